From an optimization exercise on the open Yosys and OpenROAD flow, aimed at small area, a short achievable clock period and few clock cycles; shortcuts taken in it are not production practice.
In this exercise RTL edits were held to simulation tests only and were not proved equivalent to the original.
Runs are listed by start time; runs that overlapped did not see each other's results, and the first one shown may already differ from the original design.
Not every run is shown, and edits may drop behaviour that the tests do not exercise.

### flow/run.sh
#!/bin/bash
# synth_recipe.tcl (not shown) runs the flow's synth.tcl, then flattens the netlist and writes it again
# the make line also repeats each setting of config.mk as NAME=value (left out here)
make -C /OpenROAD-flow-scripts/flow DESIGN_CONFIG=/design/flow/config.mk WORK_HOME=/design/flow/orfs CLKGATE_MAP_FILE= SYNTH_SCRIPT=/design/flow/synth_recipe.tcl finish
### flow/config.mk
export PLATFORM = sky130hd
export DESIGN_NAME = pmcct
export DESIGN_NICKNAME = pmcct
export VERILOG_FILES = /design/flow/design.v
export SDC_FILE = /design/flow/constraint.sdc
export NUM_CORES = 4
export LEC_CHECK = 0
export CAP_MARGIN = 20
export CORE_MARGIN = 2
export CORE_UTILIZATION = 40
export PLACE_DENSITY = 0.6
export SLEW_MARGIN = 20
### flow/constraint.sdc
create_clock -name core_clock -period 200.0 [get_ports {clk}]
set_input_delay 40.0000 -clock core_clock [delete_from_list [all_inputs] [get_ports {clk}]]
set_output_delay 40.0000 -clock core_clock [all_outputs]
set_load 0.01 [all_outputs]
### flow/design.v
module pmcct (
    input  wire        clk,
    input  wire        rst,
    input  wire        bus_valid,
    input  wire        bus_write,
    input  wire [4:0]  bus_addr,       
    input  wire [31:0] bus_wdata,
    output reg         bus_ready,
    output reg  [31:0] bus_rdata,
    input  wire        env_mckrdy,     
    input  wire        env_locka,      
    input  wire [2:0]  env_pck         
);
    localparam [31:0] F_SLOW_RC   = 32'd32000;
    localparam [31:0] F_SLOW_XTAL = 32'd32768;
    localparam [31:0] F_MAIN_RC   = 32'd8000000;
    localparam [31:0] F_MAIN_XTAL = 32'd12000000;
    localparam integer N_PERIPH   = 16;
    localparam integer SETTLE_ITER = 4;
    localparam [31:0] CFG_MASK    = 32'hFFFFEF80;
    function [7:0] periph_div;
        input [7:0] id;
        begin
            case (id)
                8'd2:  periph_div = 8'd1;
                8'd3:  periph_div = 8'd2;
                8'd4:  periph_div = 8'd4;
                8'd6:  periph_div = 8'd1;
                8'd7:  periph_div = 8'd8;
                8'd8:  periph_div = 8'd3;
                8'd9:  periph_div = 8'd5;
                8'd10: periph_div = 8'd6;
                8'd11: periph_div = 8'd16;
                8'd13: periph_div = 8'd12;
                8'd14: periph_div = 8'd7;
                8'd15: periph_div = 8'd10;
                default: periph_div = 8'd0;
            endcase
        end
    endfunction
    function periph_valid;
        input [7:0] id;
        periph_valid = (id >= 8'd2) && ({24'd0, id} < N_PERIPH);
    endfunction
    localparam [4:0] A_CMD = 5'd0,  A_ARG0 = 5'd1,  A_ARG1 = 5'd2,  A_RESULT = 5'd3,
                     A_FSR = 5'd4,  A_MCKC = 5'd5,  A_SR   = 5'd6,
                     A_MCKR = 5'd8, A_PLLAR = 5'd9, A_CPR  = 5'd10, A_OSCR   = 5'd11,
                     A_PCR = 5'd12, A_PCKENR = 5'd13, A_PCK0 = 5'd14, A_PCK1 = 5'd15,
                     A_PCK2 = 5'd16;
    localparam [7:0] OP_GETMCK = 8'h01, OP_GETCPU = 8'h02, OP_GETSLCK = 8'h03,
                     OP_GETMAINCK = 8'h04, OP_GETPLLA = 8'h05, OP_INVAL = 8'h06,
                     OP_SWMAIN = 8'h10, OP_SWPLL = 8'h11, OP_SWSLCK = 8'h12,
                     OP_SETPRES = 8'h13, OP_SETMDIV = 8'h14, OP_SETPLLADIV2 = 8'h15,
                     OP_SELXSLCK = 8'h16, OP_SELISLCK = 8'h17,
                     OP_SETPLLA = 8'h20, OP_DISPLLA = 8'h21,
                     OP_ENP = 8'h30, OP_DISP = 8'h31, OP_ISENP = 8'h32,
                     OP_GETPCLK = 8'h33, OP_DISALLP = 8'h34,
                     OP_CFGPCK = 8'h40, OP_ENPCK = 8'h41, OP_DISPCK = 8'h42,
                     OP_GETPCK = 8'h43;
    localparam [3:0] C_PERIPH = 4'd1, C_DIVIDER = 4'd2, C_ILLEGAL = 4'd3, C_PCK = 4'd4;
    localparam [1:0] S_IDLE = 2'd0, S_RUN = 2'd1, S_FAULT = 2'd2;
    reg [31:0] cmd_r, arg0, arg1, result, mckcache;
    reg        fsr_fault;
    reg [3:0]  fsr_cause;
    reg [7:0]  fsr_info;
    reg [31:0] mckr, pllar, cpr, oscr, pckenr;
    reg [31:0] pck [0:2];
    reg [6:0]  pcr_sel;
    reg [31:0] pcfg [0:N_PERIPH-1];
    reg        sr_locka, sr_mckrdy;
    reg [2:0]  sr_pckrdy;
    reg [1:0]  state;
    reg [7:0]  op, opa, opb, opc;
    reg [2:0]  step;
    reg        was_slow;
    reg [6:0]  idx;
    reg [2:0]  cnt;
    reg [31:0] t;
    wire [31:0] sr_word = {21'd0, sr_pckrdy, 4'd0, sr_mckrdy, 1'b0, sr_locka, 1'b0};
    wire [31:0] fsr_word = {8'd0, fsr_info, 4'd0, fsr_cause, 7'd0, fsr_fault};
    wire [31:0] f_slow = oscr[0] ? F_SLOW_XTAL : F_SLOW_RC;
    wire [31:0] f_main = oscr[1] ? F_MAIN_XTAL : F_MAIN_RC;
    wire [7:0]  plla_div  = pllar[7:0];
    wire [6:0]  plla_mul  = pllar[24:18];
    wire [31:0] plla_prod = f_main * ({25'd0, plla_mul} + 32'd1);
    wire [31:0] plla_quot = (plla_div == 8'd0) ? 32'd0 : plla_prod / {24'd0, plla_div};
    wire [31:0] f_plla    = mckr[12] ? (plla_quot >> 1) : plla_quot;
    function [31:0] f_src;
        input [2:0] code;
        input [31:0] slow, main, plla;
        case (code)
            3'd0: f_src = slow;
            3'd1: f_src = main;
            3'd2: f_src = plla;
            default: f_src = 32'd0;
        endcase
    endfunction
    wire [31:0] mck_src  = f_src({1'b0, mckr[1:0]}, f_slow, f_main, f_plla);
    wire [2:0]  mck_pres = mckr[6:4];
    wire [31:0] mck_pre  = (mck_pres == 3'd7) ? mck_src : (mck_src >> mck_pres);
    reg  [31:0] mck_compute;
    reg  [31:0] mdiv_factor;
    always @* begin
        case (mckr[9:8])
            2'd0: begin mck_compute = mck_pre;        mdiv_factor = 32'd1; end
            2'd1: begin mck_compute = mck_pre >> 1;   mdiv_factor = 32'd2; end
            2'd2: begin mck_compute = mck_pre >> 2;   mdiv_factor = 32'd4; end
            default: begin mck_compute = mck_pre / 32'd3; mdiv_factor = 32'd3; end
        endcase
    end
    wire [31:0] pck_sel  = pck[opa[1:0]];
    wire [31:0] pck_src  = f_src(pck_sel[2:0], f_slow, f_main, f_plla);
    wire [31:0] pck_freq = pck_src / ({24'd0, pck_sel[11:4]} + 32'd1);
    wire [7:0]  pdiv      = periph_div(opa);
    wire [31:0] pclk_freq = (pdiv == 8'd0) ? 32'd0 : mckcache / {24'd0, pdiv};
    wire [31:0] cpu_freq = mckcache * mdiv_factor;
    wire [31:0] pcr_read = periph_valid({1'b0, pcr_sel}) ? (pcfg[pcr_sel[3:0]] | {25'd0, pcr_sel})
                                                       : {25'd0, pcr_sel};
    wire [31:0] w = bus_wdata;
    reg         dec_legal;
    reg  [3:0]  dec_cause;      
    always @* begin
        dec_legal = 1'b0;
        dec_cause = 4'd0;
        case (w[7:0])
            OP_GETMCK, OP_GETCPU, OP_GETSLCK, OP_GETMAINCK, OP_GETPLLA, OP_INVAL,
            OP_SWMAIN, OP_SWPLL, OP_SWSLCK, OP_SELXSLCK, OP_SELISLCK,
            OP_SETPLLA, OP_DISPLLA, OP_DISALLP:
                dec_legal = (w[31:8] == 24'd0);
            OP_SETPRES: begin
                dec_legal = (w[31:16] == 16'd0);
                if (w[15:8] > 8'd6) dec_cause = C_DIVIDER;
            end
            OP_SETMDIV: begin
                dec_legal = (w[31:16] == 16'd0);
                if (w[15:8] > 8'd3) dec_cause = C_DIVIDER;
            end
            OP_SETPLLADIV2: begin
                dec_legal = (w[31:16] == 16'd0);
                if (w[15:8] > 8'd1) dec_cause = C_DIVIDER;
            end
            OP_ENP, OP_DISP, OP_ISENP, OP_GETPCLK: begin
                dec_legal = (w[31:16] == 16'd0);
                if (!periph_valid(w[15:8])) dec_cause = C_PERIPH;
            end
            OP_CFGPCK: begin
                dec_legal = (w[23:19] == 5'd0);
                if (w[15:8] > 8'd2) dec_cause = C_PCK;
            end
            OP_ENPCK, OP_DISPCK, OP_GETPCK: begin
                dec_legal = (w[31:16] == 16'd0);
                if (w[15:8] > 8'd2) dec_cause = C_PCK;
            end
            default: dec_legal = 1'b0;
        endcase
    end
    wire host_fire  = bus_valid && (state != S_RUN);
    wire host_write = host_fire && bus_write && (state == S_IDLE);
    reg        mckr_we, pllar_we, cpr_we, oscr_we, pcr_we, pckenr_we, result_we, mckc_we;
    reg [31:0] mckr_wv, pllar_wv, cpr_wv, oscr_wv, pcr_wv, pckenr_wv, result_wv, mckc_wv;
    reg        pck_we;
    reg [1:0]  pck_wi;
    reg [31:0] pck_wv;
    reg        start, fault, done;
    reg [2:0]  step_n;
    reg        was_slow_n;
    reg [6:0]  idx_n;
    reg [2:0]  cnt_n;
    reg [31:0] t_n;
    always @* begin
        mckr_we = 1'b0;   mckr_wv = mckr;
        pllar_we = 1'b0;  pllar_wv = pllar;
        cpr_we = 1'b0;    cpr_wv = cpr;
        oscr_we = 1'b0;   oscr_wv = oscr;
        pcr_we = 1'b0;    pcr_wv = 32'd0;
        pckenr_we = 1'b0; pckenr_wv = pckenr;
        result_we = 1'b0; result_wv = result;
        mckc_we = 1'b0;   mckc_wv = mckcache;
        pck_we = 1'b0;    pck_wi = opa[1:0]; pck_wv = 32'd0;
        start = 1'b0; fault = 1'b0; done = 1'b0;
        step_n = step; was_slow_n = was_slow; idx_n = idx; cnt_n = cnt; t_n = t;
        bus_ready = 1'b0;
        if (host_fire) begin
            bus_ready = 1'b1;
            if (host_write) begin
                case (bus_addr)
                    A_CMD: begin
                        if (!dec_legal || dec_cause != 4'd0) fault = 1'b1;
                        else begin
                            start = 1'b1;
                            bus_ready = 1'b0;
                            step_n = 3'd0;
                            idx_n = 7'd2;
                        end
                    end
                    A_MCKR:   begin mckr_we = 1'b1;   mckr_wv = bus_wdata; end
                    A_PLLAR:  begin pllar_we = 1'b1;  pllar_wv = bus_wdata; end
                    A_CPR:    begin cpr_we = 1'b1;    cpr_wv = bus_wdata; end
                    A_OSCR:   begin oscr_we = 1'b1;   oscr_wv = bus_wdata; end
                    A_PCR:    begin pcr_we = 1'b1;    pcr_wv = bus_wdata; end
                    A_PCKENR: begin pckenr_we = 1'b1; pckenr_wv = bus_wdata; end
                    A_PCK0:   begin pck_we = 1'b1; pck_wi = 2'd0; pck_wv = bus_wdata; end
                    A_PCK1:   begin pck_we = 1'b1; pck_wi = 2'd1; pck_wv = bus_wdata; end
                    A_PCK2:   begin pck_we = 1'b1; pck_wi = 2'd2; pck_wv = bus_wdata; end
                    default: ;
                endcase
            end
        end else if (state == S_RUN) begin
            case (op)
                OP_GETMCK, OP_GETCPU: begin
                    if (step == 3'd0) begin
                        if (mckcache == 32'd0) begin mckc_we = 1'b1; mckc_wv = mck_compute; end
                        step_n = 3'd1;
                    end else begin
                        result_we = 1'b1;
                        result_wv = (op == OP_GETMCK) ? mckcache : cpu_freq;
                        done = 1'b1;
                    end
                end
                OP_GETSLCK:   begin result_we = 1'b1; result_wv = f_slow; done = 1'b1; end
                OP_GETMAINCK: begin result_we = 1'b1; result_wv = f_main; done = 1'b1; end
                OP_GETPLLA:   begin result_we = 1'b1; result_wv = f_plla; done = 1'b1; end
                OP_INVAL:     begin mckc_we = 1'b1; mckc_wv = 32'd0; done = 1'b1; end
                OP_SWMAIN, OP_SWPLL, OP_SWSLCK, OP_SETPRES, OP_SETMDIV, OP_SETPLLADIV2: begin
                    if (step == 3'd0) begin
                        mckr_we = 1'b1;
                        case (op)
                            OP_SWMAIN:  mckr_wv = {mckr[31:2], 2'd1};
                            OP_SWPLL:   mckr_wv = {mckr[31:2], 2'd2};
                            OP_SWSLCK:  mckr_wv = {mckr[31:2], 2'd0};
                            OP_SETPRES: mckr_wv = {mckr[31:7], opa[2:0], mckr[3:0]};
                            OP_SETMDIV: mckr_wv = {mckr[31:10], opa[1:0], mckr[7:0]};
                            default:    mckr_wv = {mckr[31:13], opa[0], mckr[11:0]};
                        endcase
                        if (op == OP_SETPLLADIV2 && mckr[12] == opa[0]) begin
                            mckr_we = 1'b0;       
                            done = 1'b1;
                        end
                        step_n = 3'd1;
                    end else if (sr_mckrdy) begin
                        mckc_we = 1'b1; mckc_wv = 32'd0;
                        done = 1'b1;
                    end
                end
                OP_SELXSLCK, OP_SELISLCK: begin
                    case (step)
                        3'd0: begin
                            was_slow_n = (mckr[1:0] == 2'd0);
                            if (mckr[1:0] == 2'd0) begin
                                mckr_we = 1'b1; mckr_wv = {mckr[31:2], 2'd1};
                            end
                            step_n = 3'd1;
                        end
                        3'd1: if (!was_slow || sr_mckrdy) step_n = 3'd2;
                        3'd2: begin
                            oscr_we = 1'b1;
                            oscr_wv = {oscr[31:1], (op == OP_SELXSLCK)};
                            cnt_n = 3'd0;
                            step_n = 3'd3;
                        end
                        3'd3: begin
                            if ({29'd0, cnt} == SETTLE_ITER) step_n = 3'd4;
                            else cnt_n = cnt + 3'd1;
                        end
                        3'd4: begin
                            if (was_slow) begin
                                mckr_we = 1'b1; mckr_wv = {mckr[31:2], 2'd0};
                            end
                            step_n = 3'd5;
                        end
                        default: if (!was_slow || sr_mckrdy) begin
                            mckc_we = 1'b1; mckc_wv = 32'd0;
                            done = 1'b1;
                        end
                    endcase
                end
                OP_SETPLLA: begin
                    case (step)
                        3'd0: begin pllar_we = 1'b1; pllar_wv = arg0; step_n = 3'd1; end
                        3'd1: begin cpr_we = 1'b1; cpr_wv = arg1; step_n = 3'd2; end
                        default: if (sr_locka) begin
                            mckc_we = 1'b1; mckc_wv = 32'd0;
                            done = 1'b1;
                        end
                    endcase
                end
                OP_DISPLLA: begin
                    pllar_we = 1'b1; pllar_wv = {pllar[31:25], 7'd0, pllar[17:0]};
                    mckc_we = 1'b1; mckc_wv = 32'd0;
                    done = 1'b1;
                end
                OP_ENP, OP_DISP, OP_ISENP, OP_DISALLP: begin
                    case (step)
                        3'd0: begin
                            pcr_we = 1'b1;
                            pcr_wv = (op == OP_DISALLP) ? {25'd0, idx} : {24'd0, opa};
                            step_n = 3'd1;
                        end
                        3'd1: begin t_n = pcr_read; step_n = 3'd2; end
                        default: begin
                            case (op)
                                OP_ENP: begin
                                    pcr_we = 1'b1; pcr_wv = t | 32'h10001000;
                                    done = 1'b1;
                                end
                                OP_ISENP: begin
                                    result_we = 1'b1; result_wv = {31'd0, t[28]};
                                    done = 1'b1;
                                end
                                default: begin    
                                    pcr_we = 1'b1; pcr_wv = (t & ~32'h10000000) | 32'h00001000;
                                    if (op == OP_DISP || {25'd0, idx} == N_PERIPH - 1) done = 1'b1;
                                    else begin
                                        idx_n = idx + 7'd1;
                                        step_n = 3'd0;
                                    end
                                end
                            endcase
                        end
                    endcase
                end
                OP_GETPCLK: begin
                    if (step == 3'd0) begin
                        if (pdiv == 8'd0) begin
                            result_we = 1'b1; result_wv = 32'd0;
                            done = 1'b1;
                        end else begin
                            if (mckcache == 32'd0) begin mckc_we = 1'b1; mckc_wv = mck_compute; end
                            step_n = 3'd1;
                        end
                    end else begin
                        result_we = 1'b1; result_wv = pclk_freq;
                        done = 1'b1;
                    end
                end
                OP_CFGPCK, OP_DISPCK: begin
                    case (step)
                        3'd0: begin
                            pckenr_we = 1'b1; pckenr_wv = pckenr & ~(32'd1 << opa[1:0]);
                            step_n = 3'd1;
                        end
                        default: if (!sr_pckrdy[opa[1:0]]) begin
                            if (op == OP_CFGPCK) begin
                                pck_we = 1'b1;
                                pck_wv = {20'd0, opc, 1'b0, opb[2:0]};
                            end
                            done = 1'b1;
                        end
                    endcase
                end
                OP_ENPCK: begin
                    if (step == 3'd0) begin
                        pckenr_we = 1'b1; pckenr_wv = pckenr | (32'd1 << opa[1:0]);
                        step_n = 3'd1;
                    end else if (sr_pckrdy[opa[1:0]]) done = 1'b1;
                end
                OP_GETPCK: begin result_we = 1'b1; result_wv = pck_freq; done = 1'b1; end
                default: done = 1'b1;
            endcase
            bus_ready = done && bus_valid;
        end
    end
    always @* begin
        case (bus_addr)
            A_CMD:    bus_rdata = cmd_r;
            A_ARG0:   bus_rdata = arg0;
            A_ARG1:   bus_rdata = arg1;
            A_RESULT: bus_rdata = result;
            A_FSR:    bus_rdata = fsr_word;
            A_MCKC:   bus_rdata = mckcache;
            A_SR:     bus_rdata = sr_word;
            A_MCKR:   bus_rdata = mckr;
            A_PLLAR:  bus_rdata = pllar;
            A_CPR:    bus_rdata = cpr;
            A_OSCR:   bus_rdata = oscr;
            A_PCR:    bus_rdata = pcr_read;
            A_PCKENR: bus_rdata = pckenr;
            A_PCK0:   bus_rdata = pck[0];
            A_PCK1:   bus_rdata = pck[1];
            A_PCK2:   bus_rdata = pck[2];
            default:  bus_rdata = 32'd0;
        endcase
    end
    integer i;
    always @(posedge clk) begin
        if (rst) begin
            state <= S_IDLE;
            cmd_r <= 32'd0; arg0 <= 32'd0; arg1 <= 32'd0; result <= 32'd0;
            mckcache <= 32'd0;
            fsr_fault <= 1'b0; fsr_cause <= 4'd0; fsr_info <= 8'd0;
            mckr <= 32'd0; pllar <= 32'd0; cpr <= 32'd0; oscr <= 32'd0; pckenr <= 32'd0;
            pck[0] <= 32'd0; pck[1] <= 32'd0; pck[2] <= 32'd0;
            pcr_sel <= 7'd0;
            for (i = 0; i < N_PERIPH; i = i + 1) pcfg[i] <= 32'd0;
            sr_locka <= 1'b0; sr_mckrdy <= 1'b1; sr_pckrdy <= 3'd0;
            op <= 8'd0; opa <= 8'd0; opb <= 8'd0; opc <= 8'd0;
            step <= 3'd0; was_slow <= 1'b0; idx <= 7'd0; cnt <= 3'd0; t <= 32'd0;
        end else begin
            step <= step_n; was_slow <= was_slow_n; idx <= idx_n; cnt <= cnt_n; t <= t_n;
            if (host_write && bus_addr == A_CMD) cmd_r <= bus_wdata;
            if (fault) begin
                state <= S_FAULT;
                fsr_fault <= 1'b1;
                fsr_cause <= dec_legal ? dec_cause : C_ILLEGAL;
                fsr_info  <= dec_legal ? bus_wdata[15:8] : bus_wdata[7:0];
            end else if (start) begin
                state <= S_RUN;
                op <= bus_wdata[7:0]; opa <= bus_wdata[15:8];
                opb <= bus_wdata[23:16]; opc <= bus_wdata[31:24];
            end else if (done) begin
                state <= S_IDLE;
            end
            if (host_write && bus_addr == A_ARG0) arg0 <= bus_wdata;
            if (host_write && bus_addr == A_ARG1) arg1 <= bus_wdata;
            if (result_we) result <= result_wv;
            if (mckc_we)   mckcache <= mckc_wv;
            if (mckr_we)   mckr <= mckr_wv;
            if (pllar_we)  pllar <= pllar_wv;
            if (cpr_we)    cpr <= cpr_wv;
            if (oscr_we)   oscr <= oscr_wv;
            if (pckenr_we) pckenr <= pckenr_wv;
            if (pck_we)    pck[pck_wi] <= pck_wv;
            if (pcr_we) begin
                pcr_sel <= pcr_wv[6:0];
                if (pcr_wv[12] && periph_valid({1'b0, pcr_wv[6:0]}))
                    pcfg[pcr_wv[3:0]] <= pcr_wv & CFG_MASK;
            end
            if (mckr_we)         sr_mckrdy <= 1'b0;
            else if (env_mckrdy) sr_mckrdy <= 1'b1;
            if (pllar_we)        sr_locka <= 1'b0;
            else if (env_locka)  sr_locka <= 1'b1;
            for (i = 0; i < 3; i = i + 1)
                if (env_pck[i]) sr_pckrdy[i] <= pckenr[i];
        end
    end
endmodule
==> reports/metrics.yaml, run 1 <==
outcome: "no timing/DRC/antenna violations"
setup.worst_path.end: "result[0]$_SDFFE_PP0P_"
synth_most_common_cell: "nor2_1"
vias_per_cell: 6.21
drt-initial-drc-count: 11322
dp_hpwl_mm: 282
cts_htree_levels: 3
finalCritPeriodShare_pct: 86.1
cts_hold_buf: 0
drc: 0
yosysSeqAreaShare_pct: 22.4
min_path_type: "reg -> reg"
hold_viol: 0
synthTopCellsByCount: "nor2_1 (1,705), nand2_1 (1,491), a21oi_1 (1,065), ha_1 (729), nor3_1 (647)"
io_buffers: 78
drt-total-wl_mm: 379
syn_area_per_cell_sq_um: 7.73
wire_per_inst_um: 22.6
post_cts_buffers: 0
grt_pass1_vias: 95971
cts_tree: "done"
path_delay_family: "compound AO/OA/AOI/OAI gates"
start_kind: "register"
setup_viol: 0
max_freq_mhz: 5.81
grt_pass1_wl_mm: 578
synthCells: 13483
min_from: "t[8]$_SDFFE_PP0P_"
crit_required_ns: 200.62
die_area_sq_um: 265000
syn_to_final_growth_pct: 7.34
r2r_slack_ns: 27.81
synth_area_sq_um: 104000
globalplace.congestion: 0.977
cpMaxStageDelayCell: "nor2_1"
postRouteAntennaNets: 0
gr-usage-all-layers_pct: 27.5
grt_setup_unrepaired: "no"
vias: 104142
grt_max_degree: 146
min_period_ns: 172.19
path_class: "reg -> reg"
tightest_slew_ns: 1.26
gr-total-overflow: 0
r2r-end: "result[0]$_SDFFE_PP0P_"
clk_pin_slew_ns: 0.07
cts.sinks: 920
nFillCells: 26503
cp.depth: 942
numCtsBuffers: 95
yosys.area.top_type_share_pct: 14.1
drv_slew: 0
start_util_pct: 40.2
cpMostUsedCell: "o21a_1"
hold_path_depth: 2
crit_arrival_ns: 172.81
slew_headroom_pct: 15.7
synthArstFlopShare_pct: 0
crit_path_start: "pllar[18]$_SDFFE_PP0P_"
ys_types: 160
synth_area_leader_cell: "edfxtp_1"
end_kind: "register"
ys_ff_latch: 920
core_area_sq_um: 259000
yosys-top-cells-area: "edfxtp_1 (14%), ha_1 (8.8%), dfxtp_1 (8.2%), nor2_1 (6.1%), nand2_1 (5.4%)"
root_buffer: "clkbuf_16"
multiInputGateArea_sq_um: 76700
yosysWarnings: 1
rows: 187
antenna_found_initial: 22
clockBufferDepth: 3
die_h_um: 514
skew_ns: 0.0671
slowest_delay_ns: 0.97
clk_latency_ns: 0.77
critPathBufInv: 117
drive_gt1_share_pct: 7.66
drv_cap: 0
crit_fanout: 33
die_w_um: 514
synthFlopType: "edfxtp_1"
tns_ns: 0
ctsResizeCount: 0
ff_latch_area_sq_um: 23300
holdPathEnd: "t[8]$_SDFFE_PP0P_"
ios: 79
synth_edf_count: 491
first_pass_iters: 7
reg2reg_from: "pllar[18]$_SDFFE_PP0P_"
nets: 14126
reg2reg_depth: 750
[per-layer routing]
metal  vias up  GRT usage [%]  share of wire [%]
li1      49711              -                  -
met1     49428           38.1                 44
met2      4324           42.9                 43
met3       671           4.85                9.3
met4         8           8.91                3.6
met5         -              0              0.015
[flip-flops by register name, summed over array words and instances (netlist names), 28 cells and up, named ones only]
name,count
pckenr,28
cpr,32
oscr,32
result,32
mckcache,32
pllar,32
t,31
pck,107
pcfg,384
arg1,32
cmd_r,32
arg0,32
mckr,32
[through the flow]
stage | instances | utilization [%] | hold slack (ns) | instance area (sq um) | worst slack [ns]
final | 16773 | 43.1 | 0.454 | 112000 | 27.81
after global routing | 16763 | 43.1 | 0.468 | 112000 | 10.19
after CTS | 16758 | 43.1 | 0.454 | 112000 | 29.70
after detailed placement | 16580 | 42.0 | 0.446 | 109000 | 30.28
after global placement | 16579 | 42.0 | 0.442 | 109000 | 34.73
after floorplan | 13531 | - | 0.432 | 104000 | 51.63
[layout make-up]
type	count	share of cell area, %
clock buffer	130	2.29
clock inverter	48	0.353
multi-input combinational	11434	68.5
tap	3402	3.81
timing repair buffer	341	2.49
sequential	920	20.9
antenna	15	0.0336
inverter	483	1.62
[cell usage in the layout (no fill, tap or decap), types with 97 or more instances in the layout]
master    netlist  routed
a211oi_1      106     103
a21o_1        167     167
a21oi_1      1065    1059
a221oi_1      131     131
a22oi_1        97      97
a311oi_1       98      98
a31oi_1       120     120
and2_1        157     156
and3_1        129     129
buf_4          49     261
dfxtp_1       429     422
edfxtp_1      491     491
ha_1          729     727
inv_1         480     480
mux2_2        146     146
mux2i_1       213     213
mux4_2        120     120
nand2_1      1491    1488
nand2b_1      201     198
nand3_1       302     301
nand4_1       188     188
nor2_1       1705    1694
nor2b_1       110     110
nor3_1        647     634
o211ai_1      110     110
o21a_1        398     398
o21ai_0       529     528
o31ai_1       170     170
or3_1         109     109
xnor2_1       401     398
xor2_1        238     235
[cells by family after synthesis]
| family | after synthesis | share of synthesized area [%] |
|---|---|---|
| DFF | 920 | 22.4 |
| buffers and inverters | 1177 | 4.56 |
| other | 2 | 0.00721 |
| xor gates and xnor gates | 643 | 5.43 |
| AOI/OAI and AO/OA | 3852 | 25.3 |
| muxes | 489 | 6.34 |
| adders and majority gates | 825 | 10.4 |
| and+or+nand+nor | 5575 | 25.6 |
Testbench counts, summed over its fixed seeds: cycles 10,745.
Power of run 1 is not shown: the default activity estimate is doubtful for this run.
==> run 2: changes to the inputs <==
==> flow/design.v (replaced) <==
module pmcct (
    input  wire        clk,
    input  wire        rst,
    input  wire        bus_valid,
    input  wire        bus_write,
    input  wire [4:0]  bus_addr,       
    input  wire [31:0] bus_wdata,
    output reg         bus_ready,
    output reg  [31:0] bus_rdata,
    input  wire        env_mckrdy,     
    input  wire        env_locka,      
    input  wire [2:0]  env_pck         
);
    localparam [30:0] F_SLOW_RC   = 31'd32000;
    localparam [30:0] F_SLOW_XTAL = 31'd32768;
    localparam [30:0] F_MAIN_RC   = 31'd8000000;
    localparam [30:0] F_MAIN_XTAL = 31'd12000000;
    localparam [4:0] A_CMD = 5'd0,  A_ARG0 = 5'd1,  A_ARG1 = 5'd2,  A_RESULT = 5'd3,
                     A_FSR = 5'd4,  A_MCKC = 5'd5,  A_SR   = 5'd6,
                     A_MCKR = 5'd8, A_PLLAR = 5'd9, A_CPR  = 5'd10, A_OSCR   = 5'd11,
                     A_PCR = 5'd12, A_PCKENR = 5'd13, A_PCK0 = 5'd14, A_PCK1 = 5'd15,
                     A_PCK2 = 5'd16;
    localparam [7:0] OP_GETMCK = 8'h01, OP_GETCPU = 8'h02, OP_GETSLCK = 8'h03,
                     OP_GETMAINCK = 8'h04, OP_GETPLLA = 8'h05, OP_INVAL = 8'h06,
                     OP_SWMAIN = 8'h10, OP_SWPLL = 8'h11, OP_SWSLCK = 8'h12,
                     OP_SETPRES = 8'h13, OP_SETMDIV = 8'h14, OP_SETPLLADIV2 = 8'h15,
                     OP_SELXSLCK = 8'h16, OP_SELISLCK = 8'h17,
                     OP_SETPLLA = 8'h20, OP_DISPLLA = 8'h21,
                     OP_ENP = 8'h30, OP_DISP = 8'h31, OP_ISENP = 8'h32,
                     OP_GETPCLK = 8'h33, OP_DISALLP = 8'h34,
                     OP_CFGPCK = 8'h40, OP_ENPCK = 8'h41, OP_DISPCK = 8'h42,
                     OP_GETPCK = 8'h43;
    localparam [3:0] C_PERIPH = 4'd1, C_DIVIDER = 4'd2, C_ILLEGAL = 4'd3, C_PCK = 4'd4;
    localparam [2:0] P_IDLE = 3'd0, P_MCKW = 3'd1, P_LOCKW = 3'd2, P_PCKW = 3'd3,
                     P_SEL1 = 3'd4, P_PCK2 = 3'd5, P_PCLK2 = 3'd6;
    function [5:0] pdiv_code;    
        input [3:0] id;
        pdiv_code = (id == 4'd2)  ? {3'd0, 3'd1}      
                  : (id == 4'd3)  ? {3'd1, 3'd1}      
                  : (id == 4'd4)  ? {3'd2, 3'd1}      
                  : (id == 4'd6)  ? {3'd0, 3'd1}      
                  : (id == 4'd7)  ? {3'd3, 3'd1}      
                  : (id == 4'd8)  ? {3'd0, 3'd3}      
                  : (id == 4'd9)  ? {3'd0, 3'd5}      
                  : (id == 4'd10) ? {3'd1, 3'd3}      
                  : (id == 4'd11) ? {3'd4, 3'd1}      
                  : (id == 4'd13) ? {3'd2, 3'd3}      
                  : (id == 4'd14) ? {3'd0, 3'd7}      
                  : (id == 4'd15) ? {3'd1, 3'd5}      
                  : 6'd0;                             
    endfunction
    function [31:0] radd;
        input [31:0] a, b;
        input        cin;
        reg   [32:0] c;
        integer j;
        begin
            c[0] = cin;
            for (j = 0; j < 32; j = j + 1) begin
                radd[j] = a[j] ^ b[j] ^ c[j];
                c[j+1]  = (a[j] & b[j]) | (c[j] & (a[j] ^ b[j]));
            end
        end
    endfunction
    reg [31:0] cmd_r, arg0, arg1, result;
    reg [30:0] mckcache;                  
    reg        fsr_fault;
    reg [3:0]  fsr_cause;
    reg [7:0]  fsr_info;
    reg [31:0] mckr, pllar, cpr, oscr, pckenr;
    reg [31:0] pck0, pck1, pck2;
    reg [6:0]  pcr_sel;
    reg        sr_locka, sr_mckrdy;
    reg [2:0]  sr_pckrdy;
    reg [2:0]  ph;
    wire [31:0] sr_word  = {21'd0, sr_pckrdy, 4'd0, sr_mckrdy, 1'b0, sr_locka, 1'b0};
    wire [31:0] fsr_word = {8'd0, fsr_info, 4'd0, fsr_cause, 7'd0, fsr_fault};
    reg [23:0] cfg_sel;      
    always @* begin
        case (pcr_sel)
            7'd2: cfg_sel = cf[2].r;   7'd3: cfg_sel = cf[3].r;   7'd4: cfg_sel = cf[4].r;
            7'd5: cfg_sel = cf[5].r;   7'd6: cfg_sel = cf[6].r;   7'd7: cfg_sel = cf[7].r;
            7'd8: cfg_sel = cf[8].r;   7'd9: cfg_sel = cf[9].r;   7'd10: cfg_sel = cf[10].r;
            7'd11: cfg_sel = cf[11].r; 7'd12: cfg_sel = cf[12].r; 7'd13: cfg_sel = cf[13].r;
            7'd14: cfg_sel = cf[14].r; 7'd15: cfg_sel = cf[15].r;
            default: cfg_sel = 24'd0;
        endcase
    end
    wire [31:0] pcr_read = {cfg_sel[23:5], 1'b0, cfg_sel[4:0], pcr_sel};
    wire [15:0] en28 = {cf[15].r[20], cf[14].r[20], cf[13].r[20], cf[12].r[20], cf[11].r[20],
                        cf[10].r[20], cf[9].r[20], cf[8].r[20], cf[7].r[20], cf[6].r[20],
                        cf[5].r[20], cf[4].r[20], cf[3].r[20], cf[2].r[20], 2'd0};
    wire [31:0] w   = bus_wdata;
    wire [7:0]  op  = w[7:0];
    wire [7:0]  wa  = w[15:8];
    wire [1:0]  wa2 = w[9:8];
    wire [5:0]  wpc = pdiv_code(w[11:8]);
    wire [30:0] f_slow = oscr[0] ? F_SLOW_XTAL : F_SLOW_RC;
    wire [30:0] f_main = oscr[1] ? F_MAIN_XTAL : F_MAIN_RC;
    wire [31:0] mul1   = radd({24'd0, 1'b0, pllar[24:18]}, 32'd0, 1'b1);
    wire [31:0] xa     = radd(mul1 << 13, mul1 << 12, 1'b0);
    wire [31:0] xb     = radd(mul1 << 11, mul1 << 10, 1'b0);
    wire [31:0] xc     = radd(mul1 << 8, mul1 << 3, 1'b0);
    wire [31:0] xd     = radd(xa, xb, 1'b0);
    wire [31:0] xe     = radd(xc, mul1, 1'b0);
    wire [31:0] x15625 = radd(xd, xe, 1'b0);
    wire [31:0] x2     = x15625 << 1;
    wire [31:0] x3     = radd(x2, oscr[1] ? x15625 : 32'd0, 1'b0);
    wire [22:0] xmain  = x3[22:0];
    wire [30:0] p_plla = {xmain, 8'd0};
    wire ph_mckw = (ph == P_MCKW), ph_lockw = (ph == P_LOCKW), ph_pckw = (ph == P_PCKW),
         ph_sel1 = (ph == P_SEL1), ph_pck2 = (ph == P_PCK2), ph_pclk2 = (ph == P_PCLK2);
    wire [1:0]  ra     = cmd_r[9:8];
    wire [7:0]  pres_a = (ra == 2'd0) ? pck0[11:4] : (ra == 2'd1) ? pck1[11:4] : pck2[11:4];
    wire [5:0]  pc_run = pdiv_code(cmd_r[11:8]);    
    localparam [1:0] PL_OK = 2'd0, PL_P1 = 2'd1, PL_P2 = 2'd2;
    reg  [30:0] plla_r;
    reg  [1:0]  pst;
    reg  [7:0]  rem_r;                    
    wire        pl_ok = (pst == PL_OK);
    wire [30:0] f_plla = (pllar[7:0] == 8'd0) ? 31'd0
                       : mckr[12] ? {1'b0, plla_r[30:1]} : plla_r;
    function [30:0] f_src;
        input [2:0]  code;
        input [30:0] slow, main, plla;
        case (code)
            3'd0: f_src = slow;
            3'd1: f_src = main;
            3'd2: f_src = plla;
            default: f_src = 31'd0;
        endcase
    endfunction
    wire [2:0]  pres   = (mckr[6:4] == 3'd7) ? 3'd0 : mckr[6:4];
    wire [31:0] msh32  = radd({29'd0, pres}, {30'd0, (mckr[9:8] == 2'd2), (mckr[9:8] == 2'd1)}, 1'b0);
    wire [3:0]  msh    = msh32[3:0];
    wire [30:0] mck_src = f_src({1'b0, mckr[1:0]}, f_slow, f_main, f_plla);
    wire [30:0] mck_sh = mck_src >> msh;
    wire [30:0] mck_d3;
    pmcct_div3 u_div3 (.n(mck_sh), .q(mck_d3));
    wire [30:0] mck     = (mckr[9:8] == 2'd3) ? mck_d3 : mck_sh;
    wire [30:0] cache_n = (mckcache == 31'd0) ? mck : mckcache;
    wire        cache_hit = (mckcache != 31'd0);
    wire [2:0]  src_code = (w[7:0] == OP_GETPCK) ?
                          ((w[9:8] == 2'd0) ? pck0[2:0] : (w[9:8] == 2'd1) ? pck1[2:0] : pck2[2:0])
                        : {1'b0, ~w[1] & w[0], ~w[1] & ~w[0]};    
    wire [30:0] src_v = f_src(src_code, f_slow, f_main, f_plla);
    wire        dv2 = ph_pck2 || ph_pclk2;
    wire [7:0]  pres_w = (wa2 == 2'd0) ? pck0[11:4] : (wa2 == 2'd1) ? pck1[11:4] : pck2[11:4];
    wire [30:0] csh = cache_n >> wpc[5:3];
    reg  [7:0]  dv_ri;
    reg  [15:0] dv_n;
    reg  [7:0]  dv_d;
    reg         dv_b;
    always @* begin
        if (dv2) begin
            dv_ri = rem_r; dv_n = result[15:0];
            dv_d = ph_pck2 ? pres_a : {5'd0, pc_run[2:0]}; dv_b = ph_pck2;
        end else if (pst == PL_P1) begin
            dv_ri = 8'd0; dv_n = {1'b0, p_plla[30:16]}; dv_d = pllar[7:0]; dv_b = 1'b0;
        end else if (pst == PL_P2) begin
            dv_ri = rem_r; dv_n = p_plla[15:0]; dv_d = pllar[7:0]; dv_b = 1'b0;
        end else if (op == OP_GETPCK) begin
            dv_ri = 8'd0; dv_n = {1'b0, src_v[30:16]}; dv_d = pres_w; dv_b = 1'b1;
        end else begin
            dv_ri = 8'd0; dv_n = {1'b0, csh[30:16]}; dv_d = {5'd0, wpc[2:0]}; dv_b = 1'b0;
        end
    end
    wire [15:0] dv_q;
    wire [7:0]  dv_ro;
    pmcct_hdiv u_div (.ri(dv_ri), .n(dv_n), .d(dv_d), .b(dv_b), .q(dv_q), .ro(dv_ro));
    wire        wa_periph = (wa[7:4] == 4'd0) && (wa[3:1] != 3'd0);
    reg         dec_legal;
    reg  [3:0]  dec_cause;
    always @* begin
        dec_legal = 1'b0;
        dec_cause = 4'd0;
        case (op)
            OP_GETMCK, OP_GETCPU, OP_GETSLCK, OP_GETMAINCK, OP_GETPLLA, OP_INVAL,
            OP_SWMAIN, OP_SWPLL, OP_SWSLCK, OP_SELXSLCK, OP_SELISLCK,
            OP_SETPLLA, OP_DISPLLA, OP_DISALLP:
                dec_legal = (w[31:8] == 24'd0);
            OP_SETPRES: begin
                dec_legal = (w[31:16] == 16'd0);
                if (wa[7:3] != 5'd0 || wa[2:0] == 3'd7) dec_cause = C_DIVIDER;
            end
            OP_SETMDIV: begin
                dec_legal = (w[31:16] == 16'd0);
                if (wa[7:2] != 6'd0) dec_cause = C_DIVIDER;
            end
            OP_SETPLLADIV2: begin
                dec_legal = (w[31:16] == 16'd0);
                if (wa[7:1] != 7'd0) dec_cause = C_DIVIDER;
            end
            OP_ENP, OP_DISP, OP_ISENP, OP_GETPCLK: begin
                dec_legal = (w[31:16] == 16'd0);
                if (!wa_periph) dec_cause = C_PERIPH;
            end
            OP_CFGPCK: begin
                dec_legal = (w[23:19] == 5'd0);
                if (wa[7:2] != 6'd0 || wa[1:0] == 2'd3) dec_cause = C_PCK;
            end
            OP_ENPCK, OP_DISPCK, OP_GETPCK: begin
                dec_legal = (w[31:16] == 16'd0);
                if (wa[7:2] != 6'd0 || wa[1:0] == 2'd3) dec_cause = C_PCK;
            end
            default: dec_legal = 1'b0;
        endcase
    end
    wire dec_ok = dec_legal && (dec_cause == 4'd0);
    wire [2:0] pckrdy_n = (env_pck & pckenr[2:0]) | (~env_pck & sr_pckrdy);
    wire       wpck_nxt = pckrdy_n[wa2];
    reg        now_done;
    always @* begin
        case (op)
            OP_SWMAIN, OP_SWPLL, OP_SWSLCK, OP_SETPRES, OP_SETMDIV, OP_SETPLLA:
                now_done = 1'b0;
            OP_SETPLLADIV2: now_done = (w[8] == mckr[12]);
            OP_SELXSLCK, OP_SELISLCK: now_done = (mckr[1:0] != 2'd0);
            OP_CFGPCK, OP_DISPCK: now_done = !wpck_nxt;
            OP_ENPCK: now_done = wpck_nxt;
            OP_GETPCK: now_done = 1'b0;
            OP_GETPCLK: now_done = (wpc[2:1] == 2'd0);    
            default: now_done = 1'b1;
        endcase
    end
    wire nrst    = !rst;
    wire idle    = (ph == P_IDLE);
    wire acc_w   = nrst && idle && bus_valid && bus_write && !fsr_fault;
    wire cmd_w   = acc_w && (bus_addr == A_CMD);
    wire q_get   = (op == OP_GETMCK) || (op == OP_GETCPU) || (op == OP_GETPLLA)
                || (op == OP_GETPCK) || (op == OP_GETPCLK);
    wire stall   = q_get && !pl_ok;
    wire cmd_go  = cmd_w && dec_ok && !stall;
    wire cmd_bad = cmd_w && !dec_ok;
    wire go_cfgpck = cmd_go && (op == OP_CFGPCK);
    wire go_disallp = cmd_go && (op == OP_DISALLP);
    wire go_disp = cmd_go && (op == OP_DISP);
    wire go_dispck = cmd_go && (op == OP_DISPCK);
    wire go_displla = cmd_go && (op == OP_DISPLLA);
    wire go_enp = cmd_go && (op == OP_ENP);
    wire go_enpck = cmd_go && (op == OP_ENPCK);
    wire go_getcpu = cmd_go && (op == OP_GETCPU);
    wire go_getmainck = cmd_go && (op == OP_GETMAINCK);
    wire go_getmck = cmd_go && (op == OP_GETMCK);
    wire go_getpck = cmd_go && (op == OP_GETPCK);
    wire go_getpclk = cmd_go && (op == OP_GETPCLK);
    wire go_getplla = cmd_go && (op == OP_GETPLLA);
    wire go_getslck = cmd_go && (op == OP_GETSLCK);
    wire go_inval = cmd_go && (op == OP_INVAL);
    wire go_isenp = cmd_go && (op == OP_ISENP);
    wire go_selislck = cmd_go && (op == OP_SELISLCK);
    wire go_selxslck = cmd_go && (op == OP_SELXSLCK);
    wire go_setmdiv = cmd_go && (op == OP_SETMDIV);
    wire go_setplla = cmd_go && (op == OP_SETPLLA);
    wire go_setplladiv2 = cmd_go && (op == OP_SETPLLADIV2);
    wire go_setpres = cmd_go && (op == OP_SETPRES);
    wire go_swmain = cmd_go && (op == OP_SWMAIN);
    wire go_swpll = cmd_go && (op == OP_SWPLL);
    wire go_swslck = cmd_go && (op == OP_SWSLCK);
    wire hw_arg0 = acc_w && (bus_addr == A_ARG0);
    wire hw_arg1 = acc_w && (bus_addr == A_ARG1);
    wire hw_mckr = acc_w && (bus_addr == A_MCKR);
    wire hw_pllar = acc_w && (bus_addr == A_PLLAR);
    wire hw_cpr  = acc_w && (bus_addr == A_CPR);
    wire hw_oscr = acc_w && (bus_addr == A_OSCR);
    wire hw_pcr  = acc_w && (bus_addr == A_PCR);
    wire hw_pckenr = acc_w && (bus_addr == A_PCKENR);
    wire hw_pck0 = acc_w && (bus_addr == A_PCK0);
    wire hw_pck1 = acc_w && (bus_addr == A_PCK1);
    wire hw_pck2 = acc_w && (bus_addr == A_PCK2);
    wire [31:0] wd = bus_wdata & {32{nrst}};    
    wire mck_ok  = sr_mckrdy || env_mckrdy;
    wire r_nxt   = pckrdy_n[ra];
    wire pckw_done = ph_pckw && (r_nxt == (cmd_r[7:0] == OP_ENPCK));
    reg  done;
    always @* begin
        case (ph)
            P_MCKW:  done = mck_ok;
            P_LOCKW: done = sr_locka || env_locka;
            P_PCKW:  done = pckw_done;
            P_PCK2, P_PCLK2: done = 1'b1;
            default: done = 1'b0;
        endcase
    end
    reg nd_fast;
    always @* begin
        case (op[6:4])
            3'd0: case (op[2:0])
                      3'd1, 3'd2, 3'd5: nd_fast = !pl_ok;             
                      default:    nd_fast = 1'b0;
                  endcase
            3'd1: case (op[2:0])
                      3'd5:       nd_fast = (w[8] != mckr[12]);       
                      3'd6, 3'd7: nd_fast = (mckr[1:0] == 2'd0);      
                      default:    nd_fast = 1'b1;                     
                  endcase
            3'd2: nd_fast = !op[0];                                   
            3'd3: nd_fast = (op[2:0] == 3'd3) && (!pl_ok || wpc[2:1] != 2'd0);    
            default: case (op[1:0])                                   
                      2'd1:    nd_fast = !wpck_nxt;                   
                      2'd3:    nd_fast = 1'b1;                        
                      default: nd_fast = wpck_nxt;                    
                  endcase
        endcase
    end
    always @* begin
        if (idle) bus_ready = !(bus_write && bus_addr == A_CMD && !fsr_fault && nd_fast);
        else      bus_ready = done;
    end
    wire pdv2 = (wpc[2:1] != 2'd0);
    reg [2:0] ph_n;
    always @* begin
        ph_n = ph;
        if (rst) ph_n = P_IDLE;
        else if (idle) begin
            if (cmd_go) begin
                case (op)
                    OP_SWMAIN, OP_SWPLL, OP_SWSLCK, OP_SETPRES, OP_SETMDIV: ph_n = P_MCKW;
                    OP_SETPLLADIV2: if (!now_done) ph_n = P_MCKW;
                    OP_SELXSLCK, OP_SELISLCK: if (!now_done) ph_n = P_SEL1;
                    OP_SETPLLA: ph_n = P_LOCKW;
                    OP_CFGPCK, OP_DISPCK, OP_ENPCK: if (!now_done) ph_n = P_PCKW;
                    OP_GETPCK: ph_n = P_PCK2;
                    OP_GETPCLK: if (pdv2) ph_n = P_PCLK2;
                    default: ;
                endcase
            end
        end else if (ph_sel1) begin
            if (mck_ok) ph_n = P_MCKW;
        end else if (done) ph_n = P_IDLE;
    end
    wire c_sw    = go_swmain || go_swpll || go_swslck;
    wire c_sel0  = (go_selxslck || go_selislck) && !now_done;    
    wire c_sel   = (go_selxslck || go_selislck) && now_done;
    wire sel1_go = nrst && ph_sel1 && mck_ok;
    wire c_pres  = go_setpres;
    wire c_mdiv  = go_setmdiv;
    wire c_div2  = go_setplladiv2 && !now_done;
    wire css_cmd = c_sw || c_sel0 || sel1_go;
    wire [1:0] css_v = c_sw ? (op[1:0] == 2'd0 ? 2'd1 : op[1:0] == 2'd1 ? 2'd2 : 2'd0)
                     : c_sel0 ? 2'd1 : 2'd0;
    wire mckr_w  = hw_mckr || css_cmd || c_pres || c_mdiv || c_div2;    
    wire c_setplla = go_setplla;
    wire c_displla = go_displla;
    wire osc0_cmd = c_sel || sel1_go;
    wire osc0_v   = c_sel ? ~op[0] : ~cmd_r[0];
    wire c_pcken = go_cfgpck || go_dispck || go_enpck;
    wire c_cfgpck_now = go_cfgpck && now_done;
    wire cfgpck_w = c_cfgpck_now || (nrst && pckw_done && cmd_r[7:0] == OP_CFGPCK);
    wire [1:0] cfgpck_i = c_cfgpck_now ? wa2 : ra;
    wire [31:0] pck_cfg = {20'd0, w[31:24], 1'b0, w[18:16]};
    wire c_enp    = go_enp || go_disp;
    wire c_isenp  = go_isenp;
    wire c_disallp = go_disallp;
    wire cfg_host = hw_pcr && w[12] && (w[6:4] == 3'd0) && (w[3:1] != 3'd0);
    wire c_getc   = go_getmck || go_getcpu || (go_getpclk && wpc[2:0] != 3'd0);
    wire c_src    = go_getslck || go_getmainck || go_getplla || go_getpck;
    wire c_zero   = go_getpclk && wpc[2:0] == 3'd0;
    reg  [31:0] cpu;
    always @* begin
        case (mckr[9:8])
            2'd0: cpu = {1'b0, cache_n};
            2'd1: cpu = {cache_n, 1'b0};
            2'd2: cpu = {cache_n[29:0], 2'b0};
            default: cpu = radd({1'b0, cache_n}, {cache_n, 1'b0}, 1'b0);
        endcase
    end
    wire c_cpu = go_getcpu;
    wire [31:0] cres = (op == OP_GETPCLK) ? {1'b0, csh} : {1'b0, cache_n};
    wire res_dv  = nrst && dv2;
    wire c_div1  = go_getpck || (go_getpclk && pdv2);    
    wire res_en  = rst || c_getc || c_src || c_zero || c_isenp || res_dv || c_cpu;
    wire [31:0] res_o = ({32{c_getc && !go_getcpu}} & cres)
                      | ({32{c_cpu}} & cpu)
                      | ({32{c_src}} & {1'b0, src_v})
                      | {31'd0, c_isenp & en28[wa[3:0]]};
    wire [31:0] res_d = {c_div1 ? {1'b0, dv_q[14:0]} : res_o[31:16],
                         res_dv ? dv_q : res_o[15:0]};
    wire c_inval = go_inval || c_sw || go_setpres || go_setmdiv || c_div2
                || c_sel || sel1_go || c_setplla || c_displla;
    wire mckc_en = rst || c_getc || c_inval;
    wire pllar_w = hw_pllar || c_setplla || c_displla;
    always @(posedge clk) begin
        ph <= ph_n;
        if (rst || cmd_w) cmd_r <= wd;
        if (rst || cmd_bad) begin
            fsr_fault <= nrst;
            fsr_cause <= nrst ? (dec_legal ? dec_cause : C_ILLEGAL) : 4'd0;
            fsr_info  <= nrst ? (dec_legal ? wa : op) : 8'd0;
        end
        if (rst || hw_arg0) arg0 <= wd;
        if (rst || hw_arg1) arg1 <= wd;
        if (res_en && !res_dv) result[31:16] <= res_d[31:16];
        if (res_en) result[15:0] <= res_d[15:0];
        if (rst || pllar_w || hw_oscr) pst <= PL_P1;
        else if (pst == PL_P1) pst <= PL_P2;
        else if (pst == PL_P2) pst <= PL_OK;
        if (pst == PL_P1) plla_r[30:16] <= dv_q[14:0];
        if (pst == PL_P2) plla_r[15:0] <= dv_q;
        if (pst == PL_P1 || c_div1) rem_r <= dv_ro;
        if (mckc_en) mckcache <= cache_n & {31{c_getc}};
        if (rst || hw_mckr || css_cmd) mckr[1:0] <= css_cmd ? css_v : wd[1:0];
        if (rst || hw_mckr || c_pres)  mckr[6:4] <= c_pres ? wa[2:0] : wd[6:4];
        if (rst || hw_mckr || c_mdiv)  mckr[9:8] <= c_mdiv ? wa[1:0] : wd[9:8];
        if (rst || hw_mckr || c_div2)  mckr[12]  <= c_div2 ? wa[0] : wd[12];
        if (rst || hw_mckr) begin
            mckr[3:2] <= wd[3:2]; mckr[7] <= wd[7]; mckr[11:10] <= wd[11:10];
            mckr[31:13] <= wd[31:13];
        end
        if (rst || hw_pllar || c_setplla) begin
            pllar[17:0]  <= c_setplla ? arg0[17:0] : wd[17:0];
            pllar[31:25] <= c_setplla ? arg0[31:25] : wd[31:25];
        end
        if (rst || hw_pllar || c_setplla || c_displla)
            pllar[24:18] <= c_setplla ? arg0[24:18] : c_displla ? 7'd0 : wd[24:18];
        if (rst || hw_cpr || c_setplla) cpr <= c_setplla ? arg1 : wd;
        if (rst || hw_oscr || osc0_cmd) oscr[0] <= osc0_cmd ? osc0_v : wd[0];
        if (rst || hw_oscr) oscr[31:1] <= wd[31:1];
        if (rst || hw_pckenr) pckenr[31:3] <= wd[31:3];
        if (rst || hw_pckenr || c_pcken)
            pckenr[2:0] <= c_pcken ? ((pckenr[2:0] & ~(3'd1 << wa2)) | ({2'd0, op == OP_ENPCK} << wa2))
                                   : wd[2:0];
        if (rst || hw_pck0 || (cfgpck_w && cfgpck_i == 2'd0)) pck0 <= cfgpck_w ? pck_cfg : wd;
        if (rst || hw_pck1 || (cfgpck_w && cfgpck_i == 2'd1)) pck1 <= cfgpck_w ? pck_cfg : wd;
        if (rst || hw_pck2 || (cfgpck_w && cfgpck_i == 2'd2)) pck2 <= cfgpck_w ? pck_cfg : wd;
        if (rst || hw_pcr || c_enp || c_isenp || c_disallp)
            pcr_sel <= c_disallp ? 7'd15 : (c_enp || c_isenp) ? wa[6:0] : wd[6:0];
        if (rst || mckr_w || env_mckrdy) sr_mckrdy <= rst || !mckr_w;
        if (rst || pllar_w || env_locka) sr_locka <= nrst && !pllar_w;
        if (rst) sr_pckrdy <= 3'd0;
        else sr_pckrdy <= pckrdy_n;
    end
    wire [23:0] cfg_wd = {wd[31:13], wd[11:7]};
    wire        b28_v  = (op == OP_ENP);
    genvar g;
    generate
        for (g = 2; g < 16; g = g + 1) begin : cf
            reg [23:0] r;
            wire host = cfg_host && (w[3:0] == g);
            always @(posedge clk) begin
                if (rst || host) begin r[19:0] <= cfg_wd[19:0]; r[23:21] <= cfg_wd[23:21]; end
                if (rst || host || c_disallp || (c_enp && wa[3:0] == g))
                    r[20] <= (c_enp || c_disallp) ? (b28_v && !c_disallp) : cfg_wd[20];
            end
        end
    endgenerate
    always @* begin
        case (bus_addr)
            A_CMD:    bus_rdata = cmd_r;
            A_ARG0:   bus_rdata = arg0;
            A_ARG1:   bus_rdata = arg1;
            A_RESULT: bus_rdata = result;
            A_FSR:    bus_rdata = fsr_word;
            A_MCKC:   bus_rdata = {1'b0, mckcache};
            A_SR:     bus_rdata = sr_word;
            A_MCKR:   bus_rdata = mckr;
            A_PLLAR:  bus_rdata = pllar;
            A_CPR:    bus_rdata = cpr;
            A_OSCR:   bus_rdata = oscr;
            A_PCR:    bus_rdata = pcr_read;
            A_PCKENR: bus_rdata = pckenr;
            A_PCK0:   bus_rdata = pck0;
            A_PCK1:   bus_rdata = pck1;
            A_PCK2:   bus_rdata = pck2;
            default:  bus_rdata = 32'd0;
        endcase
    end
endmodule
module pmcct_hdiv (
    input  wire [7:0]  ri,
    input  wire [15:0] n,
    input  wire [7:0]  d,
    input  wire        b,            
    output wire [15:0] q,
    output wire [7:0]  ro
);
    reg [7:0]  r;
    reg [8:0]  t;
    reg [9:0]  s;
    reg [15:0] qq;
    integer k;
    always @* begin
        r = ri;
        for (k = 15; k >= 0; k = k - 1) begin
            t = {r, n[k]};
            s = {1'b0, t} + {2'b11, ~d} + {9'd0, ~b};    
            qq[k] = !s[9];
            r = s[9] ? t[7:0] : s[7:0];
        end
    end
    assign q = qq;
    assign ro = r;
endmodule
module pmcct_div3 (
    input  wire [30:0] n,
    output wire [30:0] q
);
    reg [1:0]  r;            
    reg [30:0] qq;
    reg        b;
    integer k;
    always @* begin
        r = 2'd0;
        for (k = 30; k >= 0; k = k - 1) begin
            b = n[k];
            qq[k] = r[1] | (r[0] & b);
            r = {(r[0] & ~b) | (r[1] & b), (~r[1] & ~r[0] & b) | (r[1] & ~b)};
        end
    end
    assign q = qq;
endmodule
--- a/flow/config.mk
+++ b/flow/config.mk
@@ -5,6 +5,7 @@
 export SDC_FILE = /design/flow/constraint.sdc
 export NUM_CORES = 4
 export LEC_CHECK = 0
+export ABC_AREA = 1
 export CAP_MARGIN = 20
 export CORE_MARGIN = 2
 export CORE_UTILIZATION = 40
==> reports/metrics.yaml, run 2 <==
outcome: "no timing/DRC/antenna violations"
synth_area_sq_um: 49500
drive_gt1_share_pct: 8.37
vias: 43420
synth_simple_gate_area_share_pct: 17.6
placedCellCount: 7004
clk_pin_slew_ns: 0.06
mostFrequentLayoutCells: "nand2_1 (1,038), edfxtp_1 (811), inv_1 (592)"
ys_types: 71
grt_pass1_wl_mm: 286
tns_ns: 0
crit_path_start: "bus_addr[2]"
start_util_pct: 40.1
gr-total-overflow: 0
antenna_found_initial: 11
grt_pass1_vias: 40406
tightest_slew_ns: 1.22
io_buffers: 78
wire_per_inst_um: 28.0
drt-initial-drc-count: 5925
min_path_type: "reg -> reg"
cts_hold_buf: 0
slew_headroom_pct: 18.3
yosysWarnings: 3
nets: 5768
cts_tree: "done"
synthCells: 5380
synth_xor_area_share_pct: 1.54
crit_fanout: 19
grt_max_degree: 101
clk_latency_ns: 0.70
drt-total-wl_mm: 201
synth_most_common_cell: "nand2_1"
synth_fa_ha_area_share_pct: 8.31
numCtsBuffers: 90
ys_ff_latch: 819
synth_comb_area_leader: "simple AND/OR/NAND/NOR gates"
die_w_um: 356
end_kind: "output pin"
setup.worst_path.end: "bus_rdata[8]"
synth_compound_area_share_pct: 16.0
regMostFlops: "cf.r"
reg2reg_depth: 244
ios: 79
synthTopCellsByCount: "nand2_1 (1,041), edfxtp_1 (811), inv_1 (596), o21ai_0 (506), nor2_1 (447)"
die_area_sq_um: 127000
synthArstFlopShare_pct: 0
syn_to_final_growth_pct: 12.9
path_class: "in -> out"
cts_htree_levels: 3
syn_area_per_cell_sq_um: 9.20
die_h_um: 356
largest_reg_flops: 336
ctsResizeCount: 0
r2r_slack_ns: 154.67
drv_cap: 0
drc: 0
layout.cells.non_filler: 7177
start_kind: "input port"
cts.sinks: 819
setup_viol: 0
post_cts_buffers: 0
yosys-top-cells-area: "edfxtp_1 (49%), nand2_1 (7.9%), o21ai_0 (5.1%), inv_1 (4.5%), fa_1 (4.5%)"
grt_setup_unrepaired: "no"
dp_hpwl_mm: 146
clockBufferDepth: 3
globalplace.congestion: 1.05
first_pass_iters: 9
synth.area.mux_share_pct: 0.324
synth_area_leader_cell: "edfxtp_1"
skew_ns: 0.0465
min_period_ns: 83.82
core_area_sq_um: 123000
postRouteAntennaNets: 0
synth_edf_count: 811
crit_arrival_ns: 43.82
crit_required_ns: 160.00
nFillCells: 11775
hold_path_depth: 2
root_buffer: "clkbuf_16"
vias_per_cell: 6.05
hold_viol: 0
yosysSeqAreaShare_pct: 49.5
layout_commonest_cell: "nand2_1"
yosys.area.top_type_share_pct: 49.2
finalCritPeriodShare_pct: 41.9
gr-usage-all-layers_pct: 31.2
reg2reg_from: "pllar[18]$_DFFE_PP_"
synthFlopType: "edfxtp_1"
drv_slew: 0
rows: 129
max_freq_mhz: 11.9
r2r-end: "result[16]$_DFFE_PP_"
==> run 2: cell types whose count changed in the layout (fill, tap and decap cells not counted), moves of 320 or more <==
cell and change:
nor2_1 -1274, a21oi_1 -831, nor3_1 -601, ha_1 -576, nand2_1 -450, dfxtp_1 -414
o21a_1 -384, xnor2_1 -361, edfxtp_1 +320
==> run 2: cell type report <==
type	instances	area (sq um)	area share, %
Antenna cell	7	17.5	0.0314
Clock buffer	109	2320	4.16
Clock inverter	56	617	1.10
Inverter	643	2420	4.33
Multi-Input combinational cell	3686	22000	39.5
Sequential cell	819	24500	43.9
Tap cell	1637	2050	3.67
Timing Repair Buffer	220	1880	3.36
==> run 2: through the flow <==
| step | util [%] | hold WS [ns] | area (sq um) | setup slack [ns] |
|---|---|---|---|---|
| after floorplan | - | 0.478 | 49500 | 118.46 |
| after global routing | 45.3 | 0.567 | 55900 | 116.14 |
| after CTS | 45.3 | 0.527 | 55800 | 116.41 |
| after detailed placement | 42.9 | 0.518 | 52900 | 116.43 |
| final | 45.3 | 0.526 | 55900 | 116.18 |
| after global placement | 42.8 | 0.509 | 52800 | 116.43 |
==> run 2: cells by family (layout without fill, tap and decap cells) <==
group                    count (synthesis)  in the layout
buffers and inverters                  875           1028
AO/OA/AOI/OAI                         1287           1287
multiplexers                            16             16
XOR/XNOR                                87             87
flip-flops                             819            819
AND/OR/NAND/NOR                       2034           2034
adder cells (fa/ha/maj)                262            262
other                                    0              7
==> run 2: critical path, cell delays in order <==
cell and delay [ns]:
clkdlybuf4s50_1 0.54, nor2_1 0.21, inv_1 0.12, nor2_2 0.54, buf_4 0.44, clkinv_1 0.57
o21ai_0 0.38, a221oi_1 0.09, nand4_1 0.28, clkdlybuf4s50_1 0.60
==> run 2: worst min path at each step <==
stage | startpoint | endpoint
2_1_floorplan | ph[0]$_SDFFE_PP0P_ | ph[0]$_SDFFE_PP0P_
3_3_place_gp | ph[0]$_SDFFE_PP0P_ | ph[0]$_SDFFE_PP0P_
3_5_place_dp | ph[1]$_SDFFE_PP0P_ | ph[1]$_SDFFE_PP0P_
4_1_cts | ph[1]$_SDFFE_PP0P_ | ph[1]$_SDFFE_PP0P_
5_1_grt | ph[1]$_SDFFE_PP0P_ | ph[1]$_SDFFE_PP0P_
6_report | ph[0]$_SDFFE_PP0P_ | ph[0]$_SDFFE_PP0P_
==> run 2: routing by layer <==
layer / part of all wire [%] / up-vias / GRT usage (%) / wire length [um]
met1: 40 / 21119 / 43.7 / 81200
li1: - / 19147 / - / -
met5: 0.061 / - / 0.604 / 122
met2: 42 / 2697 / 45.1 / 84100
met4: 5.1 / 4 / 14.1 / 10200
met3: 13 / 453 / 8.34 / 25400
Testbench counts for the RTL of run 2, summed over its fixed seeds: cycles 5,595.
Power of run 2 is not shown: default switching activity piles up to over one toggle a cycle in this logic, so the estimate is an artifact.
==> run 3: changes to the inputs <==
--- a/flow/config.mk
+++ b/flow/config.mk
@@ -9,5 +9,6 @@
 export CAP_MARGIN = 20
 export CORE_MARGIN = 2
 export CORE_UTILIZATION = 40
+export CTS_BUF_LIST = sky130_fd_sc_hd__clkbuf_4
 export PLACE_DENSITY = 0.6
 export SLEW_MARGIN = 20
==> reports/metrics.yaml, run 3 <==
skew_ns: 0.142
drt-total-wl_mm: 202
core_area_sq_um: 123000
vias_per_cell: 5.98
crit_fanout: 19
crit_chain: "clkdlybuf4s50_1, nor2_1, inv_1, nor2_2, buf_4, clkinv_1, o21ai_0, a221oi_1, nand4_1, clkdlybuf4s50_1"
finalCritPeriodShare_pct: 41.9
yosys-top-cells-area: "edfxtp_1 (49%), nand2_1 (7.9%), o21ai_0 (5.1%), inv_1 (4.5%), fa_1 (4.5%)"
nFillCells: 11956
cts_tree: "done"
crit_required_ns: 160.00
ff_latch_area_sq_um: 24500
slowest_delay_ns: 0.61
layout_commonest_cell: "nand2_1"
cts_hold_buf: 0
die_w_um: 356
synthTopCellsByCount: "nand2_1 (1,041), edfxtp_1 (811), inv_1 (596), o21ai_0 (506), nor2_1 (447)"
grt_setup_unrepaired: "no"
mostFrequentLayoutCells: "nand2_1 (1,038), edfxtp_1 (811), inv_1 (592)"
min_period_ns: 83.81
yosysSeqAreaShare_pct: 49.5
drv_slew: 0
drive_gt1_share_pct: 11.6
hold_path_depth: 2
tns_ns: 0
ys_ff_latch: 819
setup_viol: 0
synth_area_leader_cell: "edfxtp_1"
synth_most_common_cell: "nand2_1"
postRouteAntennaNets: 0
reg2reg_depth: 244
cpMaxStageDelayCell: "clkdlybuf4s50_1"
syn_area_per_cell_sq_um: 9.20
grt_pass1_vias: 41472
cpMostUsedCell: "clkdlybuf4s50_1"
die_area_sq_um: 127000
path_class: "in -> out"
path_delay_family: "buffers and inverters"
drt-initial-drc-count: 6319
post_cts_buffers: 0
synthFlopType: "edfxtp_1"
max_freq_mhz: 11.9
gr-total-overflow: 0
cts.sinks: 819
min_path_type: "reg -> reg"
cp.depth: 10
drc: 0
critPathBufInv: 5
numCtsBuffers: 216
cts_htree_levels: 4
ios: 79
rows: 129
regMostFlops: "cf.r"
globalplace.congestion: 1.05
vias: 44171
grt_pass1_wl_mm: 288
dp_hpwl_mm: 146
synthCells: 5380
synthArstFlopShare_pct: 0
die_h_um: 356
io_buffers: 78
end_kind: "output pin"
hold_viol: 0
clockBufferDepth: 3
start_util_pct: 40.1
multiInputGateArea_sq_um: 22000
antenna_found_initial: 12
yosys.area.top_type_share_pct: 49.2
synth_area_sq_um: 49500
slew_headroom_pct: 15.7
clk_pin_slew_ns: 0.05
syn_to_final_growth_pct: 12.6
largest_reg_flops: 336
outcome: "no timing/DRC/antenna violations"
root_buffer: "clkbuf_4"
crit_arrival_ns: 43.81
wire_per_inst_um: 27.3
gr-usage-all-layers_pct: 31.4
tightest_slew_ns: 1.26
first_pass_iters: 7
nets: 5893
clk_latency_ns: 1.23
drv_cap: 0
grt_max_degree: 101
ys_types: 71
start_kind: "input port"
yosysWarnings: 3
ctsResizeCount: 0
synth_edf_count: 811
[run 3: cell counts after synthesis]
No cell type changed its count.
[run 3: through the flow]
| step | hold WS [ns] | setup slack, ns | cell area, sq um | utilization (%) | std cells |
|---|---|---|---|---|---|
| 2_1_floorplan | 0.478 | 118.46 | 49500 | - | 5380 |
| 6_report | 0.525 | 116.19 | 55700 | 45.2 | 7390 |
| 3_3_place_gp | 0.509 | 116.43 | 52800 | 42.8 | 7002 |
| 3_5_place_dp | 0.518 | 116.43 | 52900 | 42.9 | 7004 |
| 5_1_grt | 0.567 | 116.16 | 55700 | 45.2 | 7386 |
| 4_1_cts | 0.526 | 116.41 | 55700 | 45.2 | 7381 |
[run 3: worst paths after layout]
path | from | to | slack, ns
max | bus_addr[2] | bus_rdata[8] | 116.19
min | ph[0]$_SDFFE_PP0P_ | ph[0]$_SDFFE_PP0P_ | 0.53
max reg2reg | pllar[18]$_DFFE_PP_ | result[16]$_DFFE_PP_ | 154.67
min reg2reg | ph[0]$_SDFFE_PP0P_ | ph[0]$_SDFFE_PP0P_ | 0.53
[run 3: logic make-up (layout without fill, tap and decap cells)]
logic type | after synthesis | in the layout | share of synthesized area [%]
AND/OR/NAND/NOR | 2034 | 2034 | 17.6
flip-flops | 819 | 819 | 49.5
XOR/XNOR | 87 | 87 | 1.54
other | 0 | 9 | 0
AO/OA/AOI/OAI | 1287 | 1287 | 16.0
adder cells (fa/ha/maj) | 262 | 262 | 8.31
multiplexers | 16 | 16 | 0.324
buffers and inverters | 875 | 1239 | 6.76
[run 3: cell type report]
class | instances | share of cell area [%]
clock inverters | 68 | 0.840
inverters | 643 | 4.34
well taps | 1637 | 3.68
repair buffers | 219 | 3.36
flip-flops and latches | 819 | 44.0
multi-input cells | 3686 | 39.6
diodes | 9 | 0.0404
clock buffers | 309 | 4.16
[run 3: tightest hold or removal path, cell delays in order, from the launching register on]
cell and delay (ns):
dfxtp_1 0.31, inv_1 0.09, a21oi_1 0.07
[run 3: layer usage]
layer / global-route usage (%) / wire (um)
met1: 43.4 / 81100
met2: 45.2 / 84200
met3: 9.44 / 26000
met4: 14.8 / 10500
met5: 0.415 / 125
Power of run 3 is left out for the same reason.
==> run 4: changes to the inputs <==
--- a/flow/design.v
+++ b/flow/design.v
@@ -95,9 +95,14 @@
     wire [7:0]  wa  = w[15:8];
     wire [1:0]  wa2 = w[9:8];
     wire [5:0]  wpc = pdiv_code(w[11:8]);
+    localparam [1:0] PL_OK = 2'd0, PL_P1 = 2'd1, PL_P2 = 2'd2;
+    reg  [30:0] plla_r;
+    reg  [1:0]  pst;
+    reg  [7:0]  rem_r;                    
     wire [30:0] f_slow = oscr[0] ? F_SLOW_XTAL : F_SLOW_RC;
     wire [30:0] f_main = oscr[1] ? F_MAIN_XTAL : F_MAIN_RC;
-    wire [31:0] mul1   = radd({24'd0, 1'b0, pllar[24:18]}, 32'd0, 1'b1);
+    wire [6:0]  mula   = (pst == PL_OK) ? arg0[24:18] : pllar[24:18];
+    wire [31:0] mul1   = radd({24'd0, 1'b0, mula}, 32'd0, 1'b1);
     wire [31:0] xa     = radd(mul1 << 13, mul1 << 12, 1'b0);
     wire [31:0] xb     = radd(mul1 << 11, mul1 << 10, 1'b0);
     wire [31:0] xc     = radd(mul1 << 8, mul1 << 3, 1'b0);
@@ -113,10 +118,6 @@
     wire [1:0]  ra     = cmd_r[9:8];
     wire [7:0]  pres_a = (ra == 2'd0) ? pck0[11:4] : (ra == 2'd1) ? pck1[11:4] : pck2[11:4];
     wire [5:0]  pc_run = pdiv_code(cmd_r[11:8]);    
-    localparam [1:0] PL_OK = 2'd0, PL_P1 = 2'd1, PL_P2 = 2'd2;
-    reg  [30:0] plla_r;
-    reg  [1:0]  pst;
-    reg  [7:0]  rem_r;                    
     wire        pl_ok = (pst == PL_OK);
     wire [30:0] f_plla = (pllar[7:0] == 8'd0) ? 31'd0
                        : mckr[12] ? {1'b0, plla_r[30:1]} : plla_r;
@@ -159,6 +160,8 @@
             dv_ri = 8'd0; dv_n = {1'b0, p_plla[30:16]}; dv_d = pllar[7:0]; dv_b = 1'b0;
         end else if (pst == PL_P2) begin
             dv_ri = rem_r; dv_n = p_plla[15:0]; dv_d = pllar[7:0]; dv_b = 1'b0;
+        end else if (op == OP_SETPLLA) begin     
+            dv_ri = 8'd0; dv_n = {1'b0, p_plla[30:16]}; dv_d = arg0[7:0]; dv_b = 1'b0;
         end else if (op == OP_GETPCK) begin
             dv_ri = 8'd0; dv_n = {1'b0, src_v[30:16]}; dv_d = pres_w; dv_b = 1'b1;
         end else begin
@@ -392,12 +395,13 @@
         if (rst || hw_arg1) arg1 <= wd;
         if (res_en && !res_dv) result[31:16] <= res_d[31:16];
         if (res_en) result[15:0] <= res_d[15:0];
-        if (rst || pllar_w || hw_oscr) pst <= PL_P1;
+        if (rst || hw_pllar || hw_oscr || c_displla || (c_setplla && !pl_ok)) pst <= PL_P1;
+        else if (c_setplla) pst <= PL_P2;
         else if (pst == PL_P1) pst <= PL_P2;
         else if (pst == PL_P2) pst <= PL_OK;
-        if (pst == PL_P1) plla_r[30:16] <= dv_q[14:0];
+        if (pst == PL_P1 || (c_setplla && pl_ok)) plla_r[30:16] <= dv_q[14:0];
         if (pst == PL_P2) plla_r[15:0] <= dv_q;
-        if (pst == PL_P1 || c_div1) rem_r <= dv_ro;
+        if (pst == PL_P1 || c_div1 || (c_setplla && pl_ok)) rem_r <= dv_ro;
         if (mckc_en) mckcache <= cache_n & {31{c_getc}};
         if (rst || hw_mckr || css_cmd) mckr[1:0] <= css_cmd ? css_v : wd[1:0];
         if (rst || hw_mckr || c_pres)  mckr[6:4] <= c_pres ? wa[2:0] : wd[6:4];
--- a/flow/config.mk
+++ b/flow/config.mk
@@ -9,6 +9,5 @@
 export CAP_MARGIN = 20
 export CORE_MARGIN = 2
 export CORE_UTILIZATION = 40
-export CTS_BUF_LIST = sky130_fd_sc_hd__clkbuf_4
 export PLACE_DENSITY = 0.6
 export SLEW_MARGIN = 20
==> reports/metrics.yaml, run 4 <==
core_area_sq_um: 123000
grt_setup_unrepaired: "no"
start_kind: "input port"
synth_area_leader_cell: "edfxtp_1"
outcome: "no timing/DRC/antenna violations"
wire_per_inst_um: 27.2
die_h_um: 356
nFillCells: 11884
drive_gt1_share_pct: 7.87
clk_latency_ns: 0.69
cts_hold_buf: 0
yosys-top-cells-area: "edfxtp_1 (49%), nand2_1 (7.6%), inv_1 (5.2%), o21ai_0 (5.0%), fa_1 (4.5%)"
crit_chain: "clkdlybuf4s50_1, inv_1, nor2_1, clkinv_1, or2_2, nand3_1, a21oi_1, o21ai_0, nand2_1, o31ai_1, nand2_1, clkdlybuf4s50_1"
crit_arrival_ns: 44.04
synth_edf_count: 811
slowest_delay_ns: 0.75
drv_cap: 0
io_buffers: 78
grt_use_met1_pct: 41.5
syn_to_final_growth_pct: 12.4
yosysSeqAreaShare_pct: 49.4
die_area_sq_um: 127000
top_usage_layer: "met2"
ys_types: 64
clk_pin_slew_ns: 0.06
post_cts_buffers: 0
numCtsBuffers: 86
drc: 0
yosysWarnings: 3
largest_reg_flops: 336
setup_viol: 0
mostFrequentLayoutCells: "nand2_1 (999), edfxtp_1 (811), inv_1 (680)"
root_buffer: "clkbuf_16"
path_class: "in -> out"
globalRouteMet2Util_pct: 45.4
ctsResizeCount: 0
path_delay_family: "buffers and inverters"
synth_most_common_cell: "nand2_1"
grt_pass1_vias: 40490
layout_commonest_cell: "nand2_1"
tns_ns: 0
synth_area_sq_um: 49600
hold_viol: 0
first_pass_iters: 8
start_util_pct: 40.2
vias: 43138
clockBufferDepth: 3
skew_ns: 0.0749
synthArstFlopShare_pct: 0
min_period_ns: 84.04
cpMaxStageDelayCell: "clkdlybuf4s50_1"
vias_per_cell: 5.99
gr-usage-all-layers_pct: 30.4
cts_tree: "done"
die_w_um: 356
syn_area_per_cell_sq_um: 9.19
cts_htree_levels: 3
ys_ff_latch: 819
min_path_type: "reg -> reg"
cts.sinks: 819
multiInputGateArea_sq_um: 21800
antenna_found_initial: 8
crit_fanout: 12
drt-initial-drc-count: 5614
synthCells: 5400
drt-total-wl_mm: 196
rows: 129
use_met3_pct: 8.33
dp_hpwl_mm: 144
yosys.area.top_type_share_pct: 49.1
crit_required_ns: 160.00
globalplace.congestion: 1.04
synthTopCellsByCount: "nand2_1 (1,002), edfxtp_1 (811), inv_1 (682), o21ai_0 (491), nor2_1 (448)"
tightest_slew_ns: 1.18
end_kind: "output pin"
critPathBufInv: 4
synthFlopType: "edfxtp_1"
grt_max_degree: 64
grt_pass1_wl_mm: 280
gr-total-overflow: 0
nets: 5795
max_freq_mhz: 11.9
ios: 79
drv_slew: 0
regMostFlops: "cf.r"
slew_headroom_pct: 20.8
postRouteAntennaNets: 0
ff_latch_area_sq_um: 24500
finalCritPeriodShare_pct: 42.0
-- run 4: stage by stage --
| stage | hold slack (ns) | setup WS (ns) | util [%] | area [sq um] | instances |
|---|---|---|---|---|---|
| 3_5_place_dp | 0.498 | 116.09 | 43.0 | 53000 | 7036 |
| 4_1_cts | 0.506 | 116.07 | 45.2 | 55700 | 7192 |
| 5_1_grt | 0.543 | 115.63 | 45.2 | 55800 | 7193 |
| 2_1_floorplan | 0.464 | 117.96 | - | 49600 | 5400 |
| 6_report | 0.505 | 115.96 | 45.2 | 55800 | 7197 |
| 3_3_place_gp | 0.500 | 116.28 | 42.9 | 52900 | 7035 |
-- run 4: worst reg2reg max path: cells and delay by family (launching register included) --
| kind | cells | cell delay, ns |
|---|---|---|
| flip-flops | 1 | 0.33 |
| adder cells (fa/ha/maj) | 37 | 14.87 |
| XOR/XNOR | 2 | 0.48 |
| AO/OA/AOI/OAI | 71 | 14.25 |
| buffers and inverters | 39 | 5.53 |
| AND/OR/NAND/NOR | 99 | 11.70 |
-- run 4: cell families after synthesis --
| family | count (synthesis) | synth area share, % |
|---|---|---|
| simple gates | 1950 | 16.8 |
| compound gates | 1327 | 16.5 |
| buf+inv | 948 | 7.31 |
| flops | 819 | 49.4 |
| fa+ha+maj | 261 | 8.26 |
| xor+xnor | 73 | 1.29 |
| mux | 22 | 0.444 |
-- run 4: area by class of cell --
type | instances | area share [%]
Clock inverter | 55 | 0.962
Antenna cell | 4 | 0.0179
Clock buffer | 101 | 4.00
Tap cell | 1637 | 3.67
Inverter | 724 | 4.87
Timing Repair Buffer | 224 | 3.41
Multi-Input combinational cell | 3633 | 39.1
Sequential cell | 819 | 44.0
-- run 4: worst paths after layout --
check                       from                    to  slack (ns)  cells past startpoint
min reg2reg   ph[1]$_SDFFE_PP0P_    ph[1]$_SDFFE_PP0P_        0.51                      2
max reg2reg  pst[0]$_SDFFE_PP1P_  result[16]$_DFFE_PP_      152.56                    248
min           ph[1]$_SDFFE_PP0P_    ph[1]$_SDFFE_PP0P_        0.51                      2
max                 bus_wdata[8]             bus_ready      115.96                     12
-- run 4: metal layers --
layer	wire length (um)	vias to the layer above
li1	-	19206
met1	78300	20862
met2	84000	2654
met3	24100	412
met4	9440	4
met5	23	-
Testbench counts for the RTL of run 4, summed over its fixed seeds: cycles 5,548.
Power of run 4 is left out for the same reason.
==> run 5: changes to the inputs <==
--- a/flow/config.mk
+++ b/flow/config.mk
@@ -8,6 +8,7 @@
 export ABC_AREA = 1
 export CAP_MARGIN = 20
 export CORE_MARGIN = 2
-export CORE_UTILIZATION = 40
-export PLACE_DENSITY = 0.6
+export CORE_UTILIZATION = 65
+export CTS_BUF_LIST = sky130_fd_sc_hd__clkbuf_4
+export PLACE_DENSITY = 0.8
 export SLEW_MARGIN = 20
==> reports/metrics.yaml, run 5 <==
first_pass_iters: 7
dp_hpwl_mm: 139
die_w_um: 280
synth_most_common_cell: "nand2_1"
cts.sinks: 819
final_util_pct: 72.4
crit_required_ns: 160.00
rows: 101
end_kind: "output pin"
clockBufferDepth: 3
yosysSeqAreaShare_pct: 49.4
wire_per_inst_um: 29.1
skew_ns: 0.0983
yosysWarnings: 3
reg2reg_from: "pst[0]$_SDFFE_PP1P_"
synthCells: 5400
numCtsBuffers: 202
crit_path_start: "bus_addr[4]"
ff_latch_area_sq_um: 24500
multiInputGateArea_sq_um: 21800
drive_gt1_share_pct: 10.7
cts_hold_buf: 0
cts_htree_levels: 4
postRouteAntennaNets: 0
grt_pass1_vias: 42802
syn_to_final_growth_pct: 10.4
path_class: "in -> out"
holdPathEnd: "pllar[17]$_DFFE_PP_"
r2r_slack_ns: 151.85
drt-initial-drc-count: 8018
synth_edf_count: 811
hold_path_depth: 2
synth_area_sq_um: 49600
yosys.area.top_type_share_pct: 49.1
die_h_um: 280
drv_slew: 0
max_freq_mhz: 11.9
synthTopCellsByCount: "nand2_1 (1,002), edfxtp_1 (811), inv_1 (682), o21ai_0 (491), nor2_1 (448)"
synthFlopType: "edfxtp_1"
vias: 46082
mostFrequentLayoutCells: "nand2_1 (1,000), edfxtp_1 (811), inv_1 (680)"
place_ws_ns: 116.34
min_period_ns: 83.88
ios: 79
drt-total-wl_mm: 196
finalCritPeriodShare_pct: 41.9
gr-usage-all-layers_pct: 49.6
min_from: "arg0[17]$_DFFE_PP_"
io_buffers: 78
reg2reg_depth: 249
drv_cap: 0
ys_types: 64
clk_latency_ns: 1.11
globalplace.congestion: 1.09
ys_ff_latch: 819
grt_pass1_wl_mm: 280
vias_per_cell: 6.82
drc: 0
tightest_slew_ns: 1.35
ctsResizeCount: 0
start_util_pct: 65.5
largest_reg_flops: 336
crit_arrival_ns: 43.88
synth_area_leader_cell: "edfxtp_1"
nFillCells: 5543
layout_commonest_cell: "nand2_1"
crit_fanout: 22
post_cts_buffers: 0
setup_viol: 0
synthArstFlopShare_pct: 0
cts_tree: "done"
regMostFlops: "cf.r"
outcome: "no timing/DRC/antenna violations"
setup_ws_ns: 116.12
slew_headroom_pct: 8.78
clk_pin_slew_ns: 0.08
tns_ns: 0
antenna_found_initial: 16
r2r-end: "result[16]$_DFFE_PP_"
die_area_sq_um: 78600
stdcell_area_sq_um: 54800
nets: 5908
core_area_sq_um: 75700
placed_area_sq_um: 52100
grt_setup_unrepaired: "no"
root_buffer: "clkbuf_4"
hold_viol: 0
yosys-top-cells-area: "edfxtp_1 (49%), nand2_1 (7.6%), inv_1 (5.2%), o21ai_0 (5.0%), fa_1 (4.5%)"
start_kind: "input port"
syn_area_per_cell_sq_um: 9.19
gr-total-overflow: 0
grt_max_degree: 63
min_path_type: "reg -> reg"
## run 5: kinds of logic after synthesis
logic type	count (synthesis)	share of synthesized area [%]
AND/OR/NAND/NOR	1950	16.8
XOR/XNOR	73	1.29
buffers and inverters	948	7.31
flip-flops	819	49.4
multiplexers	22	0.444
AO/OA/AOI/OAI	1327	16.5
adder cells (fa/ha/maj)	261	8.26
## run 5: worst max-delay path by stage
stage	to	slack, ns	cells after the start
6_report	bus_rdata[9]	116.12	12
5_1_grt	result[16]$_DFFE_PP_	115.97	238
4_1_cts	bus_rdata[9]	116.33	12
3_5_place_dp	bus_rdata[9]	116.34	12
3_3_place_gp	bus_rdata[9]	116.33	12
2_1_floorplan	bus_ready	117.96	12
## run 5: cell type report
| cell class | count | share of cell area [%] |
|---|---|---|
| antenna | 15 | 0.0685 |
| clock buffer | 280 | 3.84 |
| clock inverter | 82 | 1.02 |
| inverter | 724 | 4.96 |
| multi-input combinational | 3633 | 39.7 |
| sequential | 819 | 44.8 |
| tap | 978 | 2.23 |
| timing repair buffer | 221 | 3.37 |
## run 5: per-stage QoR
stage                     hold WS (ns)  std cells
after detailed placement         0.499       6374
after global placement           0.499       6374
after CTS                        0.497       6736
after global routing             0.529       6741
final                            0.493       6752
after floorplan                  0.464       5400
## run 5: critical path: stages
cell and delay (ns):
clkdlybuf4s50_1 0.56, inv_1 0.12, nand2_1 0.08, nor2_1 0.08
inv_1 0.16, nor2_1 0.07, buf_4 0.21, inv_1 0.87
o22ai_1 0.13, a2111oi_0 0.59, o2111ai_1 0.39, clkdlybuf4s50_1 0.58
## run 5: per-layer routing
metal | GRT usage (%) | routed length (um)
met3 | 22.2 | 36000
met4 | 26.6 | 13000
met2 | 68.9 | 79100
met5 | 0.625 | 184
met1 | 65.1 | 68000
Power of run 5 is left out for the same reason.
==> run 6: changes to the inputs <==
==> flow/flow/run.sh (new file) <==
#!/bin/bash
export BUFFER_PORTS_ARGS="-buffer_cell sky130_fd_sc_hd__buf_2"
export SETUP_SLACK_MARGIN=118
bash standard.sh > standard.log 2>&1
==> flow/standard.sh (new file) <==
#!/bin/bash
# synth_recipe.tcl (not shown) runs the flow's synth.tcl, then flattens the netlist and writes it again
# the make line also repeats each setting of config.mk as NAME=value (left out here)
make -C /OpenROAD-flow-scripts/flow DESIGN_CONFIG=/design/flow/config.mk WORK_HOME=/design/flow/orfs CLKGATE_MAP_FILE= SYNTH_SCRIPT=/design/flow/synth_recipe.tcl "${@:-finish}"
--- a/flow/config.mk
+++ b/flow/config.mk
@@ -8,7 +8,6 @@
 export ABC_AREA = 1
 export CAP_MARGIN = 20
 export CORE_MARGIN = 2
-export CORE_UTILIZATION = 65
-export CTS_BUF_LIST = sky130_fd_sc_hd__clkbuf_4
-export PLACE_DENSITY = 0.8
+export CORE_UTILIZATION = 40
+export PLACE_DENSITY = 0.6
 export SLEW_MARGIN = 20
removed: flow/run.sh
==> reports/metrics.yaml, run 6 <==
outcome: "no timing/DRC/antenna violations"
yosysSeqAreaShare_pct: 49.4
slew_headroom_pct: 21.5
syn_area_per_cell_sq_um: 9.19
wire_per_inst_um: 27.7
start_kind: "input port"
vias: 43515
finalCritPeriodShare_pct: 41.0
die_w_um: 356
r2r_slack_ns: 153.88
nFillCells: 11871
synthArstFlopShare_pct: 0
gr-total-overflow: 0
hold_viol: 0
rows: 129
crit_fanout: 22
ys_ff_latch: 819
min_period_ns: 82.00
setup_viol: 0
drt-total-wl_mm: 200
synth_area_sq_um: 49600
ys_types: 64
hold_path_depth: 2
vias_per_cell: 6.01
die_area_sq_um: 127000
cts_hold_buf: 0
grt_pass1_wl_mm: 286
layout_commonest_cell: "nand2_1"
yosys.area.top_type_share_pct: 49.1
r2r-end: "rem_r[6]$_DFFE_PP_"
gr-usage-all-layers_pct: 31.0
regMostFlops: "cf.r"
min_from: "ph[0]$_SDFFE_PP0P_"
clk_latency_ns: 0.73
grt_setup_unrepaired: "yes"
drive_gt1_share_pct: 10.8
grt_max_degree: 63
reg2reg_depth: 247
yosysWarnings: 3
tns_ns: 0
synth_area_leader_cell: "edfxtp_1"
cts.sinks: 819
tightest_slew_ns: 1.17
max_freq_mhz: 12.2
clk_pin_slew_ns: 0.06
hold_slack_ns: 0.517
clockBufferDepth: 3
synthTopCellsByCount: "nand2_1 (1,002), edfxtp_1 (811), inv_1 (682), o21ai_0 (491), nor2_1 (448)"
drv_slew: 0
postRouteAntennaNets: 0
synth_most_common_cell: "nand2_1"
crit_required_ns: 160.00
io_buffers: 78
drt-initial-drc-count: 6130
ios: 79
numCtsBuffers: 89
dp_hpwl_mm: 146
start_util_pct: 40.2
path_class: "in -> out"
largest_reg_flops: 336
mostFrequentLayoutCells: "nand2_1 (996), edfxtp_1 (811), inv_1 (665)"
first_pass_iters: 8
crit_arrival_ns: 42.00
holdPathEnd: "ph[0]$_SDFFE_PP0P_"
drc: 0
antenna_found_initial: 6
nets: 5827
synthFlopType: "edfxtp_1"
root_buffer: "clkbuf_16"
die_h_um: 356
synthCells: 5400
grt_pass1_vias: 41017
end_kind: "output pin"
globalplace.congestion: 1.04
drv_cap: 0
min_path_type: "reg -> reg"
syn_to_final_growth_pct: 13.5
core_area_sq_um: 123000
skew_ns: 0.0858
cts_htree_levels: 3
yosys-top-cells-area: "edfxtp_1 (49%), nand2_1 (7.6%), inv_1 (5.2%), o21ai_0 (5.0%), fa_1 (4.5%)"
reg2reg_from: "pllar[18]$_DFFE_PP_"
synth_edf_count: 811
cts_tree: "done"
-- run 6: cell counts after synthesis --
No cell type changed its count.
-- run 6: cell type report --
type,instances,area (sq um),area share [%]
inverter,724,2760,4.90
timing repair buffer,253,1890,3.35
multi-input combinational,3633,22000,39.1
clock buffer,100,2290,4.06
sequential,819,24500,43.5
antenna,3,7.51,0.0133
tap,1637,2050,3.64
clock inverter,68,822,1.46
-- run 6: what timing repair did --
| item | in CTS | in global routing |
|---|---|---|
| setup buffers | 12 | 5 |
| gates cloned | 1 | 1 |
| endpoints found under the setup margin | 31 | 32 |
| resized for setup | 56 | 45 |
| pin swaps | 12 | 9 |
-- run 6: logic make-up after synthesis --
kind of cell    synth area share [%]
xor+xnor                        1.29
compound gates                  16.5
fa+ha+maj                       8.26
flops                           49.4
mux                            0.444
buf+inv                         7.31
simple gates                    16.8
-- run 6: worst max path at each step --
stage                 startpoint       endpoint  slack [ns]
detailed placement  bus_wdata[8]      bus_ready      117.11
global placement     bus_addr[4]   bus_rdata[9]      117.10
floorplan           bus_wdata[8]      bus_ready      118.09
finish               bus_addr[0]   bus_rdata[9]      118.00
global route         bus_addr[4]  bus_rdata[30]      117.91
CTS                  bus_addr[4]   bus_rdata[9]      117.96
-- run 6: routing by layer --
metal / global-route usage (%) / up-vias / wire length, um
met5: 0 / - / 33
met4: 13.0 / 6 / 9210
met3: 7.67 / 425 / 24900
met2: 46.5 / 2676 / 86300
met1: 42.8 / 21140 / 79700
li1: - / 19268 / -
-- run 6: stage by stage --
stage / util (%) / std cells / worst slack [ns] / instance area [sq um]
floorplan: - / 5400 / 118.09 / 49600
global placement: 42.7 / 7047 / 117.10 / 52600
detailed placement: 42.7 / 7047 / 117.11 / 52600
CTS: 45.5 / 7228 / 117.96 / 56100
global route: 45.7 / 7234 / 117.91 / 56300
finish: 45.7 / 7237 / 118.00 / 56300
-- run 6: worst max-delay path: stages --
cell	delay [ns]
buf_2	0.16
nor2_1	0.08
inv_1	0.14
nor3_4	0.07
buf_6	0.20
inv_2	0.12
nor2_1	0.05
a221oi_1	0.25
o211ai_1	0.17
a221oi_2	0.26
o2111ai_4	0.27
buf_6	0.20
Power of run 6 is left out for the same reason.
==> run 7: changes to the inputs <==
--- a/flow/config.mk
+++ b/flow/config.mk
@@ -9,5 +9,7 @@
 export CAP_MARGIN = 20
 export CORE_MARGIN = 2
 export CORE_UTILIZATION = 40
+export CTS_CLUSTER_DIAMETER = 80
+export CTS_CLUSTER_SIZE = 30
 export PLACE_DENSITY = 0.6
 export SLEW_MARGIN = 20
==> reports/metrics.yaml, run 7 <==
synth_compound_area_share_pct: 16.5
setup_ws_ns: 117.95
yosysSeqAreaShare_pct: 49.4
yosys-top-cells-area: "edfxtp_1 (49%), nand2_1 (7.6%), inv_1 (5.2%), o21ai_0 (5.0%), fa_1 (4.5%)"
crit_required_ns: 160.00
start_kind: "input port"
synth.area.mux_share_pct: 0.444
drive_gt1_share_pct: 9.90
largest_reg_flops: 336
cts_htree_levels: 2
die_h_um: 356
mostFrequentLayoutCells: "nand2_1 (996), edfxtp_1 (811), inv_1 (666)"
core_area_sq_um: 123000
grt_pass1_wl_mm: 284
skew_ns: 0.0628
drv_cap: 0
synthCells: 5400
tightest_slew_ns: 1.13
synth_fa_ha_area_share_pct: 8.26
reg2reg_from: "pst[0]$_SDFFE_PP1P_"
die_area_sq_um: 127000
numCtsBuffers: 44
clockBufferDepth: 3
dp_hpwl_mm: 146
max_freq_mhz: 12.2
synth_area_sq_um: 49600
antenna_found_initial: 9
cts_tree: "done"
postRouteAntennaNets: 0
syn_to_final_growth_pct: 10.8
antenna_cells: 0
synth_simple_gate_area_share_pct: 16.8
clk_latency_ns: 0.72
nets: 5786
hold_path_depth: 2
multiInputGateArea_sq_um: 22000
cpMaxStageDelayCell: "nor3_2"
min_from: "pst[1]$_SDFFE_PP0P_"
tns_ns: 0
synth_xor_area_share_pct: 1.29
synth_most_common_cell: "nand2_1"
drv_slew: 0
crit_fanout: 28
wire_per_inst_um: 27.9
min_path_type: "reg -> reg"
final_util_pct: 44.6
gr-usage-all-layers_pct: 30.8
vias: 43216
crit_arrival_ns: 42.05
crit_chain: "clkbuf_4, nor2_1, inv_1, nor3_2, buf_12, clkinvlp_4, buf_12, o31ai_1, nand2_1, buf_2"
cpMostUsedCell: "buf_12"
place_ws_ns: 117.11
slowest_delay_ns: 0.28
synth_comb_area_leader: "simple AND/OR/NAND/NOR gates"
ys_ff_latch: 819
finalCritPeriodShare_pct: 41.0
slew_headroom_pct: 24.1
synthFlopType: "edfxtp_1"
drt-total-wl_mm: 199
vias_per_cell: 6.04
synth_edf_count: 811
r2r-end: "rem_r[2]$_DFFE_PP_"
min_period_ns: 82.05
gr-total-overflow: 0
holdPathEnd: "pst[0]$_SDFFE_PP1P_"
first_pass_iters: 6
start_util_pct: 40.2
syn_area_per_cell_sq_um: 9.19
grt_setup_unrepaired: "yes"
regMostFlops: "cf.r"
reg2reg_depth: 246
end_kind: "output pin"
path_class: "in -> out"
synthTopCellsByCount: "nand2_1 (1,002), edfxtp_1 (811), inv_1 (682), o21ai_0 (491), nor2_1 (448)"
drc: 0
synth_area_leader_cell: "edfxtp_1"
setup_viol: 0
yosysWarnings: 3
r2r_slack_ns: 153.92
yosys.area.top_type_share_pct: 49.1
outcome: "no timing/DRC/antenna violations"
ff_latch_area_sq_um: 24500
nFillCells: 12019
root_buffer: "clkbuf_16"
clk_pin_slew_ns: 0.09
synthArstFlopShare_pct: 0
hold_viol: 0
rows: 129
ios: 79
grt_pass1_vias: 40435
cts.sinks: 819
drt-initial-drc-count: 5986
globalplace.congestion: 1.04
layout_commonest_cell: "nand2_1"
io_buffers: 78
die_w_um: 356
ys_types: 64
grt_max_degree: 63
-- run 7: cell counts after synthesis --
No cell type changed its count.
-- run 7: what timing repair did --
| item | 4_1_cts | 5_1_grt |
|---|---|---|
| pin swaps | 13 | 13 |
| gates cloned | 2 | 1 |
| resized for setup | 55 | 45 |
| setup endpoints to repair | 31 | 35 |
| hold buffers | 0 | 0 |
| setup buffers | 15 | 5 |
-- run 7: routing by layer --
layer  global-route usage [%]  part of all wire [%]
met2                     46.3                    43
met3                     7.27                    12
met5                        0                 0.032
met4                     12.4                   4.8
met1                     42.9                    40
-- run 7: worst max-delay path by stage --
stage,from,to,slack [ns],cells after the start
final,bus_addr[0],bus_ready,117.95,10
after global routing,bus_addr[0],bus_rdata[6],117.84,10
after CTS,bus_addr[4],bus_rdata[9],117.96,10
after detailed placement,bus_wdata[8],bus_ready,117.11,12
after global placement,bus_addr[4],bus_rdata[9],117.10,13
after floorplan,bus_wdata[8],bus_ready,118.09,12
-- run 7: layout make-up --
| class | count | share of cell area, % |
|---|---|---|
| Sequential cell | 819 | 44.6 |
| Multi-Input combinational cell | 3633 | 40.0 |
| Inverter | 724 | 5.01 |
| Tap cell | 1637 | 3.73 |
| Timing Repair Buffer | 257 | 3.52 |
| Clock buffer | 53 | 2.08 |
| Clock inverter | 27 | 1.01 |
-- run 7: kinds of logic (layout without fill, tap and decap cells) --
family,count (synthesis),after routing
XOR/XNOR,73,73
AO/OA/AOI/OAI,1327,1327
AND/OR/NAND/NOR,1950,1950
flip-flops,819,819
buffers and inverters,948,1061
multiplexers,22,22
adder cells (fa/ha/maj),261,261
-- run 7: critical path: cells and delay by family --
kind            cells  cell delay, ns
buf+inv             6            1.13
simple gates        3            0.63
compound gates      1            0.24
-- run 7: metrics by stage --
stage / instances / hold slack (ns) / instance area, sq um
detailed placement: 7047 / 0.505 / 52600
CTS: 7144 / 0.520 / 54700
global route: 7150 / 0.547 / 55000
floorplan: 5400 / 0.464 / 49600
finish: 7150 / 0.519 / 55000
global placement: 7047 / 0.499 / 52600
Power of run 7 is left out for the same reason.
==> run 8: changes to the inputs <==
--- a/flow/design.v
+++ b/flow/design.v
@@ -145,6 +145,10 @@
                           ((w[9:8] == 2'd0) ? pck0[2:0] : (w[9:8] == 2'd1) ? pck1[2:0] : pck2[2:0])
                         : {1'b0, ~w[1] & w[0], ~w[1] & ~w[0]};    
     wire [30:0] src_v = f_src(src_code, f_slow, f_main, f_plla);
+    wire [2:0]  pck_e = {(pck2[11:4] == 8'd0) || (pck2[2:0] >= 3'd3),
+                         (pck1[11:4] == 8'd0) || (pck1[2:0] >= 3'd3),
+                         (pck0[11:4] == 8'd0) || (pck0[2:0] >= 3'd3)};
+    wire        pck_easy = pck_e[w[9:8]];
     wire        dv2 = ph_pck2 || ph_pclk2;
     wire [7:0]  pres_w = (wa2 == 2'd0) ? pck0[11:4] : (wa2 == 2'd1) ? pck1[11:4] : pck2[11:4];
     wire [30:0] csh = cache_n >> wpc[5:3];
@@ -221,7 +225,7 @@
             OP_SELXSLCK, OP_SELISLCK: now_done = (mckr[1:0] != 2'd0);
             OP_CFGPCK, OP_DISPCK: now_done = !wpck_nxt;
             OP_ENPCK: now_done = wpck_nxt;
-            OP_GETPCK: now_done = 1'b0;
+            OP_GETPCK: now_done = pck_easy;
             OP_GETPCLK: now_done = (wpc[2:1] == 2'd0);    
             default: now_done = 1'b1;
         endcase
@@ -301,7 +305,7 @@
             3'd3: nd_fast = (op[2:0] == 3'd3) && (!pl_ok || wpc[2:1] != 2'd0);    
             default: case (op[1:0])                                   
                       2'd1:    nd_fast = !wpck_nxt;                   
-                      2'd3:    nd_fast = 1'b1;                        
+                      2'd3:    nd_fast = !pl_ok || !pck_easy;         
                       default: nd_fast = wpck_nxt;                    
                   endcase
         endcase
@@ -323,7 +327,7 @@
                     OP_SELXSLCK, OP_SELISLCK: if (!now_done) ph_n = P_SEL1;
                     OP_SETPLLA: ph_n = P_LOCKW;
                     OP_CFGPCK, OP_DISPCK, OP_ENPCK: if (!now_done) ph_n = P_PCKW;
-                    OP_GETPCK: ph_n = P_PCK2;
+                    OP_GETPCK: if (!now_done) ph_n = P_PCK2;
                     OP_GETPCLK: if (pdv2) ph_n = P_PCLK2;
                     default: ;
                 endcase
@@ -371,7 +375,7 @@
     wire c_cpu = go_getcpu;
     wire [31:0] cres = (op == OP_GETPCLK) ? {1'b0, csh} : {1'b0, cache_n};
     wire res_dv  = nrst && dv2;
-    wire c_div1  = go_getpck || (go_getpclk && pdv2);    
+    wire c_div1  = (go_getpck && !pck_easy) || (go_getpclk && pdv2);    
     wire res_en  = rst || c_getc || c_src || c_zero || c_isenp || res_dv || c_cpu;
     wire [31:0] res_o = ({32{c_getc && !go_getcpu}} & cres)
                       | ({32{c_cpu}} & cpu)
--- a/flow/config.mk
+++ b/flow/config.mk
@@ -9,7 +9,7 @@
 export CAP_MARGIN = 20
 export CORE_MARGIN = 2
 export CORE_UTILIZATION = 40
-export CTS_CLUSTER_DIAMETER = 80
-export CTS_CLUSTER_SIZE = 30
+export CTS_CLUSTER_DIAMETER = 70
+export CTS_CLUSTER_SIZE = 25
 export PLACE_DENSITY = 0.6
 export SLEW_MARGIN = 20
==> reports/metrics.yaml, run 8 <==
syn_to_final_growth_pct: 11.7
drive_gt1_share_pct: 11.6
yosysWarnings: 3
gr-total-overflow: 0
rows: 129
path_class: "in -> out"
skew_ns: 0.0841
start_kind: "input port"
clk_latency_ns: 0.76
die_w_um: 357
synth_most_common_cell: "nand2_1"
synthCells: 5414
synthFlopType: "edfxtp_1"
yosys-top-cells-area: "edfxtp_1 (49%), nand2_1 (7.1%), o21ai_0 (5.2%), inv_1 (4.6%), fa_1 (4.5%)"
die_h_um: 357
regMostFlops: "cf.r"
ios: 79
antenna_found_initial: 12
cts_htree_levels: 2
yosysSeqAreaShare_pct: 49.1
hold_slack_ns: 0.522
grt_pass1_wl_mm: 295
core_area_sq_um: 124000
hold_viol: 0
clk_pin_slew_ns: 0.07
vias: 44050
wire_per_inst_um: 29.1
cts_tree: "done"
mostFrequentLayoutCells: "nand2_1 (935), edfxtp_1 (811), inv_1 (594)"
synthTopCellsByCount: "nand2_1 (942), edfxtp_1 (811), inv_1 (611), o21ai_0 (515), nor2_1 (473)"
ys_types: 77
largest_reg_flops: 336
syn_area_per_cell_sq_um: 9.22
root_buffer: "clkbuf_16"
synth_area_leader_cell: "edfxtp_1"
synthArstFlopShare_pct: 0
ys_ff_latch: 819
clockBufferDepth: 3
setup_viol: 0
max_freq_mhz: 12.2
drt-initial-drc-count: 6343
slew_headroom_pct: 16.0
tightest_slew_ns: 1.25
layout_commonest_cell: "nand2_1"
nFillCells: 11990
grt_max_degree: 179
min_period_ns: 82.03
crit_required_ns: 160.00
drc: 0
drv_cap: 0
outcome: "no timing/DRC/antenna violations"
synth_area_sq_um: 49900
drt-total-wl_mm: 209
synth_edf_count: 811
finalCritPeriodShare_pct: 41.0
r2r_slack_ns: 153.56
gr-usage-all-layers_pct: 32.1
first_pass_iters: 22
yosys.area.top_type_share_pct: 48.8
numCtsBuffers: 57
end_kind: "output pin"
crit_arrival_ns: 42.03
globalplace.congestion: 1.04
min_path_type: "reg -> reg"
io_buffers: 78
nets: 5818
crit_fanout: 21
vias_per_cell: 6.12
grt_pass1_vias: 40523
tns_ns: 0
die_area_sq_um: 128000
start_util_pct: 40.3
postRouteAntennaNets: 0
dp_hpwl_mm: 152
grt_setup_unrepaired: "yes"
drv_slew: 0
cts.sinks: 819
-- run 8: changes by cell type after synthesis, moves of 24 or more --
cell,before,now
inv_1,682,611
nand3_1,249,312
nand2_1,1002,942
a221oi_1,134,103
nor2_1,448,473
o21ai_0,491,515
-- run 8: final cells by class --
type | instances | area [sq um] | area share (%)
flip-flops and latches | 819 | 24500 | 44.0
clock inverters | 44 | 712 | 1.28
diodes | 6 | 15.0 | 0.0269
inverters | 666 | 2570 | 4.62
clock buffers | 61 | 1440 | 2.59
multi-input cells | 3698 | 22400 | 40.2
repair buffers | 269 | 2040 | 3.67
well taps | 1637 | 2050 | 3.67
-- run 8: critical path, stage by stage --
cell,delay [ns]
buf_2,0.12
inv_1,0.10
and3_4,0.24
inv_6,0.06
nor2_4,0.17
buf_8,0.26
inv_1,0.18
o21ai_0,0.21
a21oi_1,0.08
nand4_1,0.36
buf_2,0.21
-- run 8: cell families (layout without fill, tap and decap cells) --
group / Yosys count / after routing / synth area share [%]
XOR/XNOR: 83 / 83 / 1.46
buffers and inverters: 897 / 1040 / 7.04
flip-flops: 819 / 819 / 49.1
other: 0 / 6 / 0
multiplexers: 27 / 27 / 0.546
AO/OA/AOI/OAI: 1319 / 1319 / 16.2
AND/OR/NAND/NOR: 2008 / 2008 / 17.4
adder cells (fa/ha/maj): 261 / 261 / 8.21
-- run 8: final timing paths --
kind	from	end	cells after the start
worst min-delay path	pst[1]$_SDFFE_PP0P_	pst[0]$_SDFFE_PP1P_	2
worst min register to register	pst[1]$_SDFFE_PP0P_	pst[0]$_SDFFE_PP1P_	2
worst max-delay path	bus_addr[4]	bus_rdata[0]	11
worst max register to register	pllar[18]$_DFFE_PP_	result[16]$_DFFE_PP_	248
-- run 8: stage by stage --
stage	util, %	std cells	setup WS [ns]	instance area, sq um
finish	45.0	7200	117.97	55700
global route	45.0	7194	117.94	55700
CTS	44.7	7178	118.00	55400
detailed placement	42.6	7049	117.35	52800
global placement	42.6	7049	117.46	52800
floorplan	-	5414	118.20	49900
-- run 8: routing by layer --
metal  wire [um]  GRT usage, %
met1       84800          45.2
met2       87800          47.1
met3       25100          7.69
met4       11400          14.2
met5          68             0
-- run 8: timing repair --
item                                    4_1_cts  5_1_grt
cloned                                        1        3
setup buffers                                23       12
gates resized for setup                      63       41
hold buffers                                  0        0
pin swaps                                    14       18
endpoints found under the setup margin       32       24
Testbench counts for the RTL of run 8, summed over its fixed seeds: cycles 5,459.
Power of run 8 is left out for the same reason.

[re-timing with driven ports]
No port has a modelled driver above. Below, the same layouts with a new extraction and two added sets of constraints. Step 1: set_driving_cell puts a clkbuf_16 on clk and a buf_2 on each other input, an assumption about the parent block. Step 2 also shifts input and output timing later by t, the mid clock arrival at the registers, as if the neighbouring blocks saw the same clock. Slacks: no drivers / after step 1 / after step 2; pairs: no drivers / after step 1.
run | t, ns | slack for setup (ns) | worst setup path at the end
run 1 | 0.833 | 27.808 / 27.808 / 27.808 | register to register
run 2 | 0.749 | 116.184 / 116.136 / 116.136 | input to output
run 3 | 1.223 | 116.187 / 116.158 / 116.158 | input to output
run 4 | 0.728 | 115.961 / 115.907 / 115.907 | input to output
run 5 | 1.147 | 116.123 / 116.096 / 116.096 | input to output
run 6 | 0.752 | 117.997 / 117.943 / 117.943 | input to output
run 7 | 0.752 | 117.948 / 117.910 / 117.910 | input to output
run 8 | 0.785 | 117.968 / 117.948 / 117.948 | input to output
After both steps setup and hold are still met in every run listed.
